This design comes from an exercise in tuning for small area on the open sky130 flow, not from production work.
Where RTL was checked, it was by simulation tests only, not by an equivalence proof against the original.
The runs stand in the order in which they began. Some may have run side by side, so a run need not build on the results above it, and the first need not be the original design.
Not every run is shown, and edits may drop behaviour that the tests do not exercise.
Function not checked in runs 3 and 4: the RTL went through the layout flow alone.

`flow/design.v`:
```
module sgmux_sat18 (
    input  wire [17:0] a,
    output reg  [15:0] y
);
    always @(*) begin
        if ($signed(a) > 18'sd32767)
            y = 16'h7FFF;
        else if ($signed(a) < -18'sd32768)
            y = 16'h8000;
        else
            y = a[15:0];
    end
endmodule
module sgmux (
    input  wire         clk,
    input  wire         rst,           
    input  wire         h_we,
    input  wire [5:0]   h_idx,
    input  wire [31:0]  h_wdata,
    output reg  [31:0]  h_rdata,
    input  wire [2:0]   sector,
    input  wire [255:0] rslt,
    output wire [79:0]  clist,
    output wire [15:0]  ia,
    output wire [15:0]  ib,
    output wire [15:0]  ic,
    output wire [15:0]  udcb,
    output wire [15:0]  aux
);
    localparam [4:0] NC = 5'd31;
    localparam [3:0] RC_OK      = 4'd0;
    localparam [3:0] RC_NOINIT  = 4'd1;
    localparam [3:0] RC_HANDLE  = 4'd2;
    localparam [3:0] RC_TABLE   = 4'd3;
    localparam [3:0] RC_SECTOR  = 4'd4;
    localparam [3:0] RC_NOASG   = 4'd5;
    localparam [3:0] RC_ILLCMD  = 4'd6;
    localparam [31:0] CMD_INIT     = 32'd1;
    localparam [31:0] CMD_CALSTEP  = 32'd7;
    reg [31:0] adcbase;
    reg [4:0]  cht0 [0:2];        
    reg [4:0]  cht1 [0:2];        
    reg [4:0]  udcb_ch, aux_ch;
    reg [3:0]  udcb_slot, aux_slot;
    reg [3:0]  ma_sh;
    reg [4:0]  pch   [0:5];
    reg [3:0]  pslot [0:5];
    reg [31:0] acc [0:5];
    reg [15:0] ofs [0:5];
    reg [15:0] ia_q, ib_q, ic_q, udcb_q, aux_q;
    reg [4:0]  clist_q [0:15];
    reg [2:0]  cal_state;
    reg [15:0] cal_cnt;
    reg [3:0]  rc;
    reg        fail;
    reg        init_ok;
    reg        asg_valid;
    reg [1:0]  asg_pair;
    reg        f_cfg, f_sector, f_illcmd, f_seq;
    assign ia   = ia_q;
    assign ib   = ib_q;
    assign ic   = ic_q;
    assign udcb = udcb_q;
    assign aux  = aux_q;
    genvar g;
    generate
        for (g = 0; g < 16; g = g + 1) begin : g_clist
            assign clist[5*g +: 5] = clist_q[g];
        end
    endgenerate
    wire [31:0] status = {12'd0, f_seq, f_illcmd, f_sector, f_cfg,
                          1'b0, cal_state, asg_pair, asg_valid, init_ok,
                          3'd0, fail, rc};
    always @(*) begin
        h_rdata = 32'd0;
        case (h_idx)
            6'd0:  h_rdata = adcbase;
            6'd1:  h_rdata = {11'd0, cht0[2], 3'd0, cht0[1], 3'd0, cht0[0]};
            6'd2:  h_rdata = {11'd0, cht1[2], 3'd0, cht1[1], 3'd0, cht1[0]};
            6'd3:  h_rdata = {4'd0, aux_slot, 3'd0, aux_ch, 4'd0, udcb_slot, 3'd0, udcb_ch};
            6'd4:  h_rdata = {28'd0, ma_sh};
            6'd6:  h_rdata = status;
            6'd7:  h_rdata = {16'd0, cal_cnt};
            6'd8:  h_rdata = {4'd0, pslot[1], 3'd0, pch[1], 4'd0, pslot[0], 3'd0, pch[0]};
            6'd9:  h_rdata = {4'd0, pslot[3], 3'd0, pch[3], 4'd0, pslot[2], 3'd0, pch[2]};
            6'd10: h_rdata = {4'd0, pslot[5], 3'd0, pch[5], 4'd0, pslot[4], 3'd0, pch[4]};
            6'd12: h_rdata = {ofs[1], ofs[0]};
            6'd13: h_rdata = {ofs[3], ofs[2]};
            6'd14: h_rdata = {ofs[5], ofs[4]};
            6'd16: h_rdata = acc[0];
            6'd17: h_rdata = acc[1];
            6'd18: h_rdata = acc[2];
            6'd19: h_rdata = acc[3];
            6'd20: h_rdata = acc[4];
            6'd21: h_rdata = acc[5];
            6'd24: h_rdata = {16'd0, ia_q};
            6'd25: h_rdata = {16'd0, ib_q};
            6'd26: h_rdata = {16'd0, ic_q};
            6'd27: h_rdata = {16'd0, udcb_q};
            6'd28: h_rdata = {16'd0, aux_q};
            default: begin
                if (h_idx[5:4] == 2'b10)
                    h_rdata = {27'd0, clist_q[h_idx[3:0]]};
            end
        endcase
    end
    wire vcfg_ok = (udcb_ch != NC) && (aux_ch != NC) &&
                   (udcb_slot != 4'd0) && (udcb_slot != 4'd8) &&
                   (aux_slot  != 4'd0) && (aux_slot  != 4'd8) &&
                   (udcb_slot != aux_slot);
    reg [4:0] new_ch   [0:5];
    reg [3:0] new_slot [0:5];
    reg [2:0] pair_ok;
    integer   dp;
    reg [1:0] px, py;
    always @(*) begin
        for (dp = 0; dp < 3; dp = dp + 1) begin
            case (dp)
                0:       begin px = 2'd1; py = 2'd2; end
                1:       begin px = 2'd0; py = 2'd2; end
                default: begin px = 2'd0; py = 2'd1; end
            endcase
            if (cht0[px] != NC && cht1[py] != NC) begin
                new_ch[2*dp]     = cht0[px];
                new_ch[2*dp+1]   = cht1[py];
                new_slot[2*dp]   = 4'd0;
                new_slot[2*dp+1] = 4'd8;
                pair_ok[dp]      = 1'b1;
            end else if (cht1[px] != NC && cht0[py] != NC) begin
                new_ch[2*dp]     = cht1[px];
                new_ch[2*dp+1]   = cht0[py];
                new_slot[2*dp]   = 4'd8;
                new_slot[2*dp+1] = 4'd0;
                pair_ok[dp]      = 1'b1;
            end else begin
                new_ch[2*dp]     = NC;
                new_ch[2*dp+1]   = NC;
                new_slot[2*dp]   = 4'd0;
                new_slot[2*dp+1] = 4'd0;
                pair_ok[dp]      = 1'b0;
            end
        end
    end
    wire       sector_ok = (sector >= 3'd1) && (sector <= 3'd6);
    reg  [1:0] sector_pair;
    always @(*) begin
        case (sector)
            3'd2, 3'd3: sector_pair = 2'd1;
            3'd4, 3'd5: sector_pair = 2'd2;
            default:    sector_pair = 2'd0;
        endcase
    end
    wire [15:0] cur_raw0 = rslt[16*pslot[2*asg_pair]   +: 16];
    wire [15:0] cur_raw1 = rslt[16*pslot[2*asg_pair+1] +: 16];
    wire [15:0] cur_ofs0 = ofs[2*asg_pair];
    wire [15:0] cur_ofs1 = ofs[2*asg_pair+1];
    wire [17:0] diff0 = {2'b00, cur_raw0} - {2'b00, cur_ofs0};
    wire [17:0] diff1 = {2'b00, cur_raw1} - {2'b00, cur_ofs1};
    wire [15:0] m0, m1, d;
    sgmux_sat18 u_sat_m0 (.a(diff0), .y(m0));
    sgmux_sat18 u_sat_m1 (.a(diff1), .y(m1));
    wire [17:0] msum = {{2{m0[15]}}, m0} + {{2{m1[15]}}, m1};
    wire [17:0] mneg = 18'd0 - msum;
    sgmux_sat18 u_sat_d (.a(mneg), .y(d));
    wire [15:0] vdc_raw = rslt[16*udcb_slot +: 16];
    wire [15:0] aux_raw = rslt[16*aux_slot  +: 16];
    wire [15:0] vdc_val = vdc_raw[15] ? 16'h7FFF : vdc_raw;
    wire [15:0] aux_val = aux_raw[15] ? 16'h7FFF : aux_raw;
    wire [1:0]  cal_p    = cal_state[1:0] - 2'd1;
    wire [15:0] cal_raw0 = rslt[16*pslot[2*cal_p]   +: 16];
    wire [15:0] cal_raw1 = rslt[16*pslot[2*cal_p+1] +: 16];
    wire [31:0] a0       = acc[2*cal_p]   + {16'd0, cal_raw0};
    wire [31:0] a1       = acc[2*cal_p+1] + {16'd0, cal_raw1};
    wire [31:0] a0_sh    = a0 >> ma_sh;
    wire [31:0] a1_sh    = a1 >> ma_sh;
    wire [16:0] win_n    = 17'd1 << ma_sh;
    wire [16:0] cnt_next = {1'b0, cal_cnt} + 17'd1;
    wire        win_done = (cnt_next == win_n);
    wire is_cmd = h_we && (h_idx == 6'd5);
    wire is_cfg = h_we && (h_idx <= 6'd4);
    integer k;
    always @(posedge clk) begin
        if (rst) begin
            adcbase   <= 32'd0;
            for (k = 0; k < 3; k = k + 1) begin
                cht0[k] <= NC;
                cht1[k] <= NC;
            end
            udcb_ch   <= NC;
            aux_ch    <= NC;
            udcb_slot <= 4'd0;
            aux_slot  <= 4'd0;
            ma_sh     <= 4'd0;
            for (k = 0; k < 6; k = k + 1) begin
                pch[k]   <= NC;
                pslot[k] <= 4'd0;
                acc[k]   <= 32'd0;
                ofs[k]   <= 16'd0;
            end
            ia_q      <= 16'd0;
            ib_q      <= 16'd0;
            ic_q      <= 16'd0;
            udcb_q    <= 16'd0;
            aux_q     <= 16'd0;
            for (k = 0; k < 16; k = k + 1)
                clist_q[k] <= NC;
            cal_state <= 3'd0;
            cal_cnt   <= 16'd0;
            rc        <= RC_OK;
            fail      <= 1'b0;
            init_ok   <= 1'b0;
            asg_valid <= 1'b0;
            asg_pair  <= 2'd0;
            f_cfg     <= 1'b0;
            f_sector  <= 1'b0;
            f_illcmd  <= 1'b0;
            f_seq     <= 1'b0;
        end else if (is_cfg) begin
            case (h_idx)
                6'd0: adcbase <= h_wdata;
                6'd1: begin
                    cht0[0] <= h_wdata[4:0];
                    cht0[1] <= h_wdata[12:8];
                    cht0[2] <= h_wdata[20:16];
                end
                6'd2: begin
                    cht1[0] <= h_wdata[4:0];
                    cht1[1] <= h_wdata[12:8];
                    cht1[2] <= h_wdata[20:16];
                end
                6'd3: begin
                    udcb_ch   <= h_wdata[4:0];
                    udcb_slot <= h_wdata[11:8];
                    aux_ch    <= h_wdata[20:16];
                    aux_slot  <= h_wdata[27:24];
                end
                default: ma_sh <= h_wdata[3:0];
            endcase
            init_ok   <= 1'b0;
            asg_valid <= 1'b0;
        end else if (is_cmd) begin
            if (h_wdata == 32'd0 || h_wdata > CMD_CALSTEP) begin
                rc       <= RC_ILLCMD;
                fail     <= 1'b1;
                f_illcmd <= 1'b1;
            end else if (h_wdata == CMD_INIT) begin
                init_ok   <= 1'b0;
                asg_valid <= 1'b0;
                if (adcbase == 32'd0) begin
                    rc    <= RC_HANDLE;
                    fail  <= 1'b1;
                    f_cfg <= 1'b1;
                end else if (!vcfg_ok || pair_ok != 3'b111) begin
                    rc    <= RC_TABLE;
                    fail  <= 1'b1;
                    f_cfg <= 1'b1;
                end else begin
                    for (k = 0; k < 6; k = k + 1) begin
                        pch[k]   <= new_ch[k];
                        pslot[k] <= new_slot[k];
                        acc[k]   <= 32'd0;
                        ofs[k]   <= 16'd0;
                    end
                    for (k = 0; k < 16; k = k + 1) begin
                        if (k[3:0] == aux_slot)
                            clist_q[k] <= aux_ch;
                        else if (k[3:0] == udcb_slot)
                            clist_q[k] <= udcb_ch;
                        else
                            clist_q[k] <= NC;
                    end
                    cal_state <= 3'd0;
                    cal_cnt   <= 16'd0;
                    asg_pair  <= 2'd0;
                    init_ok   <= 1'b1;
                    rc        <= RC_OK;
                    fail      <= 1'b0;
                end
            end else if (!init_ok) begin
                rc    <= RC_NOINIT;
                fail  <= 1'b1;
                f_seq <= 1'b1;
            end else begin
                case (h_wdata[2:0])
                    3'd2: begin  
                        if (!sector_ok) begin
                            asg_valid <= 1'b0;
                            rc        <= RC_SECTOR;
                            fail      <= 1'b1;
                            f_sector  <= 1'b1;
                        end else begin
                            clist_q[pslot[2*sector_pair]]   <= pch[2*sector_pair];
                            clist_q[pslot[2*sector_pair+1]] <= pch[2*sector_pair+1];
                            asg_pair  <= sector_pair;
                            asg_valid <= 1'b1;
                            rc        <= RC_OK;
                            fail      <= 1'b0;
                        end
                    end
                    3'd3: begin  
                        if (!asg_valid) begin
                            rc    <= RC_NOASG;
                            fail  <= 1'b1;
                            f_seq <= 1'b1;
                        end else begin
                            case (asg_pair)
                                2'd0: begin ia_q <= d;  ib_q <= m0; ic_q <= m1; end
                                2'd1: begin ia_q <= m0; ib_q <= d;  ic_q <= m1; end
                                default: begin ia_q <= m0; ib_q <= m1; ic_q <= d; end
                            endcase
                            rc   <= RC_OK;
                            fail <= 1'b0;
                        end
                    end
                    3'd4: begin  
                        udcb_q <= vdc_val;
                        rc     <= RC_OK;
                        fail   <= 1'b0;
                    end
                    3'd5: begin  
                        aux_q <= aux_val;
                        rc    <= RC_OK;
                        fail  <= 1'b0;
                    end
                    default: begin  
                        rc   <= RC_OK;
                        fail <= 1'b0;
                        if (h_wdata[2:0] == 3'd6 || cal_state == 3'd0) begin
                            for (k = 0; k < 6; k = k + 1)
                                acc[k] <= 32'd0;
                            cal_cnt   <= 16'd0;
                            cal_state <= 3'd1;
                            clist_q[pslot[0]] <= pch[0];
                            clist_q[pslot[1]] <= pch[1];
                            asg_pair  <= 2'd0;
                            asg_valid <= 1'b1;
                        end else if (cal_state != 3'd4) begin
                            acc[2*cal_p]   <= a0;
                            acc[2*cal_p+1] <= a1;
                            if (!win_done) begin
                                cal_cnt <= cnt_next[15:0];
                            end else begin
                                ofs[2*cal_p]   <= a0_sh[15:0];
                                ofs[2*cal_p+1] <= a1_sh[15:0];
                                cal_cnt   <= 16'd0;
                                cal_state <= cal_state + 3'd1;
                                if (cal_p != 2'd2) begin
                                    clist_q[pslot[2*cal_p+2]] <= pch[2*cal_p+2];
                                    clist_q[pslot[2*cal_p+3]] <= pch[2*cal_p+3];
                                    asg_pair  <= cal_p + 2'd1;
                                    asg_valid <= 1'b1;
                                end else begin
                                    asg_valid <= 1'b0;
                                end
                            end
                        end
                    end
                endcase
            end
        end
    end
endmodule
```
`flow/run.sh`:
```
#!/bin/bash
# synth_recipe.tcl (not shown) runs the flow's synth.tcl, then flattens the netlist and writes it again
# the make line also repeats each setting of config.mk as NAME=value (left out here)
make -C /OpenROAD-flow-scripts/flow DESIGN_CONFIG=/design/flow/config.mk WORK_HOME=/design/flow/orfs CLKGATE_MAP_FILE= SYNTH_SCRIPT=/design/flow/synth_recipe.tcl finish
```
`flow/config.mk`:
```
export PLATFORM = sky130hd
export DESIGN_NAME = sgmux
export DESIGN_NICKNAME = sgmux
export VERILOG_FILES = /design/flow/design.v
export SDC_FILE = /design/flow/constraint.sdc
export NUM_CORES = 4
export LEC_CHECK = 0
export CAP_MARGIN = 20
export CORE_MARGIN = 2
export CORE_UTILIZATION = 40
export SLEW_MARGIN = 20
```
`flow/constraint.sdc`:
```
create_clock -name core_clock -period 12.0 [get_ports {clk}]
set_input_delay 2.4000 -clock core_clock [delete_from_list [all_inputs] [get_ports {clk}]]
set_output_delay 2.4000 -clock core_clock [all_outputs]
set_load 0.01 [all_outputs]
```
==> results of run 1 <==
==> area by class of cell <==
class                           instances  area (µm²)  area share (%)
Antenna cell                           19        47.5          0.0842
Inverter                              208         781            1.38
Sequential cell                       695       18600            32.9
Clock buffer                          101        2180            3.87
Multi-Input combinational cell       3472       26800            47.5
Timing Repair Buffer                  582        5590            9.90
Tap cell                             1524        1910            3.38
Clock inverter                         47         541           0.957
==> worst max-delay path, cell delays in order <==
cell and delay, ps:
sky130_fd_sc_hd__clkdlybuf4s50_1 740, sky130_fd_sc_hd__mux2_2 440, sky130_fd_sc_hd__ha_1 360, sky130_fd_sc_hd__o21a_1 200, sky130_fd_sc_hd__o21ai_0 150, sky130_fd_sc_hd__a31oi_1 90
sky130_fd_sc_hd__a221oi_1 790, sky130_fd_sc_hd__o21ai_1 320, sky130_fd_sc_hd__xnor2_1 710, sky130_fd_sc_hd__nand2_1 190, sky130_fd_sc_hd__o21a_1 210, sky130_fd_sc_hd__ha_1 300
sky130_fd_sc_hd__inv_1 60, sky130_fd_sc_hd__ha_1 190, sky130_fd_sc_hd__inv_1 60, sky130_fd_sc_hd__fa_1 410, sky130_fd_sc_hd__nor2b_1 160, sky130_fd_sc_hd__o31a_1 190
sky130_fd_sc_hd__a31oi_1 130, sky130_fd_sc_hd__a21oi_1 260, sky130_fd_sc_hd__or2_1 210, sky130_fd_sc_hd__o21ai_0 120, sky130_fd_sc_hd__a211o_1 660, sky130_fd_sc_hd__and2_0 510
sky130_fd_sc_hd__a222oi_1 390, sky130_fd_sc_hd__a21oi_1 110
==> kinds of logic after synthesis <==
family                     after synthesis  share of synthesized area (%)
adders and majority gates              133                           3.54
and+or+nand+nor                       1529                           15.3
buffers and inverters                  560                           4.76
AOI/OAI and AO/OA                     1161                           17.4
muxes                                  449                           17.5
DFF                                    695                           39.4
other                                    1                        0.00797
xor gates and xnor gates               102                           2.00
==> cell usage in the layout (no fill, tap or decap), types with 76 or more instances in the layout <==
cell | synthesis | final
sky130_fd_sc_hd__ha_1 | 113 | 112
sky130_fd_sc_hd__conb_1 | 1 | 98
sky130_fd_sc_hd__nand2_1 | 386 | 376
sky130_fd_sc_hd__clkbuf_16 | 0 | 83
sky130_fd_sc_hd__a211oi_1 | 87 | 87
sky130_fd_sc_hd__mux2i_1 | 79 | 77
sky130_fd_sc_hd__mux4_2 | 291 | 291
sky130_fd_sc_hd__inv_1 | 203 | 203
sky130_fd_sc_hd__a22oi_1 | 157 | 157
sky130_fd_sc_hd__o21ai_0 | 132 | 132
sky130_fd_sc_hd__a21oi_1 | 228 | 228
sky130_fd_sc_hd__buf_4 | 8 | 93
sky130_fd_sc_hd__clkdlybuf4s50_1 | 0 | 487
sky130_fd_sc_hd__nand3_1 | 84 | 84
sky130_fd_sc_hd__mux2_2 | 76 | 76
sky130_fd_sc_hd__nor2_1 | 583 | 568
sky130_fd_sc_hd__edfxtp_1 | 464 | 464
sky130_fd_sc_hd__dfxtp_1 | 231 | 219
==> how the worst min path moves through the flow <==
stage,start,end,slack (ps),cells after the start
CTS,adcbase[2],adcbase[2],480,2
detailed placement,adcbase[2],adcbase[2],470,2
floorplan,f_cfg,f_cfg,440,2
global route,rc[0],rc[0],500,2
finish,adcbase[2],adcbase[2],480,2
global placement,adcbase[2],adcbase[2],460,2
==> routing by layer <==
| metal | track usage, % | part of all wire, % | vias up | wire (µm) |
|---|---|---|---|---|
| li1 | - | - | 18491 | - |
| met1 | 49.3 | 37 | 22130 | 88100 |
| met2 | 57.1 | 43 | 3420 | 102000 |
| met3 | 11.0 | 13 | 684 | 29900 |
| met4 | 22.3 | 6.9 | 24 | 16400 |
| met5 | 0 | 0.069 | - | 164 |
==> sequential cells by signal, summed over array words and instances (netlist names), 5 cells and up, named ones only <==
| signal | count |
|---|---|
| aux_q | 15 |
| ia_q | 16 |
| adcbase | 32 |
| cht1 | 15 |
| aux_ch | 5 |
| clist_q | 80 |
| pslot | 6 |
| pch | 30 |
| ic_q | 16 |
| cht0 | 15 |
| cal_cnt | 16 |
| udcb_ch | 5 |
| acc | 256 |
| udcb_q | 15 |
| ofs | 128 |
| ib_q | 16 |
==> metrics by stage <==
step	std cells	setup WS, ps	hold slack [ps]	instance area [µm²]	util, %
2_1_floorplan	4727	3700	437	47400	-
3_3_place_gp	6481	1790	457	53700	46.1
3_5_place_dp	6481	1810	468	53700	46.1
4_1_cts	6629	2480	477	56400	48.4
5_1_grt	6639	1700	499	56400	48.4
6_report	6648	2140	480	56500	48.5
==> metrics.log, run 1 <==
INFO  metric postSynthCellCount = 4,630
INFO  metric status = finished clean
INFO  metric grt_max_degree = 97
INFO  metric prevailing_post_synth_register_cell = sky130_fd_sc_hd__edfxtp_1
INFO  metric dieWidth = 347 µm
INFO  metric synth_most_common_cell = sky130_fd_sc_hd__nor2_1
INFO  metric synth_area_per_cell = 10.2 µm²
INFO  metric cts.hold.buffers_added = 0
INFO  metric clock_latency = 690 ps
INFO  metric synthesis.yosys.warnings = 8
INFO  metric grt_usage = 38.2%
INFO  metric cp_max_fo = 22
INFO  metric worst_setup_path_start_kind = input pin
INFO  metric cts_max_level = 3
INFO  metric clock_tree.buffer_depth = 3
INFO  metric timing.critical_path.required = 12,530 ps
INFO  metric top_level_ports = 492
INFO  metric synth-async-reset-ratio = 0%
INFO  metric worstMarginPinSlew = 1180 ps
INFO  metric cts_tree = built
INFO  metric hold_viol = 0
INFO  metric total_setup_buffers_inserted_after_cts = 0
INFO  metric final_layout_size_suffix_gt1_share = 13.9%
INFO  metric antenna_violations_before_repair = 37
INFO  metric path_clk_slew = 60 ps
INFO  metric first_pass_detailed_route_iteration_total = 9
INFO  metric portBuffers = 489
INFO  metric synth.top_cell.area_share = 29.6%
INFO  metric min_path_type = reg -> reg
INFO  metric clock_sink_count = 695
INFO  metric timing.setup.tns = 0 ps
INFO  metric max_freq = 101 MHz
INFO  metric synth_largest_area_cell = sky130_fd_sc_hd__edfxtp_1
INFO  metric ys_types = 123
INFO  metric finalCritPeriodShare = 82.2%
INFO  metric totalWireLength = 237,000 µm
INFO  metric mappedNetlistArea = 47,100 µm²
INFO  metric crit-reg2reg-launch = asg_pair[0]
INFO  metric core_area = 117,000 µm²
INFO  metric drt_drc_violations_left = 0
INFO  metric finalClockSkew = 46.8 ps
INFO  metric max_cap_viols = 0
INFO  metric final_nets = 5,457
INFO  metric die_y = 347 µm
INFO  metric number_of_fill_cells_in_the_layout = 10,811
INFO  metric rsz0062_at_grt = no
INFO  metric placer_congestion = 1.04
INFO  metric worstSetupEndpoint = ib_q[7]
INFO  metric die_area = 120,000 µm²
INFO  metric timing.critical_path.to_type = flip-flop
INFO  metric worst_slew_margin_relative_to_its_limit = 20.9%
INFO  metric yosys-top-cells-count = 583 x sky130_fd_sc_hd__nor2_1, 464 x sky130_fd_sc_hd__edfxtp_1, 386 x sky130_fd_sc_hd__nand2_1, 291 x sky130_fd_sc_hd__mux4_2, 259 x sky130_fd_sc_hd__clkbuf_1
INFO  metric wl_per_cell = 35.6 µm
INFO  metric dr_total_vias = 44,749
INFO  metric synthTopCellsByArea = sky130_fd_sc_hd__edfxtp_1 30%, sky130_fd_sc_hd__mux4_2 14%, sky130_fd_sc_hd__dfxtp_1 9.8%
INFO  metric reg2reg_to = ib_q[7]
INFO  metric dp_hpwl = 176,000 µm
INFO  metric vias_per_cell = 6.73
INFO  metric drv_slew = 0
INFO  metric initial_utilization = 40.4%
INFO  metric critical_path_arrival = 10,390 ps
INFO  metric ctsResizeCount = 0
INFO  metric worst-r2r-setup-slack = 2770 ps
INFO  metric antenna_violating_nets_post_route = 0
INFO  metric globalRouteOverflowTotal = 0
INFO  metric vias_in_the_first_global_route = 41,862
INFO  metric synth.yosys.seq_area_share = 39.4%
INFO  metric ys_ff_latch = 695
INFO  metric row_count = 125
INFO  metric cts_made_buffers = 80
INFO  metric worstSetupStartpoint = rslt[133]
INFO  metric synth_enable_flop_cells = 464
INFO  metric ctsRootBufferMaster = sky130_fd_sc_hd__clkbuf_16
INFO  metric syn_to_final_growth = 19.9%
INFO  metric criticalPathCategory = in -> reg
INFO  metric timing.final.crit_period = 9860 ps
INFO  metric final_count_of_negative_setup_slack_endpoints = 0
INFO  metric dr.first_iter.drc_count = 7,455
INFO  metric grt_first_pass_wirelength = 328,000 µm
INFO  metric worst_r2r_path_depth = 31
Power of run 1 is not shown: the default activity estimate is doubtful for this run.
==> run 2, diff against run 1 <==
==> flow/design.v (replaced) <==
module sgmux_sat18 (
    input  wire [17:0] a,
    output reg  [15:0] y
);
    always @(*) begin
        if ($signed(a) > 18'sd32767)
            y = 16'h7FFF;
        else if ($signed(a) < -18'sd32768)
            y = 16'h8000;
        else
            y = a[15:0];
    end
endmodule
module sgmux (
    input  wire         clk,
    input  wire         rst,
    input  wire         h_we,
    input  wire [5:0]   h_idx,
    input  wire [31:0]  h_wdata,
    output reg  [31:0]  h_rdata,
    input  wire [2:0]   sector,
    input  wire [255:0] rslt,
    output wire [79:0]  clist,
    output wire [15:0]  ia,
    output wire [15:0]  ib,
    output wire [15:0]  ic,
    output wire [15:0]  udcb,
    output wire [15:0]  aux
);
    localparam [4:0] NC = 5'd31;
    reg [31:0] adcbase;
    reg [4:0]  cht0 [0:2];
    reg [4:0]  cht1 [0:2];
    reg [4:0]  udcb_ch, aux_ch;
    reg [3:0]  udcb_slot, aux_slot;
    reg [3:0]  ma_sh;
    reg [3:0]  sh;                  
    reg [4:0]  pch [0:5];           
    reg [2:0]  psw;                 
    reg [30:0] w0, w1;              
    reg [30:0] cacc [0:5];          
    reg [15:0] mx, my;              
    reg [1:0]  cp;                  
    reg [14:0] udcb_q, aux_q;
    reg [3:0]  ius, ias;            
    reg [4:0]  nuc, nac;            
    reg        prog;                
    reg [2:0]  cal_state;
    reg [14:0] cal_cnt;
    reg [2:0]  rc;
    reg        init_ok, asg_valid;
    reg [1:0]  asg_pair;
    reg        f_cfg, f_sector, f_illcmd, f_seq;
    wire       fail = |rc;
    wire       pwr  = ~&pch[0];     
    reg [4:0] pc0, pc8;             
    always @(*) begin
        case (asg_pair)
            2'd0:    begin pc0 = psw[0] ? pch[1] : pch[0]; pc8 = psw[0] ? pch[0] : pch[1]; end
            2'd1:    begin pc0 = psw[1] ? pch[3] : pch[2]; pc8 = psw[1] ? pch[2] : pch[3]; end
            default: begin pc0 = psw[2] ? pch[5] : pch[4]; pc8 = psw[2] ? pch[4] : pch[5]; end
        endcase
    end
    wire [4:0] cl0 = prog ? pc0 : NC;
    wire [4:0] cl8 = prog ? pc8 : NC;
    genvar g;
    generate
        for (g = 0; g < 16; g = g + 1) begin : g_clist
            if (g == 0) begin : g0
                assign clist[4:0] = cl0;
            end else if (g == 8) begin : g8
                assign clist[44:40] = cl8;
            end else begin : gv
                wire hu = (ius == g);
                wire ha = (ias == g);
                assign clist[5*g +: 5] = ~(({5{hu}} & nuc) | ({5{ha}} & nac));
            end
        end
    endgenerate
    wire [1:0]  vp = h_we ? asg_pair : (h_idx[4] ? h_idx[2:1] : h_idx[1:0]);
    reg  [30:0] cv0, cv1;
    always @(*) begin
        case (vp)
            2'd0:    begin cv0 = cacc[0]; cv1 = cacc[1]; end
            2'd1:    begin cv0 = cacc[2]; cv1 = cacc[3]; end
            default: begin cv0 = cacc[4]; cv1 = cacc[5]; end
        endcase
    end
    wire [30:0] cv0_sh = cv0 >> sh;
    wire [30:0] cv1_sh = cv1 >> sh;
    wire [15:0] ofs0 = cv0_sh[15:0];
    wire [15:0] ofs1 = cv1_sh[15:0];
    wire        acc_fin = (cal_state > {1'b0, vp} + 3'd1);
    wire        acc_act = (cal_state == {1'b0, vp} + 3'd1);
    wire [30:0] accv = acc_fin ? (h_idx[0] ? cv1 : cv0) :
                       acc_act ? (h_idx[0] ? w1 : w0) : 31'd0;
    wire [16:0] msum = {mx[15], mx} + {my[15], my};
    wire [16:0] mneg = 17'd0 - msum;
    reg  [15:0] dz;
    always @(*) begin
        if (!msum[16] && msum[15])                           
            dz = 16'h8000;
        else if (msum[16] && (!msum[15] || msum[14:0] == 15'd0))  
            dz = 16'h7FFF;
        else
            dz = mneg[15:0];
    end
    assign ia = (cp == 2'd0) ? dz : mx;
    assign ib = (cp == 2'd0) ? mx : ((cp == 2'd1) ? dz : my);
    assign ic = (cp == 2'd2) ? dz : my;
    assign udcb = {1'b0, udcb_q};
    assign aux  = {1'b0, aux_q};
    wire [31:0] status = {12'd0, f_seq, f_illcmd, f_sector, f_cfg,
                          1'b0, cal_state, asg_pair, asg_valid, init_ok,
                          3'd0, fail, 1'b0, rc};
    wire [3:0] sl0 [0:2];
    wire [3:0] sl1 [0:2];
    assign sl0[0] = {psw[0], 3'd0};
    assign sl0[1] = {psw[1], 3'd0};
    assign sl0[2] = {psw[2], 3'd0};
    assign sl1[0] = {pwr & ~psw[0], 3'd0};
    assign sl1[1] = {pwr & ~psw[1], 3'd0};
    assign sl1[2] = {pwr & ~psw[2], 3'd0};
    wire [3:0] rn = h_idx[3:0];
    wire [4:0] clr = (rn[2:0] == 3'd0) ? (rn[3] ? cl8 : cl0) :
                     ~(({5{rn == ius}} & nuc) | ({5{rn == ias}} & nac));
    always @(*) begin
        h_rdata = 32'd0;
        case (h_idx)
            6'd0:  h_rdata = adcbase;
            6'd1:  h_rdata = {11'd0, cht0[2], 3'd0, cht0[1], 3'd0, cht0[0]};
            6'd2:  h_rdata = {11'd0, cht1[2], 3'd0, cht1[1], 3'd0, cht1[0]};
            6'd3:  h_rdata = {4'd0, aux_slot, 3'd0, aux_ch, 4'd0, udcb_slot, 3'd0, udcb_ch};
            6'd4:  h_rdata = {28'd0, ma_sh};
            6'd6:  h_rdata = status;
            6'd7:  h_rdata = {17'd0, cal_cnt};
            6'd8:  h_rdata = {4'd0, sl1[0], 3'd0, pch[1], 4'd0, sl0[0], 3'd0, pch[0]};
            6'd9:  h_rdata = {4'd0, sl1[1], 3'd0, pch[3], 4'd0, sl0[1], 3'd0, pch[2]};
            6'd10: h_rdata = {4'd0, sl1[2], 3'd0, pch[5], 4'd0, sl0[2], 3'd0, pch[4]};
            6'd12, 6'd13, 6'd14: h_rdata = {ofs1, ofs0};
            6'd16, 6'd17, 6'd18, 6'd19, 6'd20, 6'd21: h_rdata = {1'b0, accv};
            6'd24: h_rdata = {16'd0, ia};
            6'd25: h_rdata = {16'd0, ib};
            6'd26: h_rdata = {16'd0, ic};
            6'd27: h_rdata = {17'd0, udcb_q};
            6'd28: h_rdata = {17'd0, aux_q};
            default: begin
                if (h_idx[5:4] == 2'b10)
                    h_rdata = {27'd0, clr};
            end
        endcase
    end
    wire vcfg_ok = (udcb_ch != NC) && (aux_ch != NC) &&
                   (udcb_slot[2:0] != 3'd0) && (aux_slot[2:0] != 3'd0) &&
                   (udcb_slot != aux_slot);
    reg [4:0] new_ch [0:5];
    reg [2:0] new_sw;
    reg [2:0] pair_ok;
    integer   dp;
    reg [1:0] px, py;
    always @(*) begin
        for (dp = 0; dp < 3; dp = dp + 1) begin
            case (dp)
                0:       begin px = 2'd1; py = 2'd2; end
                1:       begin px = 2'd0; py = 2'd2; end
                default: begin px = 2'd0; py = 2'd1; end
            endcase
            if (cht0[px] != NC && cht1[py] != NC) begin
                new_ch[2*dp]   = cht0[px];
                new_ch[2*dp+1] = cht1[py];
                new_sw[dp]     = 1'b0;
                pair_ok[dp]    = 1'b1;
            end else begin
                new_ch[2*dp]   = cht1[px];
                new_ch[2*dp+1] = cht0[py];
                new_sw[dp]     = 1'b1;
                pair_ok[dp]    = (cht1[px] != NC) && (cht0[py] != NC);
            end
        end
    end
    wire       sector_ok = (sector != 3'd0) && (sector != 3'd7);
    wire [1:0] spair = (sector == 3'd2 || sector == 3'd3) ? 2'd1 :
                       (sector == 3'd4 || sector == 3'd5) ? 2'd2 : 2'd0;
    wire [1:0] cal_p  = cal_state[1:0] - 2'd1;
    wire       is_cal = h_wdata[2:1] == 2'b11;     
    wire       sw     = is_cal ? psw[cal_p] : psw[asg_pair];
    wire [3:0] vsel   = (h_wdata[2:1] == 2'b10) ? (h_wdata[0] ? aux_slot : udcb_slot)
                                                : {sw, 3'd0};
    wire [15:0] raw0 = rslt[16*vsel +: 16];
    wire [15:0] raw1 = sw ? rslt[15:0] : rslt[143:128];
    wire [14:0] vval = raw0[14:0] | {15{raw0[15]}};
    wire [16:0] diff0 = {1'b0, raw0} - {1'b0, ofs0};
    wire [16:0] diff1 = {1'b0, raw1} - {1'b0, ofs1};
    wire [15:0] m0 = (diff0[16] == diff0[15]) ? diff0[15:0] : (diff0[16] ? 16'h8000 : 16'h7FFF);
    wire [15:0] m1 = (diff1[16] == diff1[15]) ? diff1[15:0] : (diff1[16] ? 16'h8000 : 16'h7FFF);
    wire [30:0] a0 = w0 + {15'd0, raw0};
    wire [30:0] a1 = w1 + {15'd0, raw1};
    wire [14:0] shmask = ~(15'h7FFF << sh);
    wire        win_done = &(cal_cnt | ~shmask);
    wire is_cmd = h_we && (h_idx == 6'd5);
    wire is_cfg = h_we && (h_idx <= 6'd4);
    wire ill    = (h_wdata[31:3] != 29'd0) || (h_wdata[2:0] == 3'd0);
    integer k;
    always @(posedge clk) begin
        if (rst) begin
            adcbase   <= 32'd0;
            for (k = 0; k < 3; k = k + 1) begin
                cht0[k] <= NC;
                cht1[k] <= NC;
            end
            udcb_ch   <= NC;
            aux_ch    <= NC;
            udcb_slot <= 4'd0;
            aux_slot  <= 4'd0;
            ma_sh     <= 4'd0;
            sh        <= 4'd0;
            for (k = 0; k < 6; k = k + 1) begin
                pch[k]  <= NC;
                cacc[k] <= 31'd0;
            end
            psw       <= 3'd0;
            w0        <= 31'd0;
            w1        <= 31'd0;
            mx        <= 16'd0;
            my        <= 16'd0;
            cp        <= 2'd0;
            udcb_q    <= 15'd0;
            aux_q     <= 15'd0;
            ius       <= 4'd0;
            ias       <= 4'd0;
            nuc       <= 5'd0;
            nac       <= 5'd0;
            prog      <= 1'b0;
            cal_state <= 3'd0;
            cal_cnt   <= 15'd0;
            rc        <= 3'd0;
            init_ok   <= 1'b0;
            asg_valid <= 1'b0;
            asg_pair  <= 2'd0;
            f_cfg     <= 1'b0;
            f_sector  <= 1'b0;
            f_illcmd  <= 1'b0;
            f_seq     <= 1'b0;
        end else if (is_cfg) begin
            case (h_idx[2:0])
                3'd0: adcbase <= h_wdata;
                3'd1: begin
                    cht0[0] <= h_wdata[4:0];
                    cht0[1] <= h_wdata[12:8];
                    cht0[2] <= h_wdata[20:16];
                end
                3'd2: begin
                    cht1[0] <= h_wdata[4:0];
                    cht1[1] <= h_wdata[12:8];
                    cht1[2] <= h_wdata[20:16];
                end
                3'd3: begin
                    udcb_ch   <= h_wdata[4:0];
                    udcb_slot <= h_wdata[11:8];
                    aux_ch    <= h_wdata[20:16];
                    aux_slot  <= h_wdata[27:24];
                end
                default: ma_sh <= h_wdata[3:0];
            endcase
            init_ok   <= 1'b0;
            asg_valid <= 1'b0;
        end else if (is_cmd) begin
            if (ill) begin
                rc       <= 3'd6;
                f_illcmd <= 1'b1;
            end else if (h_wdata[2:0] == 3'd1) begin
                init_ok   <= 1'b0;
                asg_valid <= 1'b0;
                if (adcbase == 32'd0) begin
                    rc    <= 3'd2;
                    f_cfg <= 1'b1;
                end else if (!vcfg_ok || pair_ok != 3'b111) begin
                    rc    <= 3'd3;
                    f_cfg <= 1'b1;
                end else begin
                    for (k = 0; k < 6; k = k + 1) begin
                        pch[k]  <= new_ch[k];
                        cacc[k] <= 31'd0;
                    end
                    psw       <= new_sw;
                    sh        <= ma_sh;
                    ius       <= udcb_slot;
                    ias       <= aux_slot;
                    nuc       <= ~udcb_ch;
                    nac       <= ~aux_ch;
                    prog      <= 1'b0;
                    cal_state <= 3'd0;
                    cal_cnt   <= 15'd0;
                    asg_pair  <= 2'd0;
                    init_ok   <= 1'b1;
                    rc        <= 3'd0;
                end
            end else if (!init_ok) begin
                rc    <= 3'd1;
                f_seq <= 1'b1;
            end else begin
                case (h_wdata[2:0])
                    3'd2: begin  
                        if (!sector_ok) begin
                            asg_valid <= 1'b0;
                            rc        <= 3'd4;
                            f_sector  <= 1'b1;
                        end else begin
                            prog      <= 1'b1;
                            asg_pair  <= spair;
                            asg_valid <= 1'b1;
                            rc        <= 3'd0;
                        end
                    end
                    3'd3: begin  
                        if (!asg_valid) begin
                            rc    <= 3'd5;
                            f_seq <= 1'b1;
                        end else begin
                            mx <= m0;
                            my <= m1;
                            cp <= asg_pair;
                            rc <= 3'd0;
                        end
                    end
                    3'd4: begin  
                        udcb_q <= vval;
                        rc     <= 3'd0;
                    end
                    3'd5: begin  
                        aux_q <= vval;
                        rc    <= 3'd0;
                    end
                    default: begin  
                        rc <= 3'd0;
                        if (h_wdata[0] == 1'b0 || cal_state == 3'd0) begin
                            w0        <= 31'd0;
                            w1        <= 31'd0;
                            cal_cnt   <= 15'd0;
                            cal_state <= 3'd1;
                            prog      <= 1'b1;
                            asg_pair  <= 2'd0;
                            asg_valid <= 1'b1;
                        end else if (cal_state != 3'd4) begin
                            if (!win_done) begin
                                w0      <= a0;
                                w1      <= a1;
                                cal_cnt <= cal_cnt + 15'd1;
                            end else begin
                                cacc[2*cal_p]   <= a0;
                                cacc[2*cal_p+1] <= a1;
                                w0        <= 31'd0;
                                w1        <= 31'd0;
                                cal_cnt   <= 15'd0;
                                cal_state <= cal_state + 3'd1;
                                if (cal_p != 2'd2) begin
                                    prog      <= 1'b1;
                                    asg_pair  <= cal_p + 2'd1;
                                    asg_valid <= 1'b1;
                                end else begin
                                    asg_valid <= 1'b0;
                                end
                            end
                        end
                    end
                endcase
            end
        end
    end
endmodule
==> run 2 against run 1 <==
  * Still clean on timing, DRC and antenna
  * Synthesized cell count down 7.1%
  * Register-to-register slack improved by 2200 ps
  * Wire length decreased by 31%
  * Non-clock buffer count shrank 1
  * Die area is 26% lower
==> metrics.log, run 2 <==
INFO  metric portBuffers = 489 (unchanged)
INFO  metric total_setup_buffers_inserted_after_cts = 0 (unchanged)
INFO  metric synthTopCellsByArea = sky130_fd_sc_hd__dfxtp_1 17%, sky130_fd_sc_hd__edfxtp_1 16%, sky130_fd_sc_hd__nand2_1 6.6%
INFO  metric initial_utilization = 40.4% (+0.049 points)
INFO  metric yosys-top-cells-count = 610 x sky130_fd_sc_hd__nand2_1, 452 x sky130_fd_sc_hd__nor2_1, 324 x sky130_fd_sc_hd__a21oi_1, 295 x sky130_fd_sc_hd__dfxtp_1, 280 x sky130_fd_sc_hd__clkbuf_1
INFO  metric synth_largest_area_cell = sky130_fd_sc_hd__dfxtp_1
INFO  metric finalCritPeriodShare = 83.1% (+0.90 points)
INFO  metric largest_registers = cacc x186, adcbase x32
INFO  metric worst-path-buf-inv = 4 (+1)
INFO  metric path_clk_slew = 60 ps (about the same)
INFO  metric grt_usage = 35.1% (-3.1 points)
INFO  metric critPathSlowestCell = sky130_fd_sc_hd__clkdlybuf4s50_1
INFO  metric cp_cell_sequence = clkdlybuf4s50_1, mux2i_1, o21a_1, inv_1, ha_2, nor2_4, buf_4, a21oi_1, mux2_2, o21ai_0, mux2i_1, nand2_1, o21ai_0, o221ai_1, clkdlybuf4s50_1
INFO  metric dr_total_vias = 36,333 (-19%)
INFO  metric timing.critical_path.to_type = output port
INFO  metric rsz0062_at_grt = no
INFO  metric wl_per_cell = 28.1 µm (-21%)
INFO  metric synth-async-reset-ratio = 0% (unchanged)
INFO  metric hold_viol = 0 (unchanged)
INFO  metric dieWidth = 298 µm (-14%)
INFO  metric insertedDiodeCount = 0 (-19)
INFO  metric multi_input_area = 21,600 µm² (-20%)
INFO  metric synthesis.yosys.warnings = 5 (-3)
INFO  metric worstMarginPinSlew = 1140 ps (-40.9 ps)
INFO  metric antenna_violating_nets_post_route = 0 (unchanged)
INFO  metric timing.final.crit_period = 9970 ps (+108 ps)
INFO  metric max_freq = 100 MHz (-1.1%)
INFO  metric synth.top_cell.area_share = 17.1% (-12 points)
INFO  metric seq_area = 11,500 µm² (-38%)
INFO  metric timing.critical_path.required = 9600 ps (-2930 ps)
INFO  metric largest_register_ff_count = 186 (-27%)
INFO  metric dp_hpwl = 123,000 µm (-30%)
INFO  metric fin_area = 42,000 µm² (-26%)
INFO  metric die_y = 298 µm (-14%)
INFO  metric holdWs = 474 ps (-6.26 ps)
INFO  metric cts_tree = built
INFO  metric status = finished clean
INFO  metric clock_tree.buffer_depth = 3 (unchanged)
INFO  metric cts_made_buffers = 52 (-35%)
INFO  metric placedInstanceArea = 40,300 µm² (-25%)
INFO  metric postSynthCellCount = 4,301 (-7.1%)
INFO  metric vias_per_cell = 6.29 (-6.6%)
INFO  metric clock_sink_count = 481 (-31%)
INFO  metric criticalPathCategory = in -> out
INFO  metric globalRouteOverflowTotal = 0 (unchanged)
INFO  metric die_area = 88,600 µm² (-26%)
INFO  metric final_nets = 4,991 (-8.5%)
INFO  metric synth.yosys.seq_area_share = 33.3% (-6.1 points)
INFO  metric cts.hold.buffers_added = 0 (unchanged)
INFO  metric crit_path_max_incr_delay = 860 ps (+70 ps)
INFO  metric placer_congestion = 1.04 (about the same)
INFO  metric clock_latency = 630 ps (-60 ps)
INFO  metric dr.first_iter.drc_count = 5,012 (-33%)
INFO  metric final_cell_mix = 603 x sky130_fd_sc_hd__nand2_1, 487 x sky130_fd_sc_hd__clkdlybuf4s50_1, 446 x sky130_fd_sc_hd__nor2_1
INFO  metric final_count_of_negative_setup_slack_endpoints = 0 (unchanged)
INFO  metric grt_max_degree = 87 (-10%)
INFO  metric max_cap_viols = 0 (unchanged)
INFO  metric finalClockSkew = 17.7 ps (-29.1 ps)
INFO  metric drt_drc_violations_left = 0 (unchanged)
INFO  metric row_count = 107 (-14%)
INFO  metric grt_first_pass_wirelength = 234,000 µm (-29%)
INFO  metric cp_max_fo = 34 (+55%)
INFO  metric ys_ff_latch = 481 (-31%)
INFO  metric worst_slew_margin_relative_to_its_limit = 23.8% (+2.8 points)
INFO  metric ys_types = 100 (-19%)
INFO  metric synth_most_common_cell = sky130_fd_sc_hd__nand2_1
INFO  metric prevailing_post_synth_register_cell = sky130_fd_sc_hd__dfxtp_1
INFO  metric top_level_ports = 492 (unchanged)
INFO  metric vias_in_the_first_global_route = 33,115 (-21%)
INFO  metric mappedNetlistArea = 34,500 µm² (-27%)
INFO  metric ctsResizeCount = 0 (unchanged)
INFO  metric drv_slew = 0 (unchanged)
INFO  metric first_pass_detailed_route_iteration_total = 10 (+1)
INFO  metric ctsRootBufferMaster = sky130_fd_sc_hd__clkbuf_16
INFO  metric max_flop_register = cacc
INFO  metric core_area = 85,300 µm² (-27%)
INFO  metric synth_area_per_cell = 8.02 µm² (-21%)
INFO  metric timing.setup.tns = 0 ps (unchanged)
INFO  metric final_layout_size_suffix_gt1_share = 7.83% (-6.1 points)
INFO  metric min_path_type = reg -> reg
INFO  metric totalWireLength = 162,000 µm (-31%)
INFO  metric synth_enable_flop_cells = 186 (-60%)
INFO  metric mostFrequentLayoutCell = sky130_fd_sc_hd__nand2_1
INFO  metric number_of_fill_cells_in_the_layout = 8,424 (-22%)
INFO  metric worst_setup_path_start_kind = input pin
INFO  metric antenna_violations_before_repair = 6 (-84%)
INFO  metric crit_family = buffers and inverters
INFO  metric critical_path_arrival = 7570 ps (-2820 ps)
INFO  metric syn_to_final_growth = 21.7%
INFO  metric cts_max_level = 2 (-1)
run 2: worst paths after layout:
kind                 end          from  cells after the start  slack (ps)
max           h_rdata[7]      h_idx[4]                     15        2030
min                w0[2]         w0[2]                      2         470
max reg2reg  cacc[0][28]  cal_state[0]                     23        4940
min reg2reg        w0[2]         w0[2]                      2         470
run 2: cells by family (layout without fill, tap and decap cells):
kind of cell | Yosys count | count (layout) | share of synthesized area [%]
AO/OA/AOI/OAI | 1368 | 1368 | 26.9
XOR/XNOR | 112 | 112 | 2.89
adder cells (fa/ha/maj) | 100 | 100 | 3.72
buffers and inverters | 405 | 739 | 4.60
flip-flops | 481 | 481 | 33.3
multiplexers | 268 | 268 | 8.09
other | 1 | 2 | 0.0109
AND/OR/NAND/NOR | 1566 | 1566 | 20.5
run 2: worst min-delay path: stages (launching register included):
cell                      delay (ps)
sky130_fd_sc_hd__dfxtp_1         320
sky130_fd_sc_hd__nand2_1          60
sky130_fd_sc_hd__a21oi_1          50
run 2: metal layers:
layer  GRT usage (%)  wire length, µm  up-vias
met5               0               28        -
met1            50.2            70000    17441
met3            6.86            16700      291
met4            12.8             6620        4
met2            52.2            68900     2123
li1                -                -    16474
run 2: layout make-up:
cell class,count,share of cell area (%)
clock inverter,22,0.486
multi-input combinational,3416,51.3
timing repair buffer,581,13.3
sequential,481,27.4
tap,1144,3.41
inverter,61,0.545
clock buffer,75,3.51
run 2: stage by stage:
stage / cells / setup WS (ps) / utilization (%)
4_1_cts: 5780 / 2220 / 49.2
5_1_grt: 5780 / 1870 / 49.2
3_5_place_dp: 5683 / 2240 / 47.3
2_1_floorplan: 4302 / 3210 / -
3_3_place_gp: 5682 / 2250 / 47.2
6_report: 5780 / 2030 / 49.2
Power of run 2 is not shown: the default activity estimate is doubtful for this run.
==> run 3, diff against run 2 <==
--- a/flow/design.v
+++ b/flow/design.v
@@ -77,7 +77,7 @@
             end
         end
     endgenerate
-    wire [1:0]  vp = h_we ? asg_pair : (h_idx[4] ? h_idx[2:1] : h_idx[1:0]);
+    wire [1:0]  vp = (h_we && h_idx[4:3] == 2'b00) ? asg_pair : (h_idx[4] ? h_idx[2:1] : h_idx[1:0]);
     reg  [30:0] cv0, cv1;
     always @(*) begin
         case (vp)
@@ -186,89 +186,123 @@
     wire       sw     = is_cal ? psw[cal_p] : psw[asg_pair];
     wire [3:0] vsel   = (h_wdata[2:1] == 2'b10) ? (h_wdata[0] ? aux_slot : udcb_slot)
                                                 : {sw, 3'd0};
-    wire [15:0] raw0 = rslt[16*vsel +: 16];
+    reg  [15:0] raw0;
+    integer q;
+    always @(*) begin
+        raw0 = 16'd0;
+        for (q = 0; q < 16; q = q + 1)
+            raw0 = raw0 | (rslt[16*q +: 16] & {16{vsel == q}});
+    end
     wire [15:0] raw1 = sw ? rslt[15:0] : rslt[143:128];
     wire [14:0] vval = raw0[14:0] | {15{raw0[15]}};
-    wire [16:0] diff0 = {1'b0, raw0} - {1'b0, ofs0};
-    wire [16:0] diff1 = {1'b0, raw1} - {1'b0, ofs1};
+    wire [15:0] bop0 = is_cal ? w0[15:0] : ~ofs0;
+    wire [15:0] bop1 = is_cal ? w1[15:0] : ~ofs1;
+    wire [16:0] s0 = {1'b0, raw0} + {1'b0, bop0} + {16'd0, ~is_cal};
+    wire [16:0] s1 = {1'b0, raw1} + {1'b0, bop1} + {16'd0, ~is_cal};
+    wire [16:0] diff0 = {~s0[16], s0[15:0]};
+    wire [16:0] diff1 = {~s1[16], s1[15:0]};
     wire [15:0] m0 = (diff0[16] == diff0[15]) ? diff0[15:0] : (diff0[16] ? 16'h8000 : 16'h7FFF);
     wire [15:0] m1 = (diff1[16] == diff1[15]) ? diff1[15:0] : (diff1[16] ? 16'h8000 : 16'h7FFF);
-    wire [30:0] a0 = w0 + {15'd0, raw0};
-    wire [30:0] a1 = w1 + {15'd0, raw1};
+    wire [30:0] a0 = {w0[30:16] + {14'd0, s0[16]}, s0[15:0]};
+    wire [30:0] a1 = {w1[30:16] + {14'd0, s1[16]}, s1[15:0]};
     wire [14:0] shmask = ~(15'h7FFF << sh);
     wire        win_done = &(cal_cnt | ~shmask);
     wire is_cmd = h_we && (h_idx == 6'd5);
     wire is_cfg = h_we && (h_idx <= 6'd4);
     wire ill    = (h_wdata[31:3] != 29'd0) || (h_wdata[2:0] == 3'd0);
+    wire [2:0] op = h_wdata[2:0];
+    wire c_init    = is_cmd && !ill && op == 3'd1;
+    wire init_succ = c_init && (adcbase != 32'd0) && vcfg_ok && pair_ok == 3'b111;
+    wire c_op      = is_cmd && !ill && op != 3'd1 && init_ok;
+    wire c_asg_ok  = c_op && op == 3'd2 && sector_ok;
+    wire c_cur_ok  = c_op && op == 3'd3 && asg_valid;
+    wire c_vdc     = c_op && op == 3'd4;
+    wire c_aux     = c_op && op == 3'd5;
+    wire c_cal     = c_op && op[2:1] == 2'b11;
+    wire c_cstart  = c_cal && (op[0] == 1'b0 || cal_state == 3'd0);
+    wire c_cstep   = c_cal && !c_cstart && cal_state != 3'd4;
+    wire c_done    = c_cstep && win_done;
+    wire [31:0] wd0 = h_wdata & {32{~rst}};      
+    wire [31:0] wd1 = h_wdata | {32{rst}};       
+    always @(posedge clk) begin
+        if (rst || (is_cfg && h_idx[2:0] == 3'd0)) adcbase <= wd0;
+        if (rst || (is_cfg && h_idx[2:0] == 3'd1)) begin
+            cht0[0] <= wd1[4:0];
+            cht0[1] <= wd1[12:8];
+            cht0[2] <= wd1[20:16];
+        end
+        if (rst || (is_cfg && h_idx[2:0] == 3'd2)) begin
+            cht1[0] <= wd1[4:0];
+            cht1[1] <= wd1[12:8];
+            cht1[2] <= wd1[20:16];
+        end
+        if (rst || (is_cfg && h_idx[2:0] == 3'd3)) begin
+            udcb_ch   <= wd1[4:0];
+            udcb_slot <= wd0[11:8];
+            aux_ch    <= wd1[20:16];
+            aux_slot  <= wd0[27:24];
+        end
+        if (rst || (is_cfg && h_idx[2:0] == 3'd4)) ma_sh <= wd0[3:0];
+    end
     integer k;
     always @(posedge clk) begin
-        if (rst) begin
-            adcbase   <= 32'd0;
-            for (k = 0; k < 3; k = k + 1) begin
-                cht0[k] <= NC;
-                cht1[k] <= NC;
-            end
-            udcb_ch   <= NC;
-            aux_ch    <= NC;
-            udcb_slot <= 4'd0;
-            aux_slot  <= 4'd0;
-            ma_sh     <= 4'd0;
-            sh        <= 4'd0;
-            for (k = 0; k < 6; k = k + 1) begin
-                pch[k]  <= NC;
-                cacc[k] <= 31'd0;
+        if (rst || init_succ) begin
+            for (k = 0; k < 6; k = k + 1)
+                pch[k] <= new_ch[k] | {5{rst}};
+            psw <= new_sw & {3{~rst}};
+            sh  <= ma_sh & {4{~rst}};
+            ius <= udcb_slot & {4{~rst}};
+            ias <= aux_slot & {4{~rst}};
+            nuc <= ~udcb_ch & {5{~rst}};
+            nac <= ~aux_ch & {5{~rst}};
+        end
+    end
+    wire clr_c = rst || init_succ;
+    always @(posedge clk) begin
+        for (k = 0; k < 3; k = k + 1) begin
+            if (clr_c || (c_done && cal_p == k)) begin
+                cacc[2*k]   <= a0 & {31{~clr_c}};
+                cacc[2*k+1] <= a1 & {31{~clr_c}};
             end
-            psw       <= 3'd0;
-            w0        <= 31'd0;
-            w1        <= 31'd0;
-            mx        <= 16'd0;
-            my        <= 16'd0;
-            cp        <= 2'd0;
-            udcb_q    <= 15'd0;
-            aux_q     <= 15'd0;
-            ius       <= 4'd0;
-            ias       <= 4'd0;
-            nuc       <= 5'd0;
-            nac       <= 5'd0;
-            prog      <= 1'b0;
+        end
+    end
+    wire clr_w = rst || c_cstart || c_done;
+    always @(posedge clk) begin
+        if (clr_w || c_cstep) begin
+            w0      <= a0 & {31{~clr_w}};
+            w1      <= a1 & {31{~clr_w}};
+            cal_cnt <= (cal_cnt + 15'd1) & {15{~clr_w}};
+        end
+    end
+    always @(posedge clk) begin
+        if (rst || c_cur_ok) begin
+            mx <= m0 & {16{~rst}};
+            my <= m1 & {16{~rst}};
+            cp <= asg_pair & {2{~rst}};
+        end
+        if (rst || c_vdc) udcb_q <= vval & {15{~rst}};
+        if (rst || c_aux) aux_q  <= vval & {15{~rst}};
+    end
+    always @(posedge clk) begin
+        if (rst) begin
             cal_state <= 3'd0;
-            cal_cnt   <= 15'd0;
             rc        <= 3'd0;
             init_ok   <= 1'b0;
             asg_valid <= 1'b0;
             asg_pair  <= 2'd0;
+            prog      <= 1'b0;
             f_cfg     <= 1'b0;
             f_sector  <= 1'b0;
             f_illcmd  <= 1'b0;
             f_seq     <= 1'b0;
         end else if (is_cfg) begin
-            case (h_idx[2:0])
-                3'd0: adcbase <= h_wdata;
-                3'd1: begin
-                    cht0[0] <= h_wdata[4:0];
-                    cht0[1] <= h_wdata[12:8];
-                    cht0[2] <= h_wdata[20:16];
-                end
-                3'd2: begin
-                    cht1[0] <= h_wdata[4:0];
-                    cht1[1] <= h_wdata[12:8];
-                    cht1[2] <= h_wdata[20:16];
-                end
-                3'd3: begin
-                    udcb_ch   <= h_wdata[4:0];
-                    udcb_slot <= h_wdata[11:8];
-                    aux_ch    <= h_wdata[20:16];
-                    aux_slot  <= h_wdata[27:24];
-                end
-                default: ma_sh <= h_wdata[3:0];
-            endcase
             init_ok   <= 1'b0;
             asg_valid <= 1'b0;
         end else if (is_cmd) begin
             if (ill) begin
                 rc       <= 3'd6;
                 f_illcmd <= 1'b1;
-            end else if (h_wdata[2:0] == 3'd1) begin
+            end else if (op == 3'd1) begin
                 init_ok   <= 1'b0;
                 asg_valid <= 1'b0;
                 if (adcbase == 32'd0) begin
@@ -278,19 +312,8 @@
                     rc    <= 3'd3;
                     f_cfg <= 1'b1;
                 end else begin
-                    for (k = 0; k < 6; k = k + 1) begin
-                        pch[k]  <= new_ch[k];
-                        cacc[k] <= 31'd0;
-                    end
-                    psw       <= new_sw;
-                    sh        <= ma_sh;
-                    ius       <= udcb_slot;
-                    ias       <= aux_slot;
-                    nuc       <= ~udcb_ch;
-                    nac       <= ~aux_ch;
                     prog      <= 1'b0;
                     cal_state <= 3'd0;
-                    cal_cnt   <= 15'd0;
                     asg_pair  <= 2'd0;
                     init_ok   <= 1'b1;
                     rc        <= 3'd0;
@@ -299,8 +322,8 @@
                 rc    <= 3'd1;
                 f_seq <= 1'b1;
             end else begin
-                case (h_wdata[2:0])
-                    3'd2: begin  
+                case (op)
+                    3'd2: begin
                         if (!sector_ok) begin
                             asg_valid <= 1'b0;
                             rc        <= 3'd4;
@@ -312,54 +335,30 @@
                             rc        <= 3'd0;
                         end
                     end
-                    3'd3: begin  
+                    3'd3: begin
                         if (!asg_valid) begin
                             rc    <= 3'd5;
                             f_seq <= 1'b1;
                         end else begin
-                            mx <= m0;
-                            my <= m1;
-                            cp <= asg_pair;
                             rc <= 3'd0;
                         end
                     end
-                    3'd4: begin  
-                        udcb_q <= vval;
-                        rc     <= 3'd0;
-                    end
-                    3'd5: begin  
-                        aux_q <= vval;
-                        rc    <= 3'd0;
-                    end
-                    default: begin  
+                    3'd4, 3'd5: rc <= 3'd0;
+                    default: begin
                         rc <= 3'd0;
-                        if (h_wdata[0] == 1'b0 || cal_state == 3'd0) begin
-                            w0        <= 31'd0;
-                            w1        <= 31'd0;
-                            cal_cnt   <= 15'd0;
+                        if (op[0] == 1'b0 || cal_state == 3'd0) begin
                             cal_state <= 3'd1;
                             prog      <= 1'b1;
                             asg_pair  <= 2'd0;
                             asg_valid <= 1'b1;
-                        end else if (cal_state != 3'd4) begin
-                            if (!win_done) begin
-                                w0      <= a0;
-                                w1      <= a1;
-                                cal_cnt <= cal_cnt + 15'd1;
+                        end else if (cal_state != 3'd4 && win_done) begin
+                            cal_state <= cal_state + 3'd1;
+                            if (cal_p != 2'd2) begin
+                                prog      <= 1'b1;
+                                asg_pair  <= cal_p + 2'd1;
+                                asg_valid <= 1'b1;
                             end else begin
-                                cacc[2*cal_p]   <= a0;
-                                cacc[2*cal_p+1] <= a1;
-                                w0        <= 31'd0;
-                                w1        <= 31'd0;
-                                cal_cnt   <= 15'd0;
-                                cal_state <= cal_state + 3'd1;
-                                if (cal_p != 2'd2) begin
-                                    prog      <= 1'b1;
-                                    asg_pair  <= cal_p + 2'd1;
-                                    asg_valid <= 1'b1;
-                                end else begin
-                                    asg_valid <= 1'b0;
-                                end
+                                asg_valid <= 1'b0;
                             end
                         end
                     end
==> flow/flow/run.sh (new file) <==
#!/bin/bash
# Standard ORFS layout (standard.sh), with the port buffers made
# from the smallest buffer cell instead of the default choice.
set -uo pipefail
export BUFFER_PORTS_ARGS="-buffer_cell sky130_fd_sc_hd__buf_1"
bash standard.sh > standard.log 2>&1
==> flow/standard.sh (new file) <==
#!/bin/bash
# synth_recipe.tcl (not shown) runs the flow's synth.tcl, then flattens the netlist and writes it again
# the make line also repeats each setting of config.mk as NAME=value (left out here)
make -C /OpenROAD-flow-scripts/flow DESIGN_CONFIG=/design/flow/config.mk WORK_HOME=/design/flow/orfs CLKGATE_MAP_FILE= SYNTH_SCRIPT=/design/flow/synth_recipe.tcl "${@:-finish}"
--- a/flow/config.mk
+++ b/flow/config.mk
@@ -7,5 +7,5 @@
 export LEC_CHECK = 0
 export CAP_MARGIN = 20
 export CORE_MARGIN = 2
-export CORE_UTILIZATION = 40
+export CORE_UTILIZATION = 65
 export SLEW_MARGIN = 20
removed: flow/run.sh
==> run 3 against run 2 <==
  * Highest routed layer unchanged
  * Worst hold slack improved by 84 ps
  * Still clean
  * Wire length down 13%
  * Via count is 9.1% lower
  * Non-clock buffer count decreased by 26
==> metrics.log, run 3 <==
INFO  metric final_critical_path_setup_slack = 1210 ps (-827 ps)
INFO  metric ctsResizeCount = 0 (unchanged)
INFO  metric hold_path_startpoint = rc[1]
INFO  metric rsz0062_at_grt = no
INFO  metric die_area = 49,600 µm² (-44%)
INFO  metric yosys-top-cells-count = 466 x sky130_fd_sc_hd__edfxtp_1, 400 x sky130_fd_sc_hd__nor2_1, 345 x sky130_fd_sc_hd__nand2_1, 220 x sky130_fd_sc_hd__a21oi_1, 195 x sky130_fd_sc_hd__o21ai_0
INFO  metric synth.top_cell.area_share = 45.0% (+28 points)
INFO  metric portBuffers = 489 (unchanged)
INFO  metric path_clk_slew = 70 ps (about the same)
INFO  metric dr.first_iter.drc_count = 7,837 (+56%)
INFO  metric wl_per_cell = 32.9 µm (+17%)
INFO  metric clock_tree.buffer_depth = 3 (unchanged)
INFO  metric worst_setup_path_start_kind = input pin
INFO  metric dr_total_vias = 33,034 (-9.1%)
INFO  metric synth_comb_area_leader = compound AO/OA/AOI/OAI gates
INFO  metric synth.yosys.seq_area_share = 46.0% (+13 points)
INFO  metric synth_enable_flop_cells = 466 (+150%)
INFO  metric timing.critical_path.to_type = flip-flop
INFO  metric cts.hold.buffers_added = 0 (unchanged)
INFO  metric vias_per_cell = 7.67 (+22%)
INFO  metric mostFrequentLayoutCell = sky130_fd_sc_hd__buf_1
INFO  metric timing.critical_path.required = 12,300 ps (+2700 ps)
INFO  metric timing.final.crit_period = 10,790 ps (+827 ps)
INFO  metric yosys.area_share.simple = 15.8% (-4.7 points)
INFO  metric initial_utilization = 65.6% (+25 points)
INFO  metric max_flop_register = cacc
INFO  metric core_area = 47,400 µm² (-44%)
INFO  metric first_pass_detailed_route_iteration_total = 15 (+5)
INFO  metric synth_most_common_cell = sky130_fd_sc_hd__edfxtp_1
INFO  metric worstSetupStartpoint = h_idx[3]
INFO  metric worst_slew_margin_relative_to_its_limit = 15.9% (-7.9 points)
INFO  metric dp_hpwl = 105,000 µm (-14%)
INFO  metric grt_usage = 55.3% (+20 points)
INFO  metric drt_drc_violations_left = 0 (unchanged)
INFO  metric final_count_of_negative_setup_slack_endpoints = 0 (unchanged)
INFO  metric largest_register_ff_count = 186 (unchanged)
INFO  metric clock_latency = 640 ps (about the same)
INFO  metric final_cell_mix = 487 x sky130_fd_sc_hd__buf_1, 466 x sky130_fd_sc_hd__edfxtp_1, 395 x sky130_fd_sc_hd__nor2_1
INFO  metric max_cap_viols = 0 (unchanged)
INFO  metric status = finished clean
INFO  metric synth_area_per_cell = 9.60 µm² (+20%)
INFO  metric synth_largest_area_cell = sky130_fd_sc_hd__edfxtp_1
INFO  metric critPathSlowestCell = sky130_fd_sc_hd__o21ai_0
INFO  metric cts_max_level = 2 (unchanged)
INFO  metric ctsRootBufferMaster = sky130_fd_sc_hd__clkbuf_16
INFO  metric die_y = 223 µm (-25%)
INFO  metric critical_path_arrival = 11,100 ps (+3530 ps)
INFO  metric synthTopCellsByArea = sky130_fd_sc_hd__edfxtp_1 45%, sky130_fd_sc_hd__nor2_1 4.8%, sky130_fd_sc_hd__nand2_1 4.2%
INFO  metric finalCritPeriodShare = 90.0% (+6.9 points)
INFO  metric hold_viol = 0 (unchanged)
INFO  metric placer_congestion = 1.16 (+12%)
INFO  metric cts_tree = built
INFO  metric timing.setup.tns = 0 ps (unchanged)
INFO  metric grt_first_pass_wirelength = 200,000 µm (-14%)
INFO  metric worstMarginPinSlew = 1250 ps (+106 ps)
INFO  metric max_freq = 92.6 MHz (-7.7%)
INFO  metric vias_in_the_first_global_route = 29,884 (-9.8%)
INFO  metric yosys.area_share.xor_xnor = 2.73% (-0.16 points)
INFO  metric prevailing_post_synth_register_cell = sky130_fd_sc_hd__edfxtp_1
INFO  metric synth_fa_ha_area_share = 2.94% (-0.79 points)
INFO  metric total_setup_buffers_inserted_after_cts = 0 (unchanged)
INFO  metric final_nets = 4,004 (-20%)
INFO  metric criticalPathCategory = in -> reg
INFO  metric drv_slew = 0 (unchanged)
INFO  metric crit-reg2reg-launch = asg_pair[0]
INFO  metric mappedNetlistArea = 31,100 µm² (-9.8%)
INFO  metric ys_ff_latch = 481 (unchanged)
INFO  metric top_level_ports = 492 (unchanged)
INFO  metric antenna_violations_before_repair = 22 (+16)
INFO  metric min_path_type = reg -> reg
INFO  metric antenna_violating_nets_post_route = 0 (unchanged)
INFO  metric cts_made_buffers = 48 (-7.7%)
INFO  metric fin_util = 74.3% (+25 points)
INFO  metric multiplexer_share_of_the_synthesized_area = 6.71% (-1.4 points)
INFO  metric cp_max_fo = 62 (+82%)
INFO  metric clock_sink_count = 481 (unchanged)
INFO  metric synth-compound-area-share = 22.3% (-4.6 points)
INFO  metric row_count = 80 (-25%)
INFO  metric syn_to_final_growth = 13.4%
INFO  metric synth-async-reset-ratio = 0% (unchanged)
INFO  metric crit_path_frequent_cell = sky130_fd_sc_hd__o21ai_0
INFO  metric globalRouteOverflowTotal = 0 (unchanged)
INFO  metric crit_path_max_incr_delay = 680 ps (-180 ps)
INFO  metric postSynthCellCount = 3,241 (-25%)
INFO  metric finalClockSkew = 25.6 ps (+7.95 ps)
INFO  metric largest_registers = cacc x186, adcbase x32
INFO  metric final_layout_size_suffix_gt1_share = 7.97% (+0.14 points)
INFO  metric preCtsSetupSlack = 1150 ps (-1100 ps)
INFO  metric grt_max_degree = 78 (-10%)
INFO  metric totalWireLength = 142,000 µm (-13%)
INFO  metric synthesis.yosys.warnings = 6 (+1)
INFO  metric holdWs = 558 ps (+83.8 ps)
INFO  metric dieWidth = 223 µm (-25%)
INFO  metric ys_types = 90 (-10%)
-- run 3: cell count changes after synthesis, moves of 52 or more --
cell and delta:
sky130_fd_sc_hd__a21oi_1 -104, sky130_fd_sc_hd__nand2_1 -265, sky130_fd_sc_hd__mux2i_1 -67, sky130_fd_sc_hd__a31oi_1 -70, sky130_fd_sc_hd__clkbuf_1 -108, sky130_fd_sc_hd__edfxtp_1 +280, sky130_fd_sc_hd__a211oi_1 -135, sky130_fd_sc_hd__and2_1 -64
sky130_fd_sc_hd__dfxtp_1 -280, sky130_fd_sc_hd__nor2_1 -52
-- run 3: path summary, 6_finish.rpt --
| kind | end | slack [ps] | cells past startpoint |
|---|---|---|---|
| setup reg to reg | cacc[0][26] | 2740 | 28 |
| hold reg to reg | rc[1] | 560 | 2 |
| hold / removal | rc[1] | 560 | 2 |
| setup / recovery | cacc[0][26] | 1210 | 30 |
-- run 3: metal layers --
layer / vias up / part of all wire (%) / track usage (%)
met4: 22 / 11 / 42.5
met2: 3902 / 41 / 79.9
met3: 1032 / 18 / 21.5
met1: 14957 / 31 / 66.7
li1: 13121 / - / -
met5: - / 0.13 / 0
-- run 3: logic make-up after synthesis --
group | Yosys count
AO/OA/AOI/OAI | 1022
XOR/XNOR | 97
adder cells (fa/ha/maj) | 70
buffers and inverters | 279
flip-flops | 481
multiplexers | 197
other | 1
AND/OR/NAND/NOR | 1094
-- run 3: final cells by class --
class | instances | area [µm²]
Inverter | 66 | 248
Timing Repair Buffer | 555 | 2340
Clock buffer | 55 | 1230
Clock inverter | 35 | 520
Sequential cell | 481 | 14300
Tap cell | 615 | 769
Multi-Input combinational cell | 2482 | 15800
Fill cell | 3291 | 12200
Antenna cell | 19 | 47.5
-- run 3: per-stage QoR --
step                      cell area, µm²  cells
after floorplan                    31100   3242
after global placement             33500   4199
after detailed placement           33500   4199
after CTS                          35200   4289
after global routing               35200   4294
final                              35300   4308
-- run 3: critical path, delay by kind of cell --
family	cells	cell delay [ps]
AO/OA/AOI/OAI	14	3860
XOR/XNOR	1	220
adder cells (fa/ha/maj)	5	1900
buffers and inverters	2	1230
multiplexers	3	600
AND/OR/NAND/NOR	5	800
Power of run 3 is not shown: the default activity estimate is doubtful for this run.
==> run 4, diff against run 3 <==
==> flow/flow/run.sh (replaced) <==
#!/bin/bash
# Standard ORFS layout (standard.sh) with area-oriented options:
#  - port buffers made from the smallest buffer cell,
#  - clock tree from clkbuf_4 cells, without dummy balancing loads,
#  - downsizing of non-critical gates after global routing.
set -uo pipefail
export BUFFER_PORTS_ARGS="-buffer_cell sky130_fd_sc_hd__buf_1"
export CTS_ARGS="-sink_clustering_enable -repair_clock_nets -buf_list sky130_fd_sc_hd__clkbuf_4 -dont_use_dummy_load"
export RECOVER_POWER=100
bash standard.sh > standard.log 2>&1
==> run 4 against run 3 <==
  * Now fails the layout checks on max-capacitance violations, max-slew violations
  * First-iteration DRC count is 0.78% lower
  * Synthesized cell count unchanged
  * Count of clock-buffer cells in the layout up 64
  * Maximum frequency is 2.6% lower
  * Critical path type is now in -> out
  * Critical endpoint is now h_rdata[14]
  * Largest cell class unchanged
==> metrics.log, run 4 <==
INFO  metric synth_most_common_cell = sky130_fd_sc_hd__edfxtp_1
INFO  metric worst-path-buf-inv = 4 (+2)
INFO  metric rsz0062_at_grt = no
INFO  metric dp_hpwl = 105,000 µm (unchanged)
INFO  metric final_nets = 4,076 (+1.8%)
INFO  metric final_layout_size_suffix_gt1_share = 7.75% (-0.23 points)
INFO  metric cp_max_fo = 28 (-55%)
INFO  metric vias_in_the_first_global_route = 30,169 (+0.95%)
INFO  metric path_clk_slew = 50 ps (-20 ps)
INFO  metric final_cell_mix = 484 x sky130_fd_sc_hd__buf_1, 466 x sky130_fd_sc_hd__edfxtp_1, 397 x sky130_fd_sc_hd__nor2_1
INFO  metric min_path_type = reg -> reg
INFO  metric synth_area_per_cell = 9.60 µm² (unchanged)
INFO  metric clock_tree.buffer_depth = 3 (unchanged)
INFO  metric cts_tree = built
INFO  metric vias_per_cell = 7.61 (-0.76%)
INFO  metric critical_path_arrival = 8680 ps (-2420 ps)
INFO  metric cp_cell_sequence = clkbuf_1, nand2b_1, mux2i_1, o21ai_0, inv_1, ha_1, nor2_4, clkbuf_1, a21oi_1, mux2i_1, mux2i_1, nand2_1, o21ai_0, o21ai_0, a221oi_1, o221ai_1, buf_1
INFO  metric dr_total_vias = 33,018 (-0.048%)
INFO  metric global_route.usage.met3 = 23.2% (+1.8 points)
INFO  metric mappedNetlistArea = 31,100 µm² (unchanged)
INFO  metric worst-r2r-setup-slack = 2040 ps (-700 ps)
INFO  metric finalClockSkew = 138 ps (+113 ps)
INFO  metric crit_family = compound AO/OA/AOI/OAI gates
INFO  metric synth.yosys.seq_area_share = 46.0% (unchanged)
INFO  metric first_pass_detailed_route_iteration_total = 13 (-2)
INFO  metric timing.critical_path.to_type = output port
INFO  metric max_flop_register = cacc
INFO  metric timing.setup.tns = 0 ps (unchanged)
INFO  metric ctsRootBufferMaster = sky130_fd_sc_hd__clkbuf_4
INFO  metric grt_max_degree = 78 (unchanged)
INFO  metric hold_path_startpoint = f_illcmd
INFO  metric clock_sink_count = 481 (unchanged)
INFO  metric crit_path_max_incr_delay = 1130 ps (+450 ps)
INFO  metric check.faults = max-capacitance violations, max-slew violations
INFO  metric grt_first_pass_wirelength = 199,000 µm (-0.82%)
INFO  metric core_area = 47,400 µm² (unchanged)
INFO  metric die_y = 223 µm (unchanged)
INFO  metric largest_register_ff_count = 186 (unchanged)
INFO  metric total_setup_buffers_inserted_after_cts = 0 (unchanged)
INFO  metric die_area = 49,600 µm² (unchanged)
INFO  metric globalRouteOverflowTotal = 0 (unchanged)
INFO  metric dieWidth = 223 µm (unchanged)
INFO  metric initial_utilization = 65.6% (unchanged)
INFO  metric hold_depth = 2 (unchanged)
INFO  metric synthTopCellsByArea = sky130_fd_sc_hd__edfxtp_1 45%, sky130_fd_sc_hd__nor2_1 4.8%, sky130_fd_sc_hd__nand2_1 4.2%
INFO  metric dr.first_iter.drc_count = 7,776 (-0.78%)
INFO  metric cts.hold.buffers_added = 0 (unchanged)
INFO  metric critPathSlowestCell = sky130_fd_sc_hd__o21ai_0
INFO  metric finalCritPeriodShare = 92.3% (+2.4 points)
INFO  metric cts_made_buffers = 119 (+150%)
INFO  metric grt_usage = 55.1% (-0.27 points)
INFO  metric clock_latency = 980 ps (+340 ps)
INFO  metric mostFrequentLayoutCell = sky130_fd_sc_hd__buf_1
INFO  metric syn_to_final_growth = 10.2%
INFO  metric status = finished with violations
INFO  metric largest_registers = cacc x186, adcbase x32
INFO  metric synth_enable_flop_cells = 466 (unchanged)
INFO  metric portBuffers = 489 (unchanged)
INFO  metric criticalPathCategory = in -> out
INFO  metric prevailing_post_synth_register_cell = sky130_fd_sc_hd__edfxtp_1
INFO  metric placer_congestion = 1.16 (unchanged)
INFO  metric totalWireLength = 141,000 µm (-0.63%)
INFO  metric timing.final.crit_period = 11,080 ps (+284 ps)
INFO  metric max_cap_viols = 13 (+13)
INFO  metric antenna_violating_nets_post_route = 0 (unchanged)
INFO  metric gr-usage-met1 = 66.0% (-0.73 points)
INFO  metric synth_largest_area_cell = sky130_fd_sc_hd__edfxtp_1
INFO  metric drv_slew = 706 (+706)
INFO  metric number_of_fill_cells_in_the_layout = 3,500 (+6.4%)
INFO  metric drt_drc_violations_left = 0 (unchanged)
INFO  metric final_count_of_negative_setup_slack_endpoints = 0 (unchanged)
INFO  metric ys_ff_latch = 481 (unchanged)
INFO  metric cts_max_level = 3 (+1)
INFO  metric reg2reg_to = mx[6]
INFO  metric hold_viol = 0 (unchanged)
INFO  metric worstMarginPinSlew = 4820 ps (+3570 ps)
INFO  metric worst_slew_margin_relative_to_its_limit = -221% (-240 points)
INFO  metric wl_per_cell = 32.4 µm (-1.3%)
INFO  metric max_freq = 90.3 MHz (-2.6%)
INFO  metric synth-async-reset-ratio = 0% (unchanged)
INFO  metric synthesis.yosys.warnings = 6 (unchanged)
INFO  metric globalRouteMet2Util = 78.4% (-1.4 points)
INFO  metric ctsResizeCount = 0 (unchanged)
INFO  metric yosys-top-cells-count = 466 x sky130_fd_sc_hd__edfxtp_1, 400 x sky130_fd_sc_hd__nor2_1, 345 x sky130_fd_sc_hd__nand2_1, 220 x sky130_fd_sc_hd__a21oi_1, 195 x sky130_fd_sc_hd__o21ai_0
INFO  metric worst_r2r_path_depth = 25 (-11%)
INFO  metric busiest_layer_in_global_routing = met2
INFO  metric synth.top_cell.area_share = 45.0% (unchanged)
INFO  metric postSynthCellCount = 3,241 (unchanged)
INFO  metric row_count = 80 (unchanged)
INFO  metric antenna_violations_before_repair = 32 (+45%)
INFO  metric multi_input_area = 15,800 µm² (-0.47%)
INFO  metric top_level_ports = 492 (unchanged)
INFO  metric crit-reg2reg-launch = cal_state[0]
INFO  metric seq_area = 14,300 µm² (unchanged)
INFO  metric worst_setup_path_start_kind = input pin
INFO  metric timing.critical_path.required = 9600 ps (-2700 ps)
INFO  metric ys_types = 90 (unchanged)
INFO  metric timing.hold.worst_endpoint = f_illcmd
==> run 4: tightest hold or removal path, cell delays in order, from the launching register on <==
cell                      delay [ps]
sky130_fd_sc_hd__dfxtp_1         370
sky130_fd_sc_hd__a21oi_1          60
sky130_fd_sc_hd__nor2_1           80
==> run 4: cells by family after synthesis <==
kind of cell,synth area share [%]
XOR/XNOR,2.73
flip-flops,46.0
AO/OA/AOI/OAI,22.3
AND/OR/NAND/NOR,15.8
multiplexers,6.71
adder cells (fa/ha/maj),2.94
other,0.0121
buffers and inverters,3.50
==> run 4: how the worst max path moves through the flow <==
stage,startpoint,endpoint,cells past startpoint
5_1_grt,h_idx[3],mx[6],32
3_5_place_dp,h_idx[3],cacc[1][28],35
4_1_cts,h_idx[3],cacc[1][30],35
6_report,h_idx[3],h_rdata[14],17
3_3_place_gp,h_idx[3],cacc[1][28],35
2_1_floorplan,h_idx[0],cacc[1][28],39
==> run 4: through the flow <==
| step | instances | area, µm² | hold slack, ps | setup WS (ps) | util (%) |
|---|---|---|---|---|---|
| 2_1_floorplan | 3242 | 31100 | 434 | 1660 | - |
| 3_3_place_gp | 4199 | 33500 | 515 | 1470 | 70.5 |
| 3_5_place_dp | 4199 | 33500 | 511 | 1150 | 70.5 |
| 4_1_cts | 4318 | 34400 | 535 | 2010 | 72.4 |
| 5_1_grt | 4328 | 34200 | 573 | 748 | 72.2 |
| 6_report | 4339 | 34300 | 546 | 922 | 72.2 |
==> run 4: per-layer routing <==
layer | share of wire, % | vias up | wire, µm
li1 | - | 13248 | -
met1 | 31 | 14910 | 43200
met2 | 41 | 3838 | 57400
met3 | 18 | 994 | 25300
met4 | 10 | 28 | 14600
met5 | 0.12 | - | 166
==> run 4: layout make-up <==
cell class                 instances  share of cell area (%)
multi-input combinational       2482                    46.0
clock buffer                     119                    2.61
antenna                           20                   0.146
sequential                       481                    41.7
tap                              615                    2.25
inverter                          66                   0.723
timing repair buffer             556                    6.59
Power of run 4 is not shown: the default activity estimate is doubtful for this run.
==> run 5, diff against run 4 <==
--- a/flow/design.v
+++ b/flow/design.v
@@ -266,7 +266,7 @@
             end
         end
     end
-    wire clr_w = rst || c_cstart || c_done;
+    wire clr_w = rst || init_succ || c_cstart || c_done;
     always @(posedge clk) begin
         if (clr_w || c_cstep) begin
             w0      <= a0 & {31{~clr_w}};
==> flow/flow/run.sh (replaced) <==
#!/bin/bash
# Standard ORFS layout (standard.sh) with area-oriented options:
#  - port buffers made from the smallest buffer cell,
#  - clock tree from clkbuf_4 cells, without dummy balancing loads.

set -uo pipefail
export BUFFER_PORTS_ARGS="-buffer_cell sky130_fd_sc_hd__buf_1"
export CTS_ARGS="-sink_clustering_enable -repair_clock_nets -buf_list sky130_fd_sc_hd__clkbuf_4 -dont_use_dummy_load"
bash standard.sh > standard.log 2>&1
==> run 5 against run 4 <==
  * The run now finishes clean
  * Count of clock-buffer cells in the layout fell by 2
  * Largest cell class unchanged
  * Highest routed layer unchanged
  * Critical path type is now in -> reg
  * Utilization is 0.63 points higher
  * Global-route usage up 0.38 points
==> metrics.log, run 5 <==
INFO  metric worst_setup_path_start_kind = input pin
INFO  metric antenna_violations_before_repair = 31 (-3.1%)
INFO  metric ctsResizeCount = 0 (unchanged)
INFO  metric synth.top_cell.area_share = 44.6% (-0.42 points)
INFO  metric die_area = 50,100 µm² (+0.93%)
INFO  metric clock_tree.buffer_depth = 3 (unchanged)
INFO  metric synthTopCellsByArea = sky130_fd_sc_hd__edfxtp_1 45%, sky130_fd_sc_hd__mux2i_1 5.2%, sky130_fd_sc_hd__nand2_1 4.1%
INFO  metric final_layout_size_suffix_gt1_share = 9.33% (+1.6 points)
INFO  metric critical_path_arrival = 11,040 ps (+2360 ps)
INFO  metric first_pass_detailed_route_iteration_total = 17 (+4)
INFO  metric crit_path_frequent_cell = sky130_fd_sc_hd__o21ai_0
INFO  metric cts_tree = built
INFO  metric status = finished clean
INFO  metric core_area = 47,700 µm² (+0.63%)
INFO  metric timing.critical_path.required = 12,640 ps (+3040 ps)
INFO  metric drv_slew = 0 (-100%)
INFO  metric grt_first_pass_wirelength = 202,000 µm (+1.5%)
INFO  metric path_clk_slew = 60 ps (about the same)
INFO  metric finalCritPeriodShare = 86.6% (-5.7 points)
INFO  metric cts.hold.buffers_added = 0 (unchanged)
INFO  metric clock_sink_count = 481 (unchanged)
INFO  metric criticalPathCategory = in -> reg
INFO  metric prevailing_post_synth_register_cell = sky130_fd_sc_hd__edfxtp_1
INFO  metric dp_hpwl = 107,000 µm (+1.1%)
INFO  metric ys_ff_latch = 481 (unchanged)
INFO  metric finalClockSkew = 120 ps (-18.1 ps)
INFO  metric final_count_of_negative_setup_slack_endpoints = 0 (unchanged)
INFO  metric globalRouteOverflowTotal = 0 (unchanged)
INFO  metric total_setup_buffers_inserted_after_cts = 0 (unchanged)
INFO  metric timing.final.crit_period = 10,390 ps (-685 ps)
INFO  metric clock_latency = 990 ps (about the same)
INFO  metric mappedNetlistArea = 31,400 µm² (+0.95%)
INFO  metric ctsRootBufferMaster = sky130_fd_sc_hd__clkbuf_4
INFO  metric critPathSlowestCell = sky130_fd_sc_hd__buf_1
INFO  metric portBuffers = 489 (unchanged)
INFO  metric synth_largest_area_cell = sky130_fd_sc_hd__edfxtp_1
INFO  metric cts_max_level = 3 (unchanged)
INFO  metric worstMarginPinSlew = 1150 ps (-3660 ps)
INFO  metric wl_per_cell = 33.0 µm (+1.9%)
INFO  metric max_cap_viols = 0 (-13)
INFO  metric largest_registers = cacc x186, adcbase x32
INFO  metric max_freq = 96.2 MHz (+6.6%)
INFO  metric yosys-top-cells-count = 466 x sky130_fd_sc_hd__edfxtp_1, 347 x sky130_fd_sc_hd__nand2_1, 332 x sky130_fd_sc_hd__nor2_1, 190 x sky130_fd_sc_hd__o21ai_0, 183 x sky130_fd_sc_hd__a21oi_1
INFO  metric cp_max_fo = 25 (-11%)
INFO  metric cts_made_buffers = 117 (-1.7%)
INFO  metric crit_path_max_incr_delay = 650 ps (-480 ps)
INFO  metric vias_in_the_first_global_route = 30,801 (+2.1%)
INFO  metric ys_types = 83 (-7.8%)
INFO  metric timing.critical_path.to_type = flip-flop
INFO  metric worst_slew_margin_relative_to_its_limit = 23.1% (+240 points)
INFO  metric row_count = 80 (unchanged)
INFO  metric synth_area_per_cell = 9.78 µm² (+1.9%)
INFO  metric drt_drc_violations_left = 0 (unchanged)
INFO  metric timing.setup.tns = 0 ps (unchanged)
INFO  metric min_path_type = reg -> reg
INFO  metric synth-async-reset-ratio = 0% (unchanged)
INFO  metric vias_per_cell = 7.73 (+1.6%)
INFO  metric max_flop_register = cacc
INFO  metric final_cell_mix = 487 x sky130_fd_sc_hd__buf_1, 466 x sky130_fd_sc_hd__edfxtp_1, 347 x sky130_fd_sc_hd__nand2_1
INFO  metric totalWireLength = 143,000 µm (+1.3%)
INFO  metric initial_utilization = 65.8% (+0.20 points)
INFO  metric postSynthCellCount = 3,210 (-0.96%)
INFO  metric dr_total_vias = 33,384 (+1.1%)
INFO  metric top_level_ports = 492 (unchanged)
INFO  metric syn_to_final_growth = 10.8%
INFO  metric placer_congestion = 1.21 (+4.7%)
INFO  metric hold_viol = 0 (unchanged)
INFO  metric grt_max_degree = 78 (unchanged)
INFO  metric synth.yosys.seq_area_share = 45.5% (-0.43 points)
INFO  metric largest_register_ff_count = 186 (unchanged)
INFO  metric dieWidth = 224 µm (+0.46%)
INFO  metric final_nets = 4,036 (-0.98%)
INFO  metric dr.first_iter.drc_count = 7,841 (+0.84%)
INFO  metric synth_enable_flop_cells = 466 (unchanged)
INFO  metric synthesis.yosys.warnings = 6 (unchanged)
INFO  metric antenna_violating_nets_post_route = 0 (unchanged)
INFO  metric grt_usage = 55.4% (+0.38 points)
INFO  metric synth_most_common_cell = sky130_fd_sc_hd__edfxtp_1
INFO  metric die_y = 224 µm (+0.46%)
INFO  metric rsz0062_at_grt = no
INFO  metric mostFrequentLayoutCell = sky130_fd_sc_hd__buf_1
run 5: cell count changes after synthesis, sizes merged, moves of 10 or more:
cell	previous run	this run
o31ai	11	21
a21oi	221	185
inv	66	56
mux2i	123	164
a22oi	172	124
a21o	33	47
nor2	401	332
xor2	49	60
run 5: final timing paths:
check	startpoint	end	slack [ps]	cells past startpoint
worst min-delay path	f_seq	f_seq	480	2
worst min register to register	f_seq	f_seq	480	2
worst max-delay path	h_idx[1]	cacc[2][30]	1610	32
worst max register to register	asg_pair[0]	cacc[2][30]	2590	31
run 5: routing by layer:
layer  up-vias  GRT usage, %  wire, µm
met1     15241          65.6     44400
met5         -         0.293        53
met2      3855          78.6     57200
li1      13236             -         -
met4         8          43.2     15200
met3      1044          24.9     25700
run 5: metrics by stage:
stage,hold slack (ps),std cells,util (%),setup WS (ps),area [µm²]
floorplan,436,3211,-,1630,31400
global placement,460,4162,70.7,1400,33800
detailed placement,465,4163,70.8,1110,33800
CTS,476,4280,72.6,1940,34700
global route,506,4302,72.8,1420,34700
finish,482,4316,72.8,1610,34800
run 5: worst max-delay path, delay by kind of cell:
kind	cells	cell delay, ps
AO/OA/AOI/OAI	12	3030
adder cells (fa/ha/maj)	5	1960
AND/OR/NAND/NOR	9	1540
buffers and inverters	3	1190
multiplexers	2	660
XOR/XNOR	1	210
run 5: layout make-up:
class	instances	area, µm²
Multi-Input combinational cell	2452	16200
Inverter	57	214
Tap cell	615	769
Clock buffer	117	878
Antenna cell	35	87.6
Timing Repair Buffer	559	2380
Sequential cell	481	14300
Fill cell	3450	13000
run 5: cell families after synthesis:
family          share of synthesized area [%]
compound gates                           21.5
xor+xnor                                 2.79
fa+ha+maj                                2.86
buf+inv                                  3.37
flops                                    45.5
mux                                      8.85
other cells                            0.0119
simple gates                             15.1
Power of run 5 is not shown: the default activity estimate is doubtful for this run.
==> run 6, diff against run 5 <==
--- a/flow/design.v
+++ b/flow/design.v
@@ -37,8 +37,9 @@
     reg [3:0]  sh;                  
     reg [4:0]  pch [0:5];           
     reg [2:0]  psw;                 
-    reg [30:0] w0, w1;              
     reg [30:0] cacc [0:5];          
+    reg [15:0] ofo0, ofo1;          
+    reg [2:0]  cflag;               
     reg [15:0] mx, my;              
     reg [1:0]  cp;                  
     reg [14:0] udcb_q, aux_q;
@@ -77,7 +78,10 @@
             end
         end
     endgenerate
-    wire [1:0]  vp = (h_we && h_idx[4:3] == 2'b00) ? asg_pair : (h_idx[4] ? h_idx[2:1] : h_idx[1:0]);
+    wire [1:0] cal_p  = cal_state[1:0] - 2'd1;
+    wire       is_cal = h_wdata[2:1] == 2'b11;     
+    wire [1:0]  vp = (h_we && h_idx[4:3] == 2'b00) ? (is_cal ? cal_p : asg_pair)
+                                                   : (h_idx[4] ? h_idx[2:1] : h_idx[1:0]);
     reg  [30:0] cv0, cv1;
     always @(*) begin
         case (vp)
@@ -86,14 +90,21 @@
             default: begin cv0 = cacc[4]; cv1 = cacc[5]; end
         endcase
     end
-    wire [30:0] cv0_sh = cv0 >> sh;
-    wire [30:0] cv1_sh = cv1 >> sh;
-    wire [15:0] ofs0 = cv0_sh[15:0];
-    wire [15:0] ofs1 = cv1_sh[15:0];
+    wire        started = (cal_cnt != 15'd0);
+    wire        vp_act  = (cal_state == {1'b0, vp} + 3'd1);
+    wire [3:0]  vsh     = cflag[vp] ? 4'd0 : sh;
+    wire [22:0] s0a = vsh[3] ? cv0[30:8] : cv0[22:0];
+    wire [18:0] s0b = vsh[2] ? s0a[22:4] : s0a[18:0];
+    wire [16:0] s0c = vsh[1] ? s0b[18:2] : s0b[16:0];
+    wire [15:0] cv0_sh = vsh[0] ? s0c[16:1] : s0c[15:0];
+    wire [22:0] s1a = vsh[3] ? cv1[30:8] : cv1[22:0];
+    wire [18:0] s1b = vsh[2] ? s1a[22:4] : s1a[18:0];
+    wire [16:0] s1c = vsh[1] ? s1b[18:2] : s1b[16:0];
+    wire [15:0] cv1_sh = vsh[0] ? s1c[16:1] : s1c[15:0];
+    wire [15:0] ofs0 = (vp_act && started) ? ofo0 : cv0_sh[15:0];
+    wire [15:0] ofs1 = (vp_act && started) ? ofo1 : cv1_sh[15:0];
     wire        acc_fin = (cal_state > {1'b0, vp} + 3'd1);
-    wire        acc_act = (cal_state == {1'b0, vp} + 3'd1);
-    wire [30:0] accv = acc_fin ? (h_idx[0] ? cv1 : cv0) :
-                       acc_act ? (h_idx[0] ? w1 : w0) : 31'd0;
+    wire [30:0] accv = (acc_fin || (vp_act && started)) ? (h_idx[0] ? cv1 : cv0) : 31'd0;
     wire [16:0] msum = {mx[15], mx} + {my[15], my};
     wire [16:0] mneg = 17'd0 - msum;
     reg  [15:0] dz;
@@ -181,8 +192,6 @@
     wire       sector_ok = (sector != 3'd0) && (sector != 3'd7);
     wire [1:0] spair = (sector == 3'd2 || sector == 3'd3) ? 2'd1 :
                        (sector == 3'd4 || sector == 3'd5) ? 2'd2 : 2'd0;
-    wire [1:0] cal_p  = cal_state[1:0] - 2'd1;
-    wire       is_cal = h_wdata[2:1] == 2'b11;     
     wire       sw     = is_cal ? psw[cal_p] : psw[asg_pair];
     wire [3:0] vsel   = (h_wdata[2:1] == 2'b10) ? (h_wdata[0] ? aux_slot : udcb_slot)
                                                 : {sw, 3'd0};
@@ -195,16 +204,18 @@
     end
     wire [15:0] raw1 = sw ? rslt[15:0] : rslt[143:128];
     wire [14:0] vval = raw0[14:0] | {15{raw0[15]}};
-    wire [15:0] bop0 = is_cal ? w0[15:0] : ~ofs0;
-    wire [15:0] bop1 = is_cal ? w1[15:0] : ~ofs1;
+    wire [30:0] wv0 = cv0 & {31{started}};
+    wire [30:0] wv1 = cv1 & {31{started}};
+    wire [15:0] bop0 = is_cal ? wv0[15:0] : ~ofs0;
+    wire [15:0] bop1 = is_cal ? wv1[15:0] : ~ofs1;
     wire [16:0] s0 = {1'b0, raw0} + {1'b0, bop0} + {16'd0, ~is_cal};
     wire [16:0] s1 = {1'b0, raw1} + {1'b0, bop1} + {16'd0, ~is_cal};
     wire [16:0] diff0 = {~s0[16], s0[15:0]};
     wire [16:0] diff1 = {~s1[16], s1[15:0]};
     wire [15:0] m0 = (diff0[16] == diff0[15]) ? diff0[15:0] : (diff0[16] ? 16'h8000 : 16'h7FFF);
     wire [15:0] m1 = (diff1[16] == diff1[15]) ? diff1[15:0] : (diff1[16] ? 16'h8000 : 16'h7FFF);
-    wire [30:0] a0 = {w0[30:16] + {14'd0, s0[16]}, s0[15:0]};
-    wire [30:0] a1 = {w1[30:16] + {14'd0, s1[16]}, s1[15:0]};
+    wire [30:0] a0 = {wv0[30:16] + {14'd0, s0[16]}, s0[15:0]};
+    wire [30:0] a1 = {wv1[30:16] + {14'd0, s1[16]}, s1[15:0]};
     wire [14:0] shmask = ~(15'h7FFF << sh);
     wire        win_done = &(cal_cnt | ~shmask);
     wire is_cmd = h_we && (h_idx == 6'd5);
@@ -257,22 +268,29 @@
             nac <= ~aux_ch & {5{~rst}};
         end
     end
-    wire clr_c = rst || init_succ;
+    wire clr_c   = rst || init_succ;
+    wire restore = c_cstart && started;
+    wire [30:0] cd0 = clr_c ? 31'd0 : restore ? {15'd0, ofo0} : a0;
+    wire [30:0] cd1 = clr_c ? 31'd0 : restore ? {15'd0, ofo1} : a1;
     always @(posedge clk) begin
         for (k = 0; k < 3; k = k + 1) begin
-            if (clr_c || (c_done && cal_p == k)) begin
-                cacc[2*k]   <= a0 & {31{~clr_c}};
-                cacc[2*k+1] <= a1 & {31{~clr_c}};
+            if (clr_c || ((c_cstep || restore) && cal_p == k)) begin
+                cacc[2*k]   <= cd0;
+                cacc[2*k+1] <= cd1;
+                cflag[k]    <= restore && !clr_c;
             end
         end
     end
+    always @(posedge clk) begin
+        if (c_cstep && !started) begin
+            ofo0 <= cv0_sh[15:0];
+            ofo1 <= cv1_sh[15:0];
+        end
+    end
     wire clr_w = rst || init_succ || c_cstart || c_done;
     always @(posedge clk) begin
-        if (clr_w || c_cstep) begin
-            w0      <= a0 & {31{~clr_w}};
-            w1      <= a1 & {31{~clr_w}};
+        if (clr_w || c_cstep)
             cal_cnt <= (cal_cnt + 15'd1) & {15{~clr_w}};
-        end
     end
     always @(posedge clk) begin
         if (rst || c_cur_ok) begin
==> flow/flow/run.sh (replaced) <==
#!/bin/bash
# Standard ORFS layout (standard.sh, unchanged synthesis script and
# registers) with area-oriented options:
#  - ABC maps the combinational logic with an area-recovering script
#    (flow/abc_area_map.script) in place of ORFS's delay-oriented one; timing
#    is then repaired by the normal placement/CTS/route repair steps,
#  - port buffers made from the smallest buffer cell,
#  - clock tree from clkbuf_4 cells, without dummy balancing loads.
# make's output goes to standard.log; each ORFS step keeps its own log under
# orfs/logs/.
set -uo pipefail
here=$(pwd)
rm -rf "$here/orfs_scripts"
cp -r "$FLOW_HOME/scripts" "$here/orfs_scripts"
cp "$here/flow/abc_area_map.script" "$here/orfs_scripts/abc_speed.script"
export SCRIPTS_DIR="$here/orfs_scripts"
export BUFFER_PORTS_ARGS="-buffer_cell sky130_fd_sc_hd__buf_1"
export CTS_ARGS="-sink_clustering_enable -repair_clock_nets -buf_list sky130_fd_sc_hd__clkbuf_4 -dont_use_dummy_load"
bash standard.sh > standard.log 2>&1
==> flow/flow/abc_area_map.script (new file) <==
&get -n
&st
&dch -f
&nf -R 1000 -p -F 8 -A 4
&st
&syn2
&dch -f
&nf -R 1000 -p -F 8 -A 4
&st
&synch2
&nf -R 1000 -p -F 8 -A 4
&st
&dch -f
&nf -R 1000 -p -F 8 -A 4
&st
&dch -f
&nf -R 1000 -p -F 8 -A 4
&st
&syn2
&dch -f
&nf -R 1000 -p -F 8 -A 4
&st
&dch -f
&nf -R 1000 -p -F 8 -A 4
&st
&dch -f
&nf -R 1000 -p -F 8 -A 4
&put
topo
stime -c
dnsize -c
==> run 6 against run 5 <==
  * Via count is 6.1% lower
  * Setup slack got worse by 700 ps
  * Synthesized area shrank 11%
  * Clock skew is 13 ps lower
  * First-iteration DRC count up 0.14%
  * Wire length fell by 8.2%
  * Die area is 11% lower
  * Worst hold slack lost 5.1 ps
  * Count of clock-buffer cells in the layout down 6
  * Critical endpoint is now cacc[3][30]
  * Highest routed layer unchanged
==> metrics.log, run 6 <==
INFO  metric drv_slew = 0 (unchanged)
INFO  metric core_area = 42,100 µm² (-12%)
INFO  metric timing.critical_path.required = 12,610 ps (-30 ps)
INFO  metric max_cap_viols = 0 (unchanged)
INFO  metric worst_slew_margin_relative_to_its_limit = 9.50% (-14 points)
INFO  metric syn_to_final_growth = 15.8%
INFO  metric cp_max_fo = 26 (+4.0%)
INFO  metric final_cell_mix = 487 x sky130_fd_sc_hd__buf_1, 439 x sky130_fd_sc_hd__edfxtp_1, 407 x sky130_fd_sc_hd__nand2_1
INFO  metric yosys.area_share.simple = 16.1% (+1.0 points)
INFO  metric min_path_type = reg -> reg
INFO  metric clock_tree.buffer_depth = 3 (unchanged)
INFO  metric prevailing_post_synth_register_cell = sky130_fd_sc_hd__edfxtp_1
INFO  metric largest_register_ff_count = 186 (unchanged)
INFO  metric synth.yosys.seq_area_share = 48.5% (+3.0 points)
INFO  metric synth_most_common_cell = sky130_fd_sc_hd__edfxtp_1
INFO  metric synth_largest_area_cell = sky130_fd_sc_hd__edfxtp_1
INFO  metric cts_tree = built
INFO  metric synth_area_per_cell = 10.0 µm² (+2.3%)
INFO  metric yosys-top-cells-count = 439 x sky130_fd_sc_hd__edfxtp_1, 411 x sky130_fd_sc_hd__nand2_1, 266 x sky130_fd_sc_hd__a21oi_1, 222 x sky130_fd_sc_hd__a22oi_1, 203 x sky130_fd_sc_hd__o21ai_0
INFO  metric grt_first_pass_wirelength = 184,000 µm (-8.7%)
INFO  metric dr_total_vias = 31,364 (-6.1%)
INFO  metric die_y = 211 µm (-5.8%)
INFO  metric vias_per_cell = 7.71 (-0.27%)
INFO  metric wl_per_cell = 32.2 µm (-2.6%)
INFO  metric grt_usage = 57.4% (+2.0 points)
INFO  metric dr.first_iter.drc_count = 7,852 (+0.14%)
INFO  metric final_count_of_negative_setup_slack_endpoints = 0 (unchanged)
INFO  metric ys_types = 62 (-25%)
INFO  metric rsz0062_at_grt = no
INFO  metric synth-async-reset-ratio = 0% (unchanged)
INFO  metric placer_congestion = 1.22 (+0.37%)
INFO  metric totalWireLength = 131,000 µm (-8.2%)
INFO  metric timing.final.crit_period = 11,100 ps (+702 ps)
INFO  metric crit_path_max_incr_delay = 490 ps (-160 ps)
INFO  metric critical_path_arrival = 11,700 ps (+660 ps)
INFO  metric ctsResizeCount = 0 (unchanged)
INFO  metric total_setup_buffers_inserted_after_cts = 0 (unchanged)
INFO  metric dp_hpwl = 98,600 µm (-7.6%)
INFO  metric synth.top_cell.area_share = 47.4% (+2.8 points)
INFO  metric synthesis.yosys.warnings = 6 (unchanged)
INFO  metric drt_drc_violations_left = 0 (unchanged)
INFO  metric yosys.area_share.xor_xnor = 2.71% (-0.081 points)
INFO  metric critPathSlowestCell = sky130_fd_sc_hd__ha_2
INFO  metric synth-compound-area-share = 23.8% (+2.3 points)
INFO  metric synth_enable_flop_cells = 439 (-5.8%)
INFO  metric synth_comb_area_leader = compound AO/OA/AOI/OAI gates
INFO  metric synthTopCellsByArea = sky130_fd_sc_hd__edfxtp_1 47%, sky130_fd_sc_hd__a22oi_1 6.0%, sky130_fd_sc_hd__nand2_1 5.5%
INFO  metric crit_path_frequent_cell = sky130_fd_sc_hd__a21oi_1
INFO  metric multiplexer_share_of_the_synthesized_area = 4.82% (-4.0 points)
INFO  metric grt_max_degree = 81 (+3.8%)
INFO  metric row_count = 75 (-6.3%)
INFO  metric max_freq = 90.1 MHz (-6.3%)
INFO  metric final_nets = 3,857 (-4.4%)
INFO  metric hold_viol = 0 (unchanged)
INFO  metric cts_made_buffers = 111 (-5.1%)
INFO  metric number_of_fill_cells_in_the_layout = 2,902 (-16%)
INFO  metric cts.hold.buffers_added = 0 (unchanged)
INFO  metric largest_registers = cacc x186, adcbase x32, pch x30
INFO  metric antenna_violations_before_repair = 37 (+19%)
INFO  metric ctsRootBufferMaster = sky130_fd_sc_hd__clkbuf_4
INFO  metric mappedNetlistArea = 27,800 µm² (-11%)
INFO  metric timing.critical_path.to_type = flip-flop
INFO  metric first_pass_detailed_route_iteration_total = 15 (-2)
INFO  metric globalRouteOverflowTotal = 0 (unchanged)
INFO  metric timing.setup.tns = 0 ps (unchanged)
INFO  metric finalCritPeriodShare = 92.5% (+5.9 points)
INFO  metric cts_max_level = 3 (unchanged)
INFO  metric ys_ff_latch = 454 (-5.6%)
INFO  metric path_clk_slew = 70 ps (about the same)
INFO  metric top_level_ports = 492 (unchanged)
INFO  metric vias_in_the_first_global_route = 28,556 (-7.3%)
INFO  metric worst_setup_path_start_kind = input pin
INFO  metric antenna_violating_nets_post_route = 0 (unchanged)
INFO  metric dieWidth = 211 µm (-5.8%)
INFO  metric mostFrequentLayoutCell = sky130_fd_sc_hd__buf_1
INFO  metric synth_fa_ha_area_share = 3.19% (+0.33 points)
INFO  metric postSynthCellCount = 2,779 (-13%)
INFO  metric worstMarginPinSlew = 1340 ps (+190 ps)
INFO  metric clock_latency = 990 ps (about the same)
INFO  metric criticalPathCategory = in -> reg
INFO  metric clock_sink_count = 454 (-5.6%)
INFO  metric die_area = 44,500 µm² (-11%)
INFO  metric status = finished clean
INFO  metric final_layout_size_suffix_gt1_share = 6.94% (-2.4 points)
INFO  metric finalClockSkew = 108 ps (-12.6 ps)
INFO  metric initial_utilization = 66.0% (+0.25 points)
INFO  metric max_flop_register = cacc
INFO  metric portBuffers = 489 (unchanged)
[run 6: cell count changes after synthesis, sizes merged, moves of 40 or more]
cell / change
a21oi: +81
a22oi: +98
buf: -47
clkbuf: -172
clkinv: +59
inv: -56
mux2: -40
mux2i: -74
nand2: +64
nor2: -134
[run 6: cell type report]
| type | instances | area, µm² | share of cell area (%) |
|---|---|---|---|
| multi-input combinational | 2264 | 14200 | 44.1 |
| sequential | 454 | 13500 | 41.9 |
| timing repair buffer | 598 | 2690 | 8.34 |
| clock buffer | 111 | 833 | 2.59 |
| tap | 539 | 674 | 2.09 |
| inverter | 60 | 225 | 0.700 |
| antenna | 40 | 100 | 0.311 |
[run 6: path summary, 6_finish.rpt]
check	startpoint	end	slack, ps	cells after the start
worst max-delay path	h_wdata[2]	cacc[3][30]	900	48
worst min-delay path	f_seq	f_seq	480	2
worst max register to register	cal_state[0]	cacc[3][30]	1810	47
worst min register to register	f_seq	f_seq	480	2
[run 6: critical path, delay by kind of cell]
| family | cells | cell delay [ps] |
|---|---|---|
| xor+xnor | 1 | 180 |
| simple gates | 17 | 2870 |
| mux | 3 | 450 |
| compound gates | 18 | 3160 |
| fa+ha+maj | 4 | 1330 |
| buf+inv | 5 | 1270 |
[run 6: logic make-up after synthesis]
family | count (synthesis)
DFF | 454
adders and majority gates | 68
other | 1
muxes | 129
buffers and inverters | 62
xor gates and xnor gates | 86
AOI/OAI and AO/OA | 1004
and+or+nand+nor | 975
[run 6: metal layers]
metal,wire [µm],vias to the layer above,part of all wire [%],track usage (%)
met5,331,-,0.25,0.111
met2,50900,3812,39,78.4
met4,13200,26,10,41.8
met3,26300,1002,20,32.5
met1,40100,14073,31,67.4
li1,-,12451,-,-
[run 6: metrics by stage]
step           setup slack (ps)  cells  utilization [%]  instance area (µm²)  hold WS [ps]
6_report                    905   4066             76.4                32200           477
5_1_grt                     398   4041             76.3                32100           481
4_1_cts                    1320   4023             76.1                32000           471
3_5_place_dp                485   3912             74.1                31200           466
3_3_place_gp                895   3911             74.0                31200           451
2_1_floorplan               656   2780                -                27800           414
Power of run 6 is not shown: the default activity estimate is doubtful for this run.
==> run 7, diff against run 6 <==
--- a/flow/config.mk
+++ b/flow/config.mk
@@ -5,7 +5,7 @@
 export SDC_FILE = /design/flow/constraint.sdc
 export NUM_CORES = 4
 export LEC_CHECK = 0
-export CAP_MARGIN = 20
+export CAP_MARGIN = 10
 export CORE_MARGIN = 2
 export CORE_UTILIZATION = 65
-export SLEW_MARGIN = 20
+export SLEW_MARGIN = 10
==> run 7 against run 6 <==
  * Synthesized area did not move
  * Wire length decreased by 1.3%
  * Critical path depth is 27 lower
  * Flip-flop and latch count unchanged
  * First-iteration DRC count shrank 2.3%
  * Register-to-register slack gained 120 ps
  * Critical path type is now in -> out
  * Synthesized cell count stayed put
  * Cell count about the same
==> metrics.log, run 7 <==
INFO  metric antenna_violations_before_repair = 34 (-8.1%)
INFO  metric synth_most_common_cell = sky130_fd_sc_hd__edfxtp_1
INFO  metric grt_first_pass_wirelength = 183,000 µm (-0.71%)
INFO  metric finalClockSkew = 154 ps (+46.1 ps)
INFO  metric yosys.area_share.xor_xnor = 2.71% (unchanged)
INFO  metric synth_largest_area_cell = sky130_fd_sc_hd__edfxtp_1
INFO  metric synth_fa_ha_area_share = 3.19% (unchanged)
INFO  metric status = finished clean
INFO  metric worstSetupStartpoint = h_wdata[2]
INFO  metric largest_registers = cacc x186, adcbase x32, pch x30
INFO  metric final_layout_size_suffix_gt1_share = 6.75% (-0.19 points)
INFO  metric cts_max_level = 3 (unchanged)
INFO  metric yosys.area_share.simple = 16.1% (unchanged)
INFO  metric cts_tree = built
INFO  metric placedInstanceArea = 31,200 µm² (about the same)
INFO  metric clock_tree.buffer_depth = 3 (unchanged)
INFO  metric core_area = 42,100 µm² (unchanged)
INFO  metric clock_sink_count = 454 (unchanged)
INFO  metric rsz0062_at_grt = no
INFO  metric worst_slew_margin_relative_to_its_limit = 8.67% (-0.83 points)
INFO  metric dr.first_iter.drc_count = 7,675 (-2.3%)
INFO  metric max_cap_viols = 0 (unchanged)
INFO  metric globalRouteOverflowTotal = 0 (unchanged)
INFO  metric criticalPathCategory = in -> out
INFO  metric die_y = 211 µm (unchanged)
INFO  metric clock_latency = 930 ps (-60 ps)
INFO  metric mostFrequentLayoutCell = sky130_fd_sc_hd__buf_1
INFO  metric ctsRootBufferMaster = sky130_fd_sc_hd__clkbuf_4
INFO  metric antenna_violating_nets_post_route = 0 (unchanged)
INFO  metric synth_comb_area_leader = compound AO/OA/AOI/OAI gates
INFO  metric dp_hpwl = 98,400 µm (-0.17%)
INFO  metric row_count = 75 (unchanged)
INFO  metric min_path_type = reg -> reg
INFO  metric timing.setup.tns = 0 ps (unchanged)
INFO  metric crit-reg2reg-launch = cal_state[0]
INFO  metric grt_usage = 57.1% (-0.35 points)
INFO  metric dieWidth = 211 µm (unchanged)
INFO  metric synthesis.yosys.warnings = 6 (unchanged)
INFO  metric ys_ff_latch = 454 (unchanged)
INFO  metric yosys-top-cells-count = 439 x sky130_fd_sc_hd__edfxtp_1, 411 x sky130_fd_sc_hd__nand2_1, 266 x sky130_fd_sc_hd__a21oi_1, 222 x sky130_fd_sc_hd__a22oi_1, 203 x sky130_fd_sc_hd__o21ai_0
INFO  metric drt_drc_violations_left = 0 (unchanged)
INFO  metric cts.hold.buffers_added = 0 (unchanged)
INFO  metric synth_enable_flop_cells = 439 (unchanged)
INFO  metric synth.top_cell.area_share = 47.4% (unchanged)
INFO  metric postSynthCellCount = 2,779 (unchanged)
INFO  metric ctsResizeCount = 0 (unchanged)
INFO  metric worstMarginPinSlew = 1340 ps (-7.84 ps)
INFO  metric worst_setup_path_start_kind = input pin
INFO  metric multiplexer_share_of_the_synthesized_area = 4.82% (unchanged)
INFO  metric final_critical_path_setup_slack = 811 ps (-93.4 ps)
INFO  metric drv_slew = 0 (unchanged)
INFO  metric timing.critical_path.required = 9600 ps (-3010 ps)
INFO  metric die_area = 44,500 µm² (unchanged)
INFO  metric ys_types = 62 (unchanged)
INFO  metric placer_congestion = 1.22 (unchanged)
INFO  metric timing.final.crit_period = 11,190 ps (+93.4 ps)
INFO  metric top_level_ports = 492 (unchanged)
INFO  metric final_cell_mix = 487 x sky130_fd_sc_hd__buf_1, 439 x sky130_fd_sc_hd__edfxtp_1, 407 x sky130_fd_sc_hd__nand2_1
INFO  metric largest_register_ff_count = 186 (unchanged)
INFO  metric cp_max_fo = 31 (+19%)
INFO  metric synth.yosys.seq_area_share = 48.5% (unchanged)
INFO  metric portBuffers = 489 (unchanged)
INFO  metric max_flop_register = cacc
INFO  metric synth-async-reset-ratio = 0% (unchanged)
INFO  metric synth-compound-area-share = 23.8% (unchanged)
INFO  metric finalCritPeriodShare = 93.2% (+0.78 points)
INFO  metric final_count_of_negative_setup_slack_endpoints = 0 (unchanged)
INFO  metric max_freq = 89.4 MHz (-0.83%)
INFO  metric preCtsSetupSlack = 533 ps (+47.4 ps)
INFO  metric total_setup_buffers_inserted_after_cts = 0 (unchanged)
INFO  metric critical_path_arrival = 8790 ps (-2910 ps)
INFO  metric vias_per_cell = 7.65 (-0.83%)
INFO  metric path_clk_slew = 60 ps (about the same)
INFO  metric mappedNetlistArea = 27,800 µm² (unchanged)
INFO  metric hold_path_startpoint = f_sector
INFO  metric wl_per_cell = 31.8 µm (-1.2%)
INFO  metric timing.critical_path.to_type = output port
INFO  metric prevailing_post_synth_register_cell = sky130_fd_sc_hd__edfxtp_1
INFO  metric fin_area = 32,100 µm² (-0.18%)
INFO  metric cts_made_buffers = 110 (-0.90%)
INFO  metric syn_to_final_growth = 15.5%
INFO  metric synthTopCellsByArea = sky130_fd_sc_hd__edfxtp_1 47%, sky130_fd_sc_hd__a22oi_1 6.0%, sky130_fd_sc_hd__nand2_1 5.5%
INFO  metric vias_in_the_first_global_route = 28,447 (-0.38%)
INFO  metric initial_utilization = 66.0% (unchanged)
INFO  metric hold_viol = 0 (unchanged)
INFO  metric final_nets = 3,852 (-0.13%)
INFO  metric synth_area_per_cell = 10.0 µm² (unchanged)
INFO  metric dr_total_vias = 31,073 (-0.93%)
INFO  metric totalWireLength = 129,000 µm (-1.3%)
INFO  metric first_pass_detailed_route_iteration_total = 15 (unchanged)
INFO  metric grt_max_degree = 81 (unchanged)
-- run 7: cell type report --
| type | count | area, µm² |
|---|---|---|
| antenna | 41 | 103 |
| clock buffer | 110 | 826 |
| fill | 2947 | 10000 |
| inverter | 60 | 225 |
| multi-input combinational | 2264 | 14200 |
| sequential | 454 | 13500 |
| tap | 539 | 674 |
| timing repair buffer | 594 | 2650 |
-- run 7: kinds of logic after synthesis --
family                   Yosys count
other                              1
adder cells (fa/ha/maj)           68
buffers and inverters             62
multiplexers                     129
flip-flops                       454
AND/OR/NAND/NOR                  975
AO/OA/AOI/OAI                   1004
XOR/XNOR                          86
-- run 7: path summary, 6_finish.rpt --
check                                    to  slack, ps  cells after the start
worst max register to register  cacc[3][30]       1930                     46
worst min-delay path               f_sector        490                      2
worst min register to register     f_sector        490                      2
worst max-delay path            h_rdata[16]        810                     21
-- run 7: layer usage --
layer | GRT usage [%] | part of all wire [%] | up-vias
met1 | 67.0 | 31 | 13946
met3 | 31.1 | 20 | 957
met4 | 41.6 | 10 | 26
met5 | 3.11 | 0.26 | -
met2 | 78.5 | 39 | 3695
li1 | - | - | 12449
-- run 7: worst max-delay path, cell delays in order --
cell and delay (ps):
sky130_fd_sc_hd__buf_1 250, sky130_fd_sc_hd__nand2_1 230, sky130_fd_sc_hd__buf_4 260, sky130_fd_sc_hd__a21oi_1 290, sky130_fd_sc_hd__nand3_1 160, sky130_fd_sc_hd__o21ai_0 290
sky130_fd_sc_hd__clkinv_1 160, sky130_fd_sc_hd__ha_1 330, sky130_fd_sc_hd__clkinv_1 90, sky130_fd_sc_hd__ha_1 300, sky130_fd_sc_hd__nand3_1 140, sky130_fd_sc_hd__nor2_4 220
sky130_fd_sc_hd__buf_4 550, sky130_fd_sc_hd__a21oi_1 170, sky130_fd_sc_hd__a2111oi_2 1170, sky130_fd_sc_hd__buf_4 390, sky130_fd_sc_hd__o211ai_1 350, sky130_fd_sc_hd__nand4_1 180
sky130_fd_sc_hd__a221oi_1 120, sky130_fd_sc_hd__o21ai_0 520, sky130_fd_sc_hd__buf_1 230
-- run 7: stage by stage --
stage	util (%)	cells	hold WS, ps
2_1_floorplan	-	2780	414
3_3_place_gp	74.0	3911	451
3_5_place_dp	74.0	3911	460
4_1_cts	76.0	4021	466
5_1_grt	76.1	4035	487
6_report	76.3	4062	486
Power of run 7 is not shown: the default activity estimate is doubtful for this run.
==> run 8, diff against run 7 <==
==> flow/flow/run.sh (replaced) <==
#!/bin/bash
# Standard ORFS layout (standard.sh, unchanged synthesis script and
# registers) with area-oriented options:
#  - ABC maps the combinational logic with an area-recovering script
#    (flow/abc_area_map.script) in place of ORFS's delay-oriented one; timing
#    is then repaired by the normal placement/CTS/route repair steps,
#  - port buffers made from the smallest buffer cell,
#  - clock tree from clkbuf_8 cells in sink clusters of at most 16 flip-flops
#    within 60 um, without dummy balancing loads.
# make's output goes to standard.log; each ORFS step keeps its own log under
# orfs/logs/.
set -uo pipefail
here=$(pwd)
rm -rf "$here/orfs_scripts"
cp -r "$FLOW_HOME/scripts" "$here/orfs_scripts"
cp "$here/flow/abc_area_map.script" "$here/orfs_scripts/abc_speed.script"
export SCRIPTS_DIR="$here/orfs_scripts"
export BUFFER_PORTS_ARGS="-buffer_cell sky130_fd_sc_hd__buf_1"
export CTS_ARGS="-sink_clustering_enable -repair_clock_nets -buf_list sky130_fd_sc_hd__clkbuf_8 -sink_clustering_size 16 -sink_clustering_max_diameter 60 -dont_use_dummy_load"
bash standard.sh > standard.log 2>&1
--- a/flow/config.mk
+++ b/flow/config.mk
@@ -5,7 +5,7 @@
 export SDC_FILE = /design/flow/constraint.sdc
 export NUM_CORES = 4
 export LEC_CHECK = 0
-export CAP_MARGIN = 10
+export CAP_MARGIN = 20
 export CORE_MARGIN = 2
 export CORE_UTILIZATION = 65
-export SLEW_MARGIN = 10
+export SLEW_MARGIN = 20
==> run 8 against run 7 <==
  * Count of clock-buffer cells in the layout decreased by 71
  * Utilization fell by 0.58 points
  * Synthesized area unchanged
  * Clock skew is 84 ps lower
  * Maximum frequency is 1.3% lower
  * Setup slack got worse by 150 ps
  * Worst hold slack better by 0.85 ps
  * Sequential share of layout area rose by 0.32 points
  * Die area unchanged
  * Flip-flop and latch count stayed put
  * Critical endpoint is now cacc[5][30]
  * Highest routed layer unchanged
==> metrics.log, run 8 <==
INFO  metric status = finished clean
INFO  metric yosys-top-cells-count = 439 x sky130_fd_sc_hd__edfxtp_1, 411 x sky130_fd_sc_hd__nand2_1, 266 x sky130_fd_sc_hd__a21oi_1, 222 x sky130_fd_sc_hd__a22oi_1, 203 x sky130_fd_sc_hd__o21ai_0
INFO  metric final_nets = 3,784 (-1.8%)
INFO  metric hold_depth = 2 (unchanged)
INFO  metric largest_registers = cacc x186, adcbase x32, pch x30
INFO  metric dieWidth = 211 µm (unchanged)
INFO  metric synth_largest_area_cell = sky130_fd_sc_hd__edfxtp_1
INFO  metric first_pass_detailed_route_iteration_total = 14 (-1)
INFO  metric mostFrequentLayoutCell = sky130_fd_sc_hd__buf_1
INFO  metric clock_latency = 660 ps (-270 ps)
INFO  metric final_critical_path_setup_slack = 665 ps (-146 ps)
INFO  metric preCtsSetupSlack = 485 ps (-47.4 ps)
INFO  metric critPathSlowestCell = sky130_fd_sc_hd__nor2_4
INFO  metric drv_slew = 0 (unchanged)
INFO  metric worstMarginPinSlew = 1400 ps (+67.2 ps)
INFO  metric antenna_violating_nets_post_route = 0 (unchanged)
INFO  metric row_count = 75 (unchanged)
INFO  metric finalClockSkew = 70.1 ps (-83.6 ps)
INFO  metric critical_path_arrival = 11,640 ps (+2850 ps)
INFO  metric worstSetupEndpoint = cacc[5][30]
INFO  metric total_setup_buffers_inserted_after_cts = 0 (unchanged)
INFO  metric wl_per_cell = 32.3 µm (+1.5%)
INFO  metric synth_most_common_cell = sky130_fd_sc_hd__edfxtp_1
INFO  metric vias_per_cell = 7.69 (+0.52%)
INFO  metric core_area = 42,100 µm² (unchanged)
INFO  metric worst_slew_margin_relative_to_its_limit = 5.51% (-3.2 points)
INFO  metric criticalPathCategory = in -> reg
INFO  metric ctsResizeCount = 0 (unchanged)
INFO  metric max_freq = 88.2 MHz (-1.3%)
INFO  metric min_path_type = reg -> reg
INFO  metric hold_viol = 0 (unchanged)
INFO  metric initial_utilization = 66.0% (unchanged)
INFO  metric grt_usage = 56.6% (-0.51 points)
INFO  metric path_clk_slew = 90 ps (+30 ps)
INFO  metric synthesis.yosys.warnings = 6 (unchanged)
INFO  metric cp_max_fo = 26 (-16%)
INFO  metric ctsRootBufferMaster = sky130_fd_sc_hd__clkbuf_8
INFO  metric clock_tree.buffer_depth = 3 (unchanged)
INFO  metric place_inst = 3,912 (+0.026%)
INFO  metric drt_drc_violations_left = 0 (unchanged)
INFO  metric fin_area = 31,900 µm² (-0.76%)
INFO  metric vias_in_the_first_global_route = 27,905 (-1.9%)
INFO  metric syn_to_final_growth = 14.7%
INFO  metric totalWireLength = 129,000 µm (-0.20%)
INFO  metric rsz0062_at_grt = no
INFO  metric timing.critical_path.to_type = flip-flop
INFO  metric cp.depth = 48 (+130%)
INFO  metric cts_max_level = 2 (-1)
INFO  metric synth_area_per_cell = 10.0 µm² (unchanged)
INFO  metric top_level_ports = 492 (unchanged)
INFO  metric cts_tree = built
INFO  metric die_area = 44,500 µm² (unchanged)
INFO  metric final_cells = 3,992 (-1.7%)
INFO  metric placedInstanceArea = 31,200 µm² (about the same)
INFO  metric worst-r2r-setup-slack = 1890 ps (-40 ps)
INFO  metric grt_first_pass_wirelength = 182,000 µm (-0.55%)
INFO  metric synth.top_cell.area_share = 47.4% (unchanged)
INFO  metric worst-path-buf-inv = 5 (-2)
INFO  metric max_cap_viols = 0 (unchanged)
INFO  metric antenna_violations_before_repair = 40 (+18%)
INFO  metric final_layout_size_suffix_gt1_share = 4.95% (-1.8 points)
INFO  metric ys_types = 62 (unchanged)
INFO  metric portBuffers = 489 (unchanged)
INFO  metric ys_ff_latch = 454 (unchanged)
INFO  metric cts_made_buffers = 39 (-65%)
INFO  metric grt_max_degree = 81 (unchanged)
INFO  metric worst_r2r_path_depth = 47 (+2.2%)
INFO  metric synth-async-reset-ratio = 0% (unchanged)
INFO  metric reg2reg_to = cacc[5][30]
INFO  metric die_y = 211 µm (unchanged)
INFO  metric crit_path_frequent_cell = sky130_fd_sc_hd__a21oi_1
INFO  metric crit_family = compound AO/OA/AOI/OAI gates
INFO  metric synth_enable_flop_cells = 439 (unchanged)
INFO  metric synth.yosys.seq_area_share = 48.5% (unchanged)
INFO  metric cts.hold.buffers_added = 0 (unchanged)
INFO  metric number_of_fill_cells_in_the_layout = 2,968 (+0.71%)
INFO  metric dp_hpwl = 98,600 µm (+0.17%)
INFO  metric dr.first_iter.drc_count = 7,733 (+0.76%)
INFO  metric max_flop_register = cacc
INFO  metric prevailing_post_synth_register_cell = sky130_fd_sc_hd__edfxtp_1
INFO  metric mappedNetlistArea = 27,800 µm² (unchanged)
INFO  metric worstSetupStartpoint = h_wdata[2]
INFO  metric finalCritPeriodShare = 94.5% (+1.2 points)
INFO  metric crit-reg2reg-launch = cal_state[0]
INFO  metric crit_path_max_incr_delay = 500 ps (-670 ps)
INFO  metric largest_register_ff_count = 186 (unchanged)
INFO  metric synthTopCellsByArea = sky130_fd_sc_hd__edfxtp_1 47%, sky130_fd_sc_hd__a22oi_1 6.0%, sky130_fd_sc_hd__nand2_1 5.5%
INFO  metric dr_total_vias = 30,697 (-1.2%)
INFO  metric globalRouteOverflowTotal = 0 (unchanged)
INFO  metric placer_congestion = 1.22 (unchanged)
INFO  metric clock_sink_count = 454 (unchanged)
INFO  metric timing.critical_path.required = 12,310 ps (+2710 ps)
INFO  metric postSynthCellCount = 2,779 (unchanged)
INFO  metric final_count_of_negative_setup_slack_endpoints = 0 (unchanged)
INFO  metric timing.setup.tns = 0 ps (unchanged)
INFO  metric timing.final.crit_period = 11,330 ps (+146 ps)
INFO  metric worst_setup_path_start_kind = input pin
INFO  metric final_cell_mix = 487 x sky130_fd_sc_hd__buf_1, 439 x sky130_fd_sc_hd__edfxtp_1, 407 x sky130_fd_sc_hd__nand2_1
## run 8: cell counts after synthesis
No cell type changed its count.
## run 8: cell type report
| cell class | count | area [µm²] | area share, % |
|---|---|---|---|
| Antenna cell | 39 | 97.6 | 0.306 |
| Clock buffer | 39 | 537 | 1.68 |
| Inverter | 60 | 225 | 0.706 |
| Multi-Input combinational cell | 2264 | 14200 | 44.5 |
| Sequential cell | 454 | 13500 | 42.3 |
| Tap cell | 539 | 674 | 2.11 |
| Timing Repair Buffer | 597 | 2680 | 8.40 |
## run 8: worst min path at each step
stage / from / endpoint / slack (ps)
2_1_floorplan: f_seq / f_seq / 410
3_3_place_gp: f_seq / f_seq / 450
3_5_place_dp: f_seq / f_seq / 470
4_1_cts: f_seq / f_seq / 480
5_1_grt: f_seq / f_seq / 490
6_report: f_seq / f_seq / 490
## run 8: layer usage
layer / global-route usage, % / vias up / share of wire, %
li1: - / 12281 / -
met1: 66.4 / 14005 / 31
met2: 77.9 / 3458 / 39
met3: 31.6 / 923 / 19
met4: 39.8 / 30 / 9.9
met5: 3.23 / - / 0.34
## run 8: cell families (layout without fill, tap and decap cells)
kind of cell / Yosys count / count (layout) / synth area share (%)
flip-flops: 454 / 454 / 48.5
buffers and inverters: 62 / 696 / 0.864
AND/OR/NAND/NOR: 975 / 975 / 16.1
adder cells (fa/ha/maj): 68 / 68 / 3.19
other: 1 / 41 / 0.0135
multiplexers: 129 / 129 / 4.82
AO/OA/AOI/OAI: 1004 / 1004 / 23.8
XOR/XNOR: 86 / 86 / 2.71
## run 8: per-stage QoR
step                      hold slack (ps)  util (%)
final                                 487      75.7
after global routing                  487      75.5
after CTS                             476      75.4
after detailed placement              466      74.1
after global placement                451      74.0
after floorplan                       414         -
## run 8: worst reg2reg max path, delay by kind of cell (launching register included)
family / cells / cell delay, ps
AOI/OAI and AO/OA: 18 / 3140
xor gates and xnor gates: 1 / 170
adders and majority gates: 5 / 1770
buffers and inverters: 4 / 1030
DFF: 1 / 530
muxes: 3 / 430
and+or+nand+nor: 16 / 2690
Power of run 8 is not shown: the default activity estimate is doubtful for this run.

## re-timing with driven ports
No port has a modelled driver above. Below, the same layouts with a new extraction and two added sets of constraints.
Step 1, drivers: a clkbuf_16 drives clk and a buf_2 each remaining input, both assumed.
Step 2 moves the port delays by t, midway between the first and last clock arrival at a register: inputs arrive t later, outputs are due t later. That takes back most of the time a late clock gives input paths.
a / b / c = ideal / step 1 / step 2; a / b = the first two.
| run | t (ns) | slack for setup (ns) | slew at the worst register clock pin (ns) |
|---|---|---|---|
| run 1 | 0.742 | 2.141 / 2.188 / 1.445 | 0.07 / 0.07 |
| run 2 | 0.683 | 2.033 / 1.949 / 1.949 | 0.07 / 0.07 |
| run 3 | 0.685 | 1.206 / 1.227 / 0.542 | 0.07 / 0.07 |
| run 4 | 0.968 | 0.922 / 0.880 / 0.031 | 0.08 / 0.08 |
| run 5 | 0.984 | 1.607 / 1.631 / 0.647 | 0.07 / 0.07 |
| run 6 | 0.995 | 0.905 / 0.889 / -0.106 | 0.08 / 0.08 |
| run 7 | 0.913 | 0.811 / 0.755 / -0.063 | 0.08 / 0.08 |
| run 8 | 0.685 | 0.665 / 0.665 / -0.020 | 0.11 / 0.11 |
Met with ideal ports but missed after step 2: setup timing in run 6, run 7 and run 8. For run 6, which loses most, drivers alone change the setup slack by -0.016 ns; drivers and shift together by -1.011 ns.
